This design comes from an exercise in tuning for small area, a short achievable clock period and few clock cycles on the open sky130 flow, not from production work.
Only simulation tests tie the RTL to the original design; equivalence was not proved.
Runs are listed by start time; runs that overlapped did not see each other's results, and the first one shown may already differ from the original design.
The series may have gaps, and a smaller design here may also do less where the tests do not look.

===== flow/config.mk =====
export PLATFORM = sky130hd
export DESIGN_NAME = dcb_ap_core
export DESIGN_NICKNAME = dcb_ap_core
export VERILOG_FILES = /design/flow/design.v
export SDC_FILE = /design/flow/constraint.sdc
export NUM_CORES = 4
export LEC_CHECK = 0
export CAP_MARGIN = 20
export CORE_MARGIN = 2
export CORE_UTILIZATION = 40
export SLEW_MARGIN = 20

===== flow/constraint.sdc =====
create_clock -name core_clock -period 22.0 [get_ports {clk}]
set_input_delay 4.4000 -clock core_clock [delete_from_list [all_inputs] [get_ports {clk}]]
set_output_delay 4.4000 -clock core_clock [all_outputs]
set_load 0.01 [all_outputs]

===== flow/design.v =====
module pfx_add #(parameter W = 8) (
    input  wire [W-1:0] a,
    input  wire [W-1:0] b,
    input  wire         ci,
    output wire [W-1:0] s,
    output wire         co
);
    localparam L = (W < 2) ? 1 : (W < 4) ? 2 : (W < 8) ? 3 : (W < 16) ? 4 :
                   (W < 32) ? 5 : (W < 64) ? 6 : 7;    
    wire [W:0] g0 = {a & b, ci};
    wire [W:0] p0 = {a ^ b, 1'b0};
    wire [W:0] g [0:L];
    wire [W:0] p [0:L];
    assign g[0] = g0;
    assign p[0] = p0;
    genvar k, i;
    generate
        for (k = 0; k < L; k = k + 1) begin : lv
            for (i = 0; i <= W; i = i + 1) begin : bt
                if ((i >> k) & 1) begin : c
                    localparam integer J = ((i >> k) << k) - 1;
                    assign g[k+1][i] = g[k][i] | (p[k][i] & g[k][J]);
                    assign p[k+1][i] = p[k][i] & p[k][J];
                end else begin : t
                    assign g[k+1][i] = g[k][i];
                    assign p[k+1][i] = p[k][i];
                end
            end
        end
    endgenerate
    assign s  = p0[W:1] ^ g[L][W-1:0];
    assign co = g[L][W];
endmodule
module lzc32 (
    input  wire [31:0] v,
    output wire [4:0]  n,
    output wire        z
);
    wire [31:0] z0 = ~v;
    wire [15:0] z1;  wire [15:0]     c1;
    wire [7:0]  z2;  wire [8*2-1:0]  c2;
    wire [3:0]  z3;  wire [4*3-1:0]  c3;
    wire [1:0]  z4;  wire [2*4-1:0]  c4;
    genvar i;
    generate
        for (i = 0; i < 16; i = i + 1) begin : l1
            assign z1[i] = z0[2*i+1] & z0[2*i];
            assign c1[i] = z0[2*i+1];
        end
        for (i = 0; i < 8; i = i + 1) begin : l2
            assign z2[i] = z1[2*i+1] & z1[2*i];
            assign c2[2*i +: 2] = z1[2*i+1] ? {1'b1, c1[2*i]} : {1'b0, c1[2*i+1]};
        end
        for (i = 0; i < 4; i = i + 1) begin : l3
            assign z3[i] = z2[2*i+1] & z2[2*i];
            assign c3[3*i +: 3] = z2[2*i+1] ? {1'b1, c2[2*(2*i) +: 2]} : {1'b0, c2[2*(2*i+1) +: 2]};
        end
        for (i = 0; i < 2; i = i + 1) begin : l4
            assign z4[i] = z3[2*i+1] & z3[2*i];
            assign c4[4*i +: 4] = z3[2*i+1] ? {1'b1, c3[3*(2*i) +: 3]} : {1'b0, c3[3*(2*i+1) +: 3]};
        end
    endgenerate
    assign z = z4[1] & z4[0];
    assign n = z4[1] ? {1'b1, c4[3:0]} : {1'b0, c4[7:4]};
endmodule
module fp32_add (
    input  wire [31:0] a,
    input  wire [31:0] b,
    output reg  [31:0] y
);
    wire       sa = a[31];
    wire       sb = b[31];
    wire [7:0] ea = a[30:23];
    wire [7:0] eb = b[30:23];
    wire       a_ez = (ea == 8'd0);
    wire       b_ez = (eb == 8'd0);
    wire       a_eo = &ea;
    wire       b_eo = &eb;
    wire       a_fz = (a[22:0] == 23'd0);
    wire       b_fz = (b[22:0] == 23'd0);
    wire       a_nan = a_eo & ~a_fz;
    wire       b_nan = b_eo & ~b_fz;
    wire       a_inf = a_eo & a_fz;
    wire       b_inf = b_eo & b_fz;
    wire [7:0] Ea = {ea[7:1], ea[0] | a_ez};
    wire [7:0] Eb = {eb[7:1], eb[0] | b_ez};
    wire [30:0] cmp_s;
    wire        cmp_co;
    pfx_add #(31) u_cmp (.a(a[30:0]), .b(~b[30:0]), .ci(1'b1), .s(cmp_s), .co(cmp_co));
    wire swap = ~cmp_co;
    wire [7:0] dab, dba;
    wire       dab_co, dba_co;
    pfx_add #(8) u_dab (.a(Ea), .b(~Eb), .ci(1'b1), .s(dab), .co(dab_co));
    pfx_add #(8) u_dba (.a(Eb), .b(~Ea), .ci(1'b1), .s(dba), .co(dba_co));
    wire [7:0] d = swap ? dba : dab;
    wire        s_hi = swap ? sb : sa;
    wire [7:0]  E_hi = swap ? Eb : Ea;
    wire [23:0] m_hi = swap ? {~b_ez, b[22:0]} : {~a_ez, a[22:0]};
    wire [23:0] m_lo = swap ? {~a_ez, a[22:0]} : {~b_ez, b[22:0]};
    wire        sub  = sa ^ sb;
    reg [26:0] al;
    reg        st;
    always @* begin
        al = {m_lo, 3'b000};
        st = 1'b0;
        if (d[0]) begin st = st | al[0];     al = {1'b0,  al[26:1]}; end
        if (d[1]) begin st = st | (|al[1:0]); al = {2'b0,  al[26:2]}; end
        if (d[2]) begin st = st | (|al[3:0]); al = {4'b0,  al[26:4]}; end
        if (d[3]) begin st = st | (|al[7:0]); al = {8'b0,  al[26:8]}; end
        if (d[4]) begin st = st | (|al[15:0]); al = {16'b0, al[26:16]}; end
        if (|d[7:5]) begin st = st | (|al); al = 27'd0; end
    end
    wire [26:0] x_lo = {al[26:1], al[0] | st};
    wire [26:0] sum27;
    wire        sum_co;
    pfx_add #(27) u_sum (.a({m_hi, 3'b000}), .b(sub ? ~x_lo : x_lo), .ci(sub),
                         .s(sum27), .co(sum_co));
    wire        ovf = sum_co & ~sub;           
    wire [7:0] lim = E_hi - 8'd1;
    reg [26:0] mark;
    always @* begin
        mark = 27'd0;
        if (lim < 8'd27) mark[5'd26 - lim[4:0]] = 1'b1;
    end
    wire [26:0] zv = sum27 | mark;
    wire [4:0]  nsh;
    wire        nz_any;
    lzc32 u_lzc (.v({zv, 5'b11111}), .n(nsh), .z(nz_any));
    reg [26:0] r;
    always @* begin
        if (ovf) r = {1'b1, sum27[26:2], sum27[1] | sum27[0]};
        else     r = sum27 << nsh;
    end
    wire        up = r[2] & (r[1] | r[0] | r[3]);
    wire [23:0] m_rnd;
    wire        rnd_co;
    pfx_add #(24) u_rnd (.a(r[26:3]), .b(24'd0), .ci(up), .s(m_rnd), .co(rnd_co));
    wire [4:0] nsh_e = ovf ? 5'd0 : nsh;
    wire [9:0] e_n = {2'b00, E_hi} + {9'd0, ovf} - {5'd0, nsh_e} + {9'd0, rnd_co};
    wire       hid = m_rnd[23] | rnd_co;
    wire [22:0] frac = rnd_co ? 23'd0 : m_rnd[22:0];
    wire       exact0 = sub & (a[30:0] == b[30:0]);    
    always @* begin
        if (a_nan || b_nan || (a_inf && b_inf && sub))
            y = 32'h7FC00000;
        else if (a_inf)
            y = {sa, 8'hFF, 23'd0};
        else if (b_inf)
            y = {sb, 8'hFF, 23'd0};
        else if (exact0)
            y = 32'h00000000;
        else if (e_n >= 10'd255)
            y = {s_hi, 8'hFF, 23'd0};
        else
            y = {s_hi, (hid ? e_n[7:0] : 8'd0), frac};
    end
endmodule
module cmul_m0_core (
    input  wire [23:0] m,
    input  wire [1:0]  sel,
    output wire [47:0] p
);
    wire [23:0] mn = ~m;
    wire [47:0] r0 = (sel == 2'd0) ? ({24'd0, m} << 2) : ((sel == 2'd1) ? ({24'd0, m} << 5) : (({24'd0, m} << 0)));
    wire [47:0] r1 = (sel == 2'd0) ? ({24'd0, m} << 4) : ((sel == 2'd1) ? ({24'd0, mn} << 10) : (({24'd0, mn} << 2)));
    wire [47:0] r2 = (sel == 2'd0) ? ({24'd0, m} << 6) : ((sel == 2'd1) ? ({24'd0, mn} << 12) : (({24'd0, m} << 4)));
    wire [47:0] r3 = (sel == 2'd0) ? ({24'd0, m} << 14) : ((sel == 2'd1) ? ({24'd0, mn} << 17) : (({24'd0, mn} << 6)));
    wire [47:0] r4 = (sel == 2'd0) ? ({24'd0, m} << 16) : ((sel == 2'd1) ? ({24'd0, m} << 20) : (({24'd0, m} << 8)));
    wire [47:0] r5 = (sel == 2'd0) ? ({24'd0, mn} << 20) : ((sel == 2'd1) ? ({24'd0, mn} << 22) : (({24'd0, mn} << 10)));
    wire [47:0] r6 = (sel == 2'd0) ? ({24'd0, mn} << 22) : ((sel == 2'd1) ? ({24'd0, m} << 24) : (({24'd0, m} << 12)));
    wire [47:0] r7 = (sel == 2'd0) ? ({24'd0, m} << 24) : ((sel == 2'd1) ? 48'd0 : (({24'd0, mn} << 14)));
    wire [47:0] r8 = (sel == 2'd0) ? 48'd0 : ((sel == 2'd1) ? 48'd0 : (({24'd0, m} << 16)));
    wire [47:0] r9 = (sel == 2'd0) ? 48'd0 : ((sel == 2'd1) ? 48'd0 : (({24'd0, mn} << 18)));
    wire [47:0] r10 = (sel == 2'd0) ? 48'd0 : ((sel == 2'd1) ? 48'd0 : (({24'd0, m} << 20)));
    wire [47:0] r11 = (sel == 2'd0) ? 48'd0 : ((sel == 2'd1) ? 48'd0 : (({24'd0, mn} << 22)));
    wire [47:0] r12 = (sel == 2'd0) ? 48'd0 : ((sel == 2'd1) ? 48'd0 : (({24'd0, m} << 24)));
    wire [47:0] rc = (sel == 2'd0) ? 48'hb00000500000 : ((sel == 2'd1) ? 48'hbdec00421400 : (48'hbbbbbc444444));
    wire [47:0] s0_0 = r0 ^ r1 ^ r2;
    wire [47:0] c0_0 = (r0 & r1) | (r0 & r2) | (r1 & r2);
    wire [47:0] s0_1 = r3 ^ r4 ^ r5;
    wire [47:0] c0_1 = (r3 & r4) | (r3 & r5) | (r4 & r5);
    wire [47:0] s0_2 = r6 ^ r7 ^ r8;
    wire [47:0] c0_2 = (r6 & r7) | (r6 & r8) | (r7 & r8);
    wire [47:0] s0_3 = r9 ^ r10 ^ r11;
    wire [47:0] c0_3 = (r9 & r10) | (r9 & r11) | (r10 & r11);
    wire [47:0] k0_4 = {c0_0[46:0], 1'b0};
    wire [47:0] k0_5 = {c0_1[46:0], 1'b0};
    wire [47:0] k0_6 = {c0_2[46:0], 1'b0};
    wire [47:0] k0_7 = {c0_3[46:0], 1'b0};
    wire [47:0] s1_8 = s0_0 ^ k0_4 ^ s0_1;
    wire [47:0] c1_8 = (s0_0 & k0_4) | (s0_0 & s0_1) | (k0_4 & s0_1);
    wire [47:0] s1_9 = k0_5 ^ s0_2 ^ k0_6;
    wire [47:0] c1_9 = (k0_5 & s0_2) | (k0_5 & k0_6) | (s0_2 & k0_6);
    wire [47:0] s1_10 = s0_3 ^ k0_7 ^ r12;
    wire [47:0] c1_10 = (s0_3 & k0_7) | (s0_3 & r12) | (k0_7 & r12);
    wire [47:0] k1_11 = {c1_8[46:0], 1'b0};
    wire [47:0] k1_12 = {c1_9[46:0], 1'b0};
    wire [47:0] k1_13 = {c1_10[46:0], 1'b0};
    wire [47:0] s2_14 = s1_8 ^ k1_11 ^ s1_9;
    wire [47:0] c2_14 = (s1_8 & k1_11) | (s1_8 & s1_9) | (k1_11 & s1_9);
    wire [47:0] s2_15 = k1_12 ^ s1_10 ^ k1_13;
    wire [47:0] c2_15 = (k1_12 & s1_10) | (k1_12 & k1_13) | (s1_10 & k1_13);
    wire [47:0] k2_16 = {c2_14[46:0], 1'b0};
    wire [47:0] k2_17 = {c2_15[46:0], 1'b0};
    wire [47:0] s3_18 = s2_14 ^ k2_16 ^ s2_15;
    wire [47:0] c3_18 = (s2_14 & k2_16) | (s2_14 & s2_15) | (k2_16 & s2_15);
    wire [47:0] k3_19 = {c3_18[46:0], 1'b0};
    wire [47:0] s4_20 = s3_18 ^ k3_19 ^ k2_17;
    wire [47:0] c4_20 = (s3_18 & k3_19) | (s3_18 & k2_17) | (k3_19 & k2_17);
    wire [47:0] k4_21 = {c4_20[46:0], 1'b0};
    wire [47:0] s5_22 = s4_20 ^ k4_21 ^ rc;
    wire [47:0] c5_22 = (s4_20 & k4_21) | (s4_20 & rc) | (k4_21 & rc);
    wire [47:0] k5_23 = {c5_22[46:0], 1'b0};
    wire co_unused;
    pfx_add #(48) u_cpa (.a(s5_22), .b(k5_23), .ci(1'b0), .s(p), .co(co_unused));
endmodule
module cmul_m0 (
    input  wire [31:0] x,
    input  wire [1:0]  sel,
    output reg  [31:0] y
);
    wire [7:0]  ex = x[30:23];
    wire        ez = (ex == 8'd0);
    wire        eo = &ex;
    wire        fz = (x[22:0] == 23'd0);
    wire [23:0] mx = {~ez, x[22:0]};
    wire [7:0]  Ex = {ex[7:1], ex[0] | ez};
    wire [47:0] p;
    cmul_m0_core u_core (.m(mx), .sel(sel), .p(p));
    wire        lead = p[47];
    wire [22:0] msk_l = (sel == 2'd0) ? 23'd2097151 : ((sel == 2'd1) ? 23'd262143 : (23'd8388607));
    wire [22:0] msk_n = (sel == 2'd0) ? 23'd1048575 : ((sel == 2'd1) ? 23'd131071 : (23'd4194303));
    wire        st_l = |(x[22:0] & msk_l);
    wire        st_n = |(x[22:0] & msk_n);
    wire [25:0] nm = lead ? {p[47:23], st_l} : {p[46:22], st_n};
    wire [9:0]  ekb = (sel == 2'd0) ? 10'd1023 : ((sel == 2'd1) ? 10'd1022 : (10'd1019));
    wire [9:0]  E = {2'b00, Ex} + ekb + {9'd0, lead};
    wire        uf = E[9] | (E == 10'd0);       
    wire [9:0]  rsh = 10'd1 - E;
    reg  [25:0] sm;
    always @* begin
        sm = nm;
        if (uf) begin
            if (rsh[0]) sm = {1'd0, sm[25:2], |sm[1:0]};
            if (rsh[1]) sm = {2'd0, sm[25:3], |sm[2:0]};
            if (rsh[2]) sm = {4'd0, sm[25:5], |sm[4:0]};
        end
    end
    wire        up = sm[1] & (sm[0] | sm[2]);
    wire [23:0] m_rnd;
    wire        rco;
    pfx_add #(24) u_rnd (.a(sm[25:2]), .b(24'd0), .ci(up), .s(m_rnd), .co(rco));
    wire [7:0]  Eo = uf ? 8'd1 : E[7:0];
    wire [7:0]  Er = Eo + {7'd0, rco};
    wire        hid = m_rnd[23] | rco;
    always @* begin
        if (eo)
            y = fz ? {x[31], 8'hFF, 23'd0} : 32'h7FC00000;
        else if (ez && fz)
            y = {x[31], 31'd0};
        else
            y = {x[31], hid ? Er : 8'd0, rco ? 23'd0 : m_rnd[22:0]};
    end
endmodule
module cmul_m1_core (
    input  wire [23:0] m,
    input  wire [0:0]  sel,
    output wire [47:0] p
);
    wire [23:0] mn = ~m;
    wire [47:0] r0 = (sel == 1'd0) ? ({24'd0, mn} << 2) : (({24'd0, mn} << 0));
    wire [47:0] r1 = (sel == 1'd0) ? ({24'd0, m} << 9) : (({24'd0, m} << 3));
    wire [47:0] r2 = (sel == 1'd0) ? ({24'd0, m} << 13) : (({24'd0, mn} << 9));
    wire [47:0] r3 = (sel == 1'd0) ? ({24'd0, mn} << 15) : (({24'd0, mn} << 12));
    wire [47:0] r4 = (sel == 1'd0) ? ({24'd0, mn} << 20) : (({24'd0, m} << 14));
    wire [47:0] r5 = (sel == 1'd0) ? ({24'd0, m} << 24) : (({24'd0, mn} << 16));
    wire [47:0] r6 = (sel == 1'd0) ? 48'd0 : (({24'd0, mn} << 18));
    wire [47:0] r7 = (sel == 1'd0) ? 48'd0 : (({24'd0, mn} << 21));
    wire [47:0] r8 = (sel == 1'd0) ? 48'd0 : (({24'd0, m} << 24));
    wire [47:0] rc = (sel == 1'd0) ? 48'hef7ffc108004 : (48'hdaedff251201);
    wire [47:0] s0_0 = r0 ^ r1 ^ r2;
    wire [47:0] c0_0 = (r0 & r1) | (r0 & r2) | (r1 & r2);
    wire [47:0] s0_1 = r3 ^ r4 ^ r5;
    wire [47:0] c0_1 = (r3 & r4) | (r3 & r5) | (r4 & r5);
    wire [47:0] s0_2 = r6 ^ r7 ^ r8;
    wire [47:0] c0_2 = (r6 & r7) | (r6 & r8) | (r7 & r8);
    wire [47:0] k0_3 = {c0_0[46:0], 1'b0};
    wire [47:0] k0_4 = {c0_1[46:0], 1'b0};
    wire [47:0] k0_5 = {c0_2[46:0], 1'b0};
    wire [47:0] s1_6 = s0_0 ^ k0_3 ^ s0_1;
    wire [47:0] c1_6 = (s0_0 & k0_3) | (s0_0 & s0_1) | (k0_3 & s0_1);
    wire [47:0] s1_7 = k0_4 ^ s0_2 ^ k0_5;
    wire [47:0] c1_7 = (k0_4 & s0_2) | (k0_4 & k0_5) | (s0_2 & k0_5);
    wire [47:0] k1_8 = {c1_6[46:0], 1'b0};
    wire [47:0] k1_9 = {c1_7[46:0], 1'b0};
    wire [47:0] s2_10 = s1_6 ^ k1_8 ^ s1_7;
    wire [47:0] c2_10 = (s1_6 & k1_8) | (s1_6 & s1_7) | (k1_8 & s1_7);
    wire [47:0] k2_11 = {c2_10[46:0], 1'b0};
    wire [47:0] s3_12 = s2_10 ^ k2_11 ^ k1_9;
    wire [47:0] c3_12 = (s2_10 & k2_11) | (s2_10 & k1_9) | (k2_11 & k1_9);
    wire [47:0] k3_13 = {c3_12[46:0], 1'b0};
    wire [47:0] s4_14 = s3_12 ^ k3_13 ^ rc;
    wire [47:0] c4_14 = (s3_12 & k3_13) | (s3_12 & rc) | (k3_13 & rc);
    wire [47:0] k4_15 = {c4_14[46:0], 1'b0};
    wire co_unused;
    pfx_add #(48) u_cpa (.a(s4_14), .b(k4_15), .ci(1'b0), .s(p), .co(co_unused));
endmodule
module cmul_m1 (
    input  wire [31:0] x,
    input  wire [0:0]  sel,
    output reg  [31:0] y
);
    wire [7:0]  ex = x[30:23];
    wire        ez = (ex == 8'd0);
    wire        eo = &ex;
    wire        fz = (x[22:0] == 23'd0);
    wire [23:0] mx = {~ez, x[22:0]};
    wire [7:0]  Ex = {ex[7:1], ex[0] | ez};
    wire [47:0] p;
    cmul_m1_core u_core (.m(mx), .sel(sel), .p(p));
    wire        lead = p[47];
    wire [22:0] msk_l = (sel == 1'd0) ? 23'd2097151 : (23'd8388607);
    wire [22:0] msk_n = (sel == 1'd0) ? 23'd1048575 : (23'd4194303);
    wire        st_l = |(x[22:0] & msk_l);
    wire        st_n = |(x[22:0] & msk_n);
    wire [25:0] nm = lead ? {p[47:23], st_l} : {p[46:22], st_n};
    wire [9:0]  ekb = (sel == 1'd0) ? 10'd1023 : (10'd1023);
    wire [9:0]  E = {2'b00, Ex} + ekb + {9'd0, lead};
    wire        uf = E[9] | (E == 10'd0);       
    wire [9:0]  rsh = 10'd1 - E;
    reg  [25:0] sm;
    always @* begin
        sm = nm;
        if (uf) begin
            if (rsh[0]) sm = {1'd0, sm[25:2], |sm[1:0]};
            if (rsh[1]) sm = {2'd0, sm[25:3], |sm[2:0]};
            if (rsh[2]) sm = {4'd0, sm[25:5], |sm[4:0]};
        end
    end
    wire        up = sm[1] & (sm[0] | sm[2]);
    wire [23:0] m_rnd;
    wire        rco;
    pfx_add #(24) u_rnd (.a(sm[25:2]), .b(24'd0), .ci(up), .s(m_rnd), .co(rco));
    wire [7:0]  Eo = uf ? 8'd1 : E[7:0];
    wire [7:0]  Er = Eo + {7'd0, rco};
    wire        hid = m_rnd[23] | rco;
    always @* begin
        if (eo)
            y = fz ? {x[31], 8'hFF, 23'd0} : 32'h7FC00000;
        else if (ez && fz)
            y = {x[31], 31'd0};
        else
            y = {x[31], hid ? Er : 8'd0, rco ? 23'd0 : m_rnd[22:0]};
    end
endmodule
module cmul_m2_core (
    input  wire [23:0] m,
    input  wire [0:0]  sel,
    output wire [47:0] p
);
    wire [23:0] mn = ~m;
    wire [47:0] r0 = (sel == 1'd0) ? ({24'd0, mn} << 2) : (({24'd0, mn} << 0));
    wire [47:0] r1 = (sel == 1'd0) ? ({24'd0, m} << 5) : (({24'd0, m} << 4));
    wire [47:0] r2 = (sel == 1'd0) ? ({24'd0, m} << 7) : (({24'd0, m} << 11));
    wire [47:0] r3 = (sel == 1'd0) ? ({24'd0, mn} << 10) : (({24'd0, mn} << 13));
    wire [47:0] r4 = (sel == 1'd0) ? ({24'd0, m} << 16) : (({24'd0, m} << 16));
    wire [47:0] r5 = (sel == 1'd0) ? ({24'd0, mn} << 18) : (({24'd0, mn} << 19));
    wire [47:0] r6 = (sel == 1'd0) ? ({24'd0, m} << 24) : (({24'd0, m} << 24));
    wire [47:0] rc = (sel == 1'd0) ? 48'hfbfbfc040404 : (48'hf7dfff082001);
    wire [47:0] s0_0 = r0 ^ r1 ^ r2;
    wire [47:0] c0_0 = (r0 & r1) | (r0 & r2) | (r1 & r2);
    wire [47:0] s0_1 = r3 ^ r4 ^ r5;
    wire [47:0] c0_1 = (r3 & r4) | (r3 & r5) | (r4 & r5);
    wire [47:0] k0_2 = {c0_0[46:0], 1'b0};
    wire [47:0] k0_3 = {c0_1[46:0], 1'b0};
    wire [47:0] s1_4 = s0_0 ^ k0_2 ^ s0_1;
    wire [47:0] c1_4 = (s0_0 & k0_2) | (s0_0 & s0_1) | (k0_2 & s0_1);
    wire [47:0] s1_5 = k0_3 ^ r6 ^ rc;
    wire [47:0] c1_5 = (k0_3 & r6) | (k0_3 & rc) | (r6 & rc);
    wire [47:0] k1_6 = {c1_4[46:0], 1'b0};
    wire [47:0] k1_7 = {c1_5[46:0], 1'b0};
    wire [47:0] s2_8 = s1_4 ^ k1_6 ^ s1_5;
    wire [47:0] c2_8 = (s1_4 & k1_6) | (s1_4 & s1_5) | (k1_6 & s1_5);
    wire [47:0] k2_9 = {c2_8[46:0], 1'b0};
    wire [47:0] s3_10 = s2_8 ^ k2_9 ^ k1_7;
    wire [47:0] c3_10 = (s2_8 & k2_9) | (s2_8 & k1_7) | (k2_9 & k1_7);
    wire [47:0] k3_11 = {c3_10[46:0], 1'b0};
    wire co_unused;
    pfx_add #(48) u_cpa (.a(s3_10), .b(k3_11), .ci(1'b0), .s(p), .co(co_unused));
endmodule
module cmul_m2 (
    input  wire [31:0] x,
    input  wire [0:0]  sel,
    output reg  [31:0] y
);
    wire [7:0]  ex = x[30:23];
    wire        ez = (ex == 8'd0);
    wire        eo = &ex;
    wire        fz = (x[22:0] == 23'd0);
    wire [23:0] mx = {~ez, x[22:0]};
    wire [7:0]  Ex = {ex[7:1], ex[0] | ez};
    wire [47:0] p;
    cmul_m2_core u_core (.m(mx), .sel(sel), .p(p));
    wire        lead = p[47];
    wire [22:0] msk_l = (sel == 1'd0) ? 23'd2097151 : (23'd8388607);
    wire [22:0] msk_n = (sel == 1'd0) ? 23'd1048575 : (23'd4194303);
    wire        st_l = |(x[22:0] & msk_l);
    wire        st_n = |(x[22:0] & msk_n);
    wire [25:0] nm = lead ? {p[47:23], st_l} : {p[46:22], st_n};
    wire [9:0]  ekb = (sel == 1'd0) ? 10'd1023 : (10'd1023);
    wire [9:0]  E = {2'b00, Ex} + ekb + {9'd0, lead};
    wire        uf = E[9] | (E == 10'd0);       
    wire [9:0]  rsh = 10'd1 - E;
    reg  [25:0] sm;
    always @* begin
        sm = nm;
        if (uf) begin
            if (rsh[0]) sm = {1'd0, sm[25:2], |sm[1:0]};
            if (rsh[1]) sm = {2'd0, sm[25:3], |sm[2:0]};
            if (rsh[2]) sm = {4'd0, sm[25:5], |sm[4:0]};
        end
    end
    wire        up = sm[1] & (sm[0] | sm[2]);
    wire [23:0] m_rnd;
    wire        rco;
    pfx_add #(24) u_rnd (.a(sm[25:2]), .b(24'd0), .ci(up), .s(m_rnd), .co(rco));
    wire [7:0]  Eo = uf ? 8'd1 : E[7:0];
    wire [7:0]  Er = Eo + {7'd0, rco};
    wire        hid = m_rnd[23] | rco;
    always @* begin
        if (eo)
            y = fz ? {x[31], 8'hFF, 23'd0} : 32'h7FC00000;
        else if (ez && fz)
            y = {x[31], 31'd0};
        else
            y = {x[31], hid ? Er : 8'd0, rco ? 23'd0 : m_rnd[22:0]};
    end
endmodule
module dcb_ap_core (
    input  wire        clk,
    input  wire        rst,         
    input  wire        cmd_valid,
    output wire        cmd_ready,
    input  wire [31:0] cmd,
    input  wire [31:0] opa,
    output reg         res_valid,
    output reg  [31:0] resa
);
    localparam [7:0] OP_NOP      = 8'h00;
    localparam [7:0] OP_READ     = 8'h06;
    localparam [7:0] OP_STCLR    = 8'h07;
    localparam [7:0] OP_DCB_STEP = 8'h10;
    localparam [7:0] OP_AP_STEP  = 8'h11;
    localparam [31:0] NZ = 32'h80000000;    
    localparam [2:0] K_AP   = 3'd0;
    localparam [2:0] K_DCB  = 3'd1;
    localparam [2:0] K_ZERO = 3'd2;         
    localparam [2:0] K_RST  = 3'd3;         
    localparam [2:0] K_CLR  = 3'd4;         
    localparam [2:0] K_ILL  = 3'd5;         
    reg        q_v [0:1];
    reg [2:0]  q_k [0:1];
    reg [1:0]  q_i [0:1];
    reg [31:0] q_x [0:1];
    reg [4:0]  q_t [0:1];
    reg [4:0]  tag_in;         
    reg [4:0]  hd;             
    localparam NB = 6;
    reg        b_v [0:NB-1];
    reg [4:0]  b_t [0:NB-1];
    reg [31:0] b_d [0:NB-1];
    reg [3:0]  ovcnt;          
    reg        v   [0:8];
    reg        ap  [0:8];     
    reg        dc  [0:8];     
    reg [1:0]  ins [0:8];
    reg [4:0]  tg  [0:8];     
    reg        ov  [0:8];     
    reg [31:0] val [0:8];
    reg [31:0] ca1, ca2;                  
    reg [31:0] cb1, cb2, cb3, cb4, cb5;   
    reg [31:0] cc4, cc5, cc6, cc7, cc8;   
    reg        ill;
    reg [31:0] xp0 [0:3];
    reg [31:0] yp0 [0:3];
    reg [31:0] yp1 [0:3];
    reg [31:0] yp2 [0:3];
    reg [31:0] ds  [0:2];
    reg [31:0] dt1 [0:2];
    wire [7:0] c_op  = cmd[7:0];
    wire [3:0] c_sel = cmd[11:8];
    wire       c_rsv = |cmd[31:12];
    reg  [2:0] c_k;
    always @* begin
        if (!c_rsv && c_op == OP_AP_STEP && c_sel < 4'd4)       c_k = K_AP;
        else if (!c_rsv && c_op == OP_DCB_STEP && c_sel < 4'd3) c_k = K_DCB;
        else if (!c_rsv && c_op == OP_NOP && c_sel == 4'd0)     c_k = K_ZERO;
        else if (!c_rsv && c_op == OP_READ && c_sel < 4'd3)     c_k = K_ZERO;
        else if (!c_rsv && c_op == OP_READ && c_sel == 4'd3)    c_k = K_RST;
        else if (!c_rsv && c_op == OP_STCLR && c_sel == 4'd0)   c_k = K_CLR;
        else                                                    c_k = K_ILL;
    end
    function ready;
        input [2:0] k;
        input [1:0] i;
        begin
            ready = !((v[0] && ((ap[0] && k == K_AP) || (dc[0] && k == K_DCB)) && ins[0] == i) ||
                      (v[1] && ((ap[1] && k == K_AP) || (dc[1] && k == K_DCB)) && ins[1] == i));
        end
    endfunction
    wire q0_f = (q_k[0] == K_AP) || (q_k[0] == K_DCB);
    wire q1_f = (q_k[1] == K_AP) || (q_k[1] == K_DCB);
    reg [3:0] occ;
    integer b;
    always @* begin
        occ = 4'd0;
        for (b = 0; b < NB; b = b + 1) occ = occ + {3'd0, b_v[b]};
    end
    wire room = ({1'b0, occ} + {1'b0, ovcnt}) < NB;
    wire iss0 = q_v[0] && ready(q_k[0], q_i[0]);
    wire iss1 = !iss0 && q_v[0] && q_v[1] && q0_f && q1_f && room &&
                !(q_k[0] == q_k[1] && q_i[0] == q_i[1]) && ready(q_k[1], q_i[1]);
    wire issue = iss0 || iss1;
    wire [2:0]  f_k = iss0 ? q_k[0] : q_k[1];
    wire [1:0]  f_i = iss0 ? q_i[0] : q_i[1];
    wire [31:0] f_x = iss0 ? q_x[0] : q_x[1];
    wire [4:0]  f_t = iss0 ? q_t[0] : q_t[1];
    wire f_ap = (f_k == K_AP);
    wire f_dc = (f_k == K_DCB);
    assign cmd_ready = !q_v[1] || issue;
    wire accept = cmd_valid && cmd_ready;
    wire [31:0] a0_y;
    fp32_add u_a0 (.a(val[0]), .b(ap[0] ? yp0[ins[0]] : NZ), .y(a0_y));
    wire [31:0] m0_y;
    wire [1:0]  m0_sel = dc[1] ? 2'd2 : {1'b0, ins[1][0]};
    cmul_m0 u_m0 (.x(dc[1] ? ds[ins[1]] : val[1]), .sel(m0_sel), .y(m0_y));
    wire [31:0] m0_o = (ap[1] || dc[1]) ? m0_y : val[1];
    wire [31:0] s0_y;
    fp32_add u_s0 (.a(dc[2] ? cb2 : val[2]),
                   .b(dc[2] ? (val[2] ^ NZ) : ap[2] ? (ca2 ^ NZ) : NZ),
                   .y(s0_y));
    wire [31:0] a1_y;
    fp32_add u_a1 (.a(val[3]),
                   .b(ap[3] ? yp1[ins[3]] : dc[3] ? dt1[ins[3]] : NZ),
                   .y(a1_y));
    wire [31:0] m1_y;
    cmul_m1 u_m1 (.x(val[4]), .sel(ins[4][0]), .y(m1_y));
    wire [31:0] m1_o = ap[4] ? m1_y : val[4];
    wire [31:0] s1_y;
    fp32_add u_s1 (.a(val[5]), .b((ap[5] || dc[5]) ? (cb5 ^ NZ) : NZ), .y(s1_y));
    wire [31:0] s1_o = ap[5] ? s1_y : val[5];
    wire [31:0] a2_y;
    fp32_add u_a2 (.a(val[6]), .b(ap[6] ? yp2[ins[6]] : NZ), .y(a2_y));
    wire [31:0] m2_y;
    cmul_m2 u_m2 (.x(val[7]), .sel(ins[7][0]), .y(m2_y));
    wire [31:0] m2_o = ap[7] ? m2_y : val[7];
    wire [31:0] s2_y;
    fp32_add u_s2 (.a(val[8]), .b(ap[8] ? (cc8 ^ NZ) : NZ), .y(s2_y));
    integer p;
    wire       r0_v = iss0 ? q_v[1] : q_v[0];
    wire       r1_v = iss0 ? 1'b0 : iss1 ? 1'b0 : q_v[1];
    wire       c_hd = v[8] && tg[8] == hd;
    reg        b_hit;
    reg [2:0]  b_hi;            
    reg [2:0]  b_fr;            
    always @* begin
        b_hit = 1'b0; b_hi = 3'd0; b_fr = 3'd0;
        for (b = NB - 1; b >= 0; b = b - 1) begin
            if (b_v[b] && b_t[b] == hd) begin b_hit = 1'b1; b_hi = b; end
            if (!b_v[b]) b_fr = b;
        end
    end
    wire [2:0] b_wr = b_hit ? b_hi : b_fr;
    wire       b_we = v[8] && !c_hd;
    always @(posedge clk) begin
        if (rst) begin
            q_v[0]    <= 1'b0;
            q_v[1]    <= 1'b0;
            tag_in    <= 5'd0;
            hd        <= 5'd0;
            ovcnt     <= 4'd0;
            ill       <= 1'b0;
            res_valid <= 1'b0;
            for (p = 0; p < 9; p = p + 1) v[p] <= 1'b0;
            for (b = 0; b < NB; b = b + 1) b_v[b] <= 1'b0;
        end else begin
            if (accept) tag_in <= tag_in + 5'd1;
            q_v[0] <= r0_v || accept;
            q_v[1] <= r0_v && (r1_v || accept);
            if (iss0) begin
                q_k[0] <= q_v[1] ? q_k[1] : c_k;
                q_i[0] <= q_v[1] ? q_i[1] : c_sel[1:0];
                q_x[0] <= q_v[1] ? q_x[1] : opa;
                q_t[0] <= q_v[1] ? q_t[1] : tag_in;
            end else if (!q_v[0]) begin
                q_k[0] <= c_k;
                q_i[0] <= c_sel[1:0];
                q_x[0] <= opa;
                q_t[0] <= tag_in;
            end
            if (iss0 || iss1 || !q_v[1]) begin
                q_k[1] <= c_k;
                q_i[1] <= c_sel[1:0];
                q_x[1] <= opa;
                q_t[1] <= tag_in;
            end
            if (issue) begin
                if (f_k == K_CLR) ill <= 1'b0;
                if (f_k == K_ILL) ill <= 1'b1;
            end
            v[0] <= issue;
            for (p = 1; p < 9; p = p + 1) v[p] <= v[p-1];
            ovcnt <= ovcnt + {3'd0, iss1} - {3'd0, v[8] && ov[8]};
            res_valid <= c_hd || b_hit;
            if (c_hd || b_hit) hd <= hd + 5'd1;
            if (b_hit) b_v[b_hi] <= 1'b0;
            if (b_we)  b_v[b_wr] <= 1'b1;
        end
    end
    always @(posedge clk) begin
        resa <= c_hd ? s2_y : b_d[b_hi];
        if (b_we) begin
            b_t[b_wr] <= tg[8];
            b_d[b_wr] <= s2_y;
        end
    end
    always @(posedge clk) begin
        ap[0]  <= f_ap;
        dc[0]  <= f_dc;
        ins[0] <= f_i;
        tg[0]  <= f_t;
        ov[0]  <= iss1;
        val[0] <= (f_ap || f_dc) ? f_x : (f_k == K_RST) ? {31'd0, ill} : 32'd0;
        for (p = 1; p < 9; p = p + 1) begin
            ap[p]  <= ap[p-1];
            dc[p]  <= dc[p-1];
            ins[p] <= ins[p-1];
            tg[p]  <= tg[p-1];
            ov[p]  <= ov[p-1];
        end
        val[1] <= a0_y;
        ca1    <= xp0[ins[0]];
        cb1    <= dc[0] ? val[0] : yp0[ins[0]];
        val[2] <= m0_o;   ca2 <= ca1; cb2 <= cb1;
        val[3] <= s0_y;   cb3 <= cb2;
        val[4] <= a1_y;   cb4 <= cb3; cc4 <= yp1[ins[3]];
        val[5] <= m1_o;   cb5 <= cb4; cc5 <= cc4;
        val[6] <= s1_o;   cc6 <= cc5;
        val[7] <= a2_y;   cc7 <= cc6;
        val[8] <= m2_o;   cc8 <= cc7;
    end
    integer j;
    always @(posedge clk) begin
        for (j = 0; j < 4; j = j + 1) begin
            if (rst || (v[0] && ap[0] && ins[0] == j)) xp0[j] <= rst ? 32'd0 : val[0];
            if (rst || (v[2] && ap[2] && ins[2] == j)) yp0[j] <= rst ? 32'd0 : s0_y;
            if (rst || (v[5] && ap[5] && ins[5] == j)) yp1[j] <= rst ? 32'd0 : s1_y;
            if (rst || (v[8] && ap[8] && ins[8] == j)) yp2[j] <= rst ? 32'd0 : s2_y;
        end
        for (j = 0; j < 3; j = j + 1) begin
            if (rst || (v[3] && dc[3] && ins[3] == j)) ds[j]  <= rst ? 32'd0 : a1_y;
            if (rst || (v[5] && dc[5] && ins[5] == j)) dt1[j] <= rst ? 32'd0 : s1_y;
        end
    end
endmodule

===== flow/run.sh =====
#!/bin/bash
# synth_recipe.tcl (not shown) runs the flow's synth.tcl, then flattens the netlist and writes it again
# the make line also repeats each setting of config.mk as NAME=value (left out here)
make -C /OpenROAD-flow-scripts/flow DESIGN_CONFIG=/design/flow/config.mk WORK_HOME=/design/flow/orfs CLKGATE_MAP_FILE= SYNTH_SCRIPT=/design/flow/synth_recipe.tcl finish

==> results of run 1 <==
[logic make-up after synthesis]
kind of cell               after synthesis  share of synthesized area [%]
buffers and inverters                 2325                           5.64
muxes                                  909                           7.15
DFF                                   1834                           28.8
adders and majority gates             1664                           15.8
xor gates and xnor gates               736                           4.03
and+or+nand+nor                       6351                           18.5
AOI/OAI and AO/OA                     4865                           20.2
[synthesized netlist by cell type (233+ instances only)]
library cell	number	share of area, %
a211oi_1	257	1.2
a21o_1	258	1.2
a21oi_1	1200	3.7
clkbuf_1	644	1.5
dfxtp_1	824	10
edfxtp_1	1010	19
fa_1	644	7.9
ha_1	1020	7.8
inv_1	1340	3.1
mux2_2	247	1.7
mux2i_1	482	3.0
nand2_1	2041	4.7
nand3_1	523	1.6
nand4_1	235	0.90
nor2_1	1675	3.9
nor3_1	434	1.3
o21ai_0	916	2.8
xnor2_1	495	2.7
xor2_1	233	1.3
[worst max-delay path: cells and delay by family (launching register included)]
family          cells  cell delay (ns)
simple gates       21             6.72
compound gates     22             6.24
fa+ha+maj           6             2.24
buf+inv             7             2.12
xor+xnor            3             0.98
mux                 2             0.89
flops               1             0.31
[sequential cells by signal, summed over array words and instances, names as in the netlist, 32 cells and up]
signal	cells
xp0	128
ds	96
yp1	128
cc4	32
cb4	32
tg	45
dt1	96
cc8	32
cc6	32
cc7	32
val	288
yp2	128
ca2	32
yp0	128
cb1	32
b_d	192
cc5	32
ca1	32
resa	32
q_x	64
cb5	32
cb3	32
cb2	32
[final timing paths]
path	from	endpoint	slack (ns)	cells past startpoint
max reg2reg	ap[5]	yp1[1][16]	2.11	61
min	cb3[23]	cb4[23]	0.28	0
min reg2reg	cb3[23]	cb4[23]	0.28	0
max	ap[5]	yp1[1][16]	2.11	61
[stage by stage]
| step | area (µm²) | setup WS, ns | utilization, % | hold WS, ns | instances |
|---|---|---|---|---|---|
| floorplan | 163000 | 6.24 | - | 0.310 | 18700 |
| global placement | 169000 | 2.24 | 41.8 | 0.310 | 23600 |
| detailed placement | 169000 | 2.64 | 41.8 | 0.312 | 23600 |
| CTS | 176000 | 2.54 | 43.4 | 0.266 | 23900 |
| global route | 176000 | 1.11 | 43.4 | 0.283 | 23900 |
| finish | 176000 | 2.11 | 43.4 | 0.277 | 23900 |
[placed cells by master, fill, tap and decap left out, drive strengths merged, types with 70 or more instances in the layout]
cell type      Yosys  final
a311oi            71     71
nand3            528    528
o21a             102    102
a22oi            145    145
ha              1020   1020
clkdlybuf4s50      0     99
or2              127    127
xnor2            495    495
a221oi            75     75
inv             1343   1365
nor2b            178    178
nor3             441    441
nor4             211    211
a211o             70     70
and3             208    208
buf              329    328
mux2i            486    486
nand4            238    238
dfxtp            824    824
o22ai            147    147
xor2             233    233
o21bai            87     87
or3               93     93
edfxtp          1010   1010
and2             219    219
nand2           2051   2051
fa               644    644
o31ai            119    119
o211ai           205    205
mux4             174    174
a21oi           1213   1213
mux2             249    249
a21o             259    259
clkbuf           647    271
nor2            1685   1685
a31oi            211    211
nand2b           108    108
o21ai           1011   1011
a211oi           268    268
[cell type report]
type                       count  area [µm²]
antenna                        4        10.0
fill                       39900      230000
sequential                  1834       46800
multi-input combinational  14500      107000
clock inverter                81         855
clock buffer                 271        5520
tap                         5428        6790
timing repair buffer         427        3450
inverter                    1349        5060
[layer usage]
layer  vias to the layer above  routed length, µm  track usage (%)
met1                     71500             251000             37.3
met2                      7086             283000             46.6
met4                         0              34700             13.7
met5                         -                  0                0
met3                      1493              46900             4.02
li1                      67300                  -                -
==> impl_metrics.py, run 1 <==
metrics = {
    "status": {
        "outcome": "timing/DRC/antenna clean",
    },
    "min_path": {
        "worstHoldPathType": "register to register",
    },
    "clocking": {
        "numCtsBuffers": 189,
        "clk_latency_ns": 0.93,
        "cts_buffer_depth": 4,
        "path_clk_slew_ns": 0.08,
        "cts_tree": "done",
        "post_cts_resized": 0,
        "hold_buffers": 0,
        "post_cts_buffers": 0,
        "cts_root_buf": "clkbuf_16",
        "clock_sinks": 1834,
        "htreeDepth": 4,
    },
    "routing": {
        "postRouteAntennaNets": 0,
        "drt_iter0_drc": 17100,
        "wl_per_cell_um": 25.7,
        "routed_wl_um": 616000,
        "drcViolationCount": 0,
        "via_per_inst": 6.16,
        "dr.pass1.iters": 9,
        "num_vias": 147000,
    },
    "floorplanning": {
        "die_h_um": 642,
        "core_area_mm2": 0.406,
        "io_pins": 101,
        "die_x_um": 642,
        "die-area_mm2": 0.412,
        "placementRows": 234,
        "start_util_pct": 40.1,
    },
    "grt": {
        "grt.total_usage_pct": 28.6,
        "grt_pass1_vias": 140000,
        "antenna_found_initial": 13,
        "grt_start_max_net_pins": 87,
        "grt_pass1_wl_um": 914000,
        "overflow": 0,
    },
    "logic_synthesis": {
        "seq_area_frac_synth_pct": 28.8,
        "yosysWarnings": 46,
        "yosys_most_used_dff": "edfxtp_1",
        "synthArstFlopShare_pct": 0,
        "syn_area_mm2": 0.163,
        "synth_edf_count": 1010,
        "syn_inst": 18700,
        "synth_fp_nets": 20400,
        "synth_area_per_cell_um2": 8.71,
        "synth.distinct_cells": 156,
        "ys_ff_latch": 1834,
    },
    "setup_path": {
        "critical_path.max_fanout": 56,
        "worstPathRequired_ns": 22.57,
        "cpPeakStageDelay_ns": 0.86,
        "arrival_ns": 20.46,
        "critPathKind": "register to register",
        "endpoint_kind": "register",
        "cp_slowest_cell": "o311ai_2",
        "start_kind": "register",
        "critPathMostFrequentCell": "a21o_1",
    },
    "final_layout": {
        "nets": 20100,
        "syn2layout_area_growth_pct": 8.07,
        "drive_above_1_share_pct": 7.97,
    },
    "timing": {
        "maxClockFrequency_mhz": 50.3,
        "final.period_utilization_pct": 90.4,
        "slew_viol_final": 0,
        "hold_violations": 0,
        "fin_skew_ns": 0.0921,
        "worst_slew_pin_slew_ns": 1.32,
        "fin_crit_ns": 19.89,
        "setup_viol": 0,
        "rsz0062_at_grt": "false",
        "maxSlewHeadroom_pct": 12.3,
        "tns_ns": 0,
    },
    "flow_run": {
        "drv_cap": 0,
    },
    "place": {
        "portBuffers": 100,
        "dp_hpwl_um": 479000,
        "globalplace.congestion": 1.01,
    },
}
Testbench counts, summed over its fixed seeds: cycles 26,958.
Power of run 1 is not shown: default switching activity piles up to over one toggle a cycle in this logic, so the estimate is an artifact.
==> run 2: changes to the inputs <==
--- a/flow/design.v
+++ b/flow/design.v
@@ -83,20 +83,19 @@
     wire       a_inf = a_eo & a_fz;
     wire       b_inf = b_eo & b_fz;
-    wire [7:0] Ea = {ea[7:1], ea[0] | a_ez};
-    wire [7:0] Eb = {eb[7:1], eb[0] | b_ez};
-    wire [30:0] cmp_s;
-    wire        cmp_co;
-    pfx_add #(31) u_cmp (.a(a[30:0]), .b(~b[30:0]), .ci(1'b1), .s(cmp_s), .co(cmp_co));
-    wire swap = ~cmp_co;
+    wire       sub  = sa ^ sb;
+    wire [7:0]  Ea = {ea[7:1], ea[0] | a_ez};
+    wire [7:0]  Eb = {eb[7:1], eb[0] | b_ez};
+    wire [23:0] ma = {~a_ez, a[22:0]};
+    wire [23:0] mb = {~b_ez, b[22:0]};
     wire [7:0] dab, dba;
-    wire       dab_co, dba_co;
-    pfx_add #(8) u_dab (.a(Ea), .b(~Eb), .ci(1'b1), .s(dab), .co(dab_co));
+    wire       a_ge, dba_co;
+    pfx_add #(8) u_dab (.a(Ea), .b(~Eb), .ci(1'b1), .s(dab), .co(a_ge));
     pfx_add #(8) u_dba (.a(Eb), .b(~Ea), .ci(1'b1), .s(dba), .co(dba_co));
-    wire [7:0] d = swap ? dba : dab;
-    wire        s_hi = swap ? sb : sa;
-    wire [7:0]  E_hi = swap ? Eb : Ea;
-    wire [23:0] m_hi = swap ? {~b_ez, b[22:0]} : {~a_ez, a[22:0]};
-    wire [23:0] m_lo = swap ? {~a_ez, a[22:0]} : {~b_ez, b[22:0]};
-    wire        sub  = sa ^ sb;
+    wire [7:0] d = a_ge ? dab : dba;
+    wire       d_le1 = (d[7:1] == 7'd0);
+    wire        s_hi = a_ge ? sa : sb;
+    wire [7:0]  E_hi = a_ge ? Ea : Eb;
+    wire [23:0] m_hi = a_ge ? ma : mb;
+    wire [23:0] m_lo = a_ge ? mb : ma;
     reg [26:0] al;
     reg        st;
@@ -104,41 +103,65 @@
         al = {m_lo, 3'b000};
         st = 1'b0;
-        if (d[0]) begin st = st | al[0];     al = {1'b0,  al[26:1]}; end
-        if (d[1]) begin st = st | (|al[1:0]); al = {2'b0,  al[26:2]}; end
-        if (d[2]) begin st = st | (|al[3:0]); al = {4'b0,  al[26:4]}; end
-        if (d[3]) begin st = st | (|al[7:0]); al = {8'b0,  al[26:8]}; end
+        if (d[0]) begin st = st | al[0];      al = {1'b0,  al[26:1]}; end
+        if (d[1]) begin st = st | (|al[1:0]);  al = {2'b0,  al[26:2]}; end
+        if (d[2]) begin st = st | (|al[3:0]);  al = {4'b0,  al[26:4]}; end
+        if (d[3]) begin st = st | (|al[7:0]);  al = {8'b0,  al[26:8]}; end
         if (d[4]) begin st = st | (|al[15:0]); al = {16'b0, al[26:16]}; end
         if (|d[7:5]) begin st = st | (|al); al = 27'd0; end
     end
     wire [26:0] x_lo = {al[26:1], al[0] | st};
-    wire [26:0] sum27;
+    wire [26:0] sum;
     wire        sum_co;
     pfx_add #(27) u_sum (.a({m_hi, 3'b000}), .b(sub ? ~x_lo : x_lo), .ci(sub),
-                         .s(sum27), .co(sum_co));
-    wire        ovf = sum_co & ~sub;           
-    wire [7:0] lim = E_hi - 8'd1;
-    reg [26:0] mark;
-    always @* begin
-        mark = 27'd0;
-        if (lim < 8'd27) mark[5'd26 - lim[4:0]] = 1'b1;
-    end
-    wire [26:0] zv = sum27 | mark;
-    wire [4:0]  nsh;
-    wire        nz_any;
-    lzc32 u_lzc (.v({zv, 5'b11111}), .n(nsh), .z(nz_any));
-    reg [26:0] r;
-    always @* begin
-        if (ovf) r = {1'b1, sum27[26:2], sum27[1] | sum27[0]};
-        else     r = sum27 << nsh;
+                         .s(sum), .co(sum_co));
+    wire        f_r1 = ~sub & sum_co;          
+    wire        f_l1 = sub & ~sum[26];         
+    reg  [26:0] r;
+    always @* begin
+        if (f_r1)      r = {1'b1, sum[26:2], sum[1] | sum[0]};
+        else if (f_l1) r = {sum[25:0], 1'b0};
+        else           r = sum;
     end
     wire        up = r[2] & (r[1] | r[0] | r[3]);
     wire [23:0] m_rnd;
-    wire        rnd_co;
-    pfx_add #(24) u_rnd (.a(r[26:3]), .b(24'd0), .ci(up), .s(m_rnd), .co(rnd_co));
-    wire [4:0] nsh_e = ovf ? 5'd0 : nsh;
-    wire [9:0] e_n = {2'b00, E_hi} + {9'd0, ovf} - {5'd0, nsh_e} + {9'd0, rnd_co};
-    wire       hid = m_rnd[23] | rnd_co;
-    wire [22:0] frac = rnd_co ? 23'd0 : m_rnd[22:0];
-    wire       exact0 = sub & (a[30:0] == b[30:0]);    
+    wire        rco;
+    pfx_add #(24) u_rnd (.a(r[26:3]), .b(24'd0), .ci(up), .s(m_rnd), .co(rco));
+    wire [8:0]  e_m1 = {1'b0, E_hi} - 9'd1;
+    wire [8:0]  e_p1 = {1'b0, E_hi} + 9'd1;
+    wire [8:0]  e_p2 = {1'b0, E_hi} + 9'd2;
+    wire [8:0]  e_nr = f_r1 ? e_p1 : f_l1 ? e_m1 : {1'b0, E_hi};
+    wire [8:0]  e_rr = f_r1 ? e_p2 : f_l1 ? {1'b0, E_hi} : e_p1;
+    wire [8:0]  e_f  = rco ? e_rr : e_nr;
+    wire        f_hid = m_rnd[23] | rco;
+    wire [31:0] y_far = (e_f >= 9'd255) ? {s_hi, 8'hFF, 23'd0} :
+                        {s_hi, (f_hid ? e_f[7:0] : 8'd0), (rco ? 23'd0 : m_rnd[22:0])};
+    wire        d0 = ~(Ea[0] ^ Eb[0]);
+    wire [24:0] pa = {ma, 1'b0};
+    wire [24:0] pb = {mb, 1'b0};
+    wire [24:0] qa = d0 ? pa : {1'b0, ma};
+    wire [24:0] qb = d0 ? pb : {1'b0, mb};
+    wire [24:0] n_ab, n_ba;
+    wire        n_ab_co, n_ba_co;
+    pfx_add #(25) u_nab (.a(pa), .b(~qb), .ci(1'b1), .s(n_ab), .co(n_ab_co));
+    pfx_add #(25) u_nba (.a(pb), .b(~qa), .ci(1'b1), .s(n_ba), .co(n_ba_co));
+    wire        n_a   = d0 ? n_ab_co : a_ge;
+    wire [24:0] nd    = n_a ? n_ab : n_ba;
+    wire        s_n   = n_a ? sa : sb;
+    wire [7:0]  E_n   = a_ge ? Ea : Eb;
+    wire        n_top = nd[24];
+    wire [7:0]  lim = E_n - 8'd1;
+    reg  [24:0] mark;
+    always @* begin
+        mark = 25'd0;
+        if (lim < 8'd25) mark[5'd24 - lim[4:0]] = 1'b1;
+    end
+    wire [4:0]  nsh;
+    wire        nz_all;
+    lzc32 u_lzc (.v({nd | mark, 7'h7F}), .n(nsh), .z(nz_all));
+    wire [24:0] nr = nd << nsh;
+    wire [7:0]  e_n = E_n - {3'd0, nsh};
+    wire [31:0] y_near = {s_n, (nr[24] ? e_n : 8'd0), nr[23:1]};
+    wire        use_near = sub & d_le1 & (d0 | ~n_top);
+    wire        exact0 = sub & (a[30:0] == b[30:0]);    
     always @* begin
         if (a_nan || b_nan || (a_inf && b_inf && sub))
@@ -150,8 +173,8 @@
         else if (exact0)
             y = 32'h00000000;
-        else if (e_n >= 10'd255)
-            y = {s_hi, 8'hFF, 23'd0};
+        else if (use_near)
+            y = y_near;
         else
-            y = {s_hi, (hid ? e_n[7:0] : 8'd0), frac};
+            y = y_far;
     end
 endmodule
@@ -228,5 +251,5 @@
     wire [47:0] p;
     cmul_m0_core u_core (.m(mx), .sel(sel), .p(p));
-    wire        lead = p[47];
+    wire        lead = (sel == 2'd0) ? (mx >= 24'd12115476) : ((sel == 2'd1) ? (mx >= 24'd10428609) : ((mx >= 24'd10485760)));
     wire [22:0] msk_l = (sel == 2'd0) ? 23'd2097151 : ((sel == 2'd1) ? 23'd262143 : (23'd8388607));
     wire [22:0] msk_n = (sel == 2'd0) ? 23'd1048575 : ((sel == 2'd1) ? 23'd131071 : (23'd4194303));
@@ -241,17 +264,20 @@
     always @* begin
         sm = nm;
-        if (uf) begin
-            if (rsh[0]) sm = {1'd0, sm[25:2], |sm[1:0]};
-            if (rsh[1]) sm = {2'd0, sm[25:3], |sm[2:0]};
-            if (rsh[2]) sm = {4'd0, sm[25:5], |sm[4:0]};
-        end
-    end
-    wire        up = sm[1] & (sm[0] | sm[2]);
-    wire [23:0] m_rnd;
-    wire        rco;
-    pfx_add #(24) u_rnd (.a(sm[25:2]), .b(24'd0), .ci(up), .s(m_rnd), .co(rco));
-    wire [7:0]  Eo = uf ? 8'd1 : E[7:0];
-    wire [7:0]  Er = Eo + {7'd0, rco};
-    wire        hid = m_rnd[23] | rco;
+        if (rsh[0]) sm = {1'd0, sm[25:2], |sm[1:0]};
+        if (rsh[1]) sm = {2'd0, sm[25:3], |sm[2:0]};
+        if (rsh[2]) sm = {4'd0, sm[25:5], |sm[4:0]};
+    end
+    wire        up_n = nm[1] & (nm[0] | nm[2]);
+    wire [23:0] mr_n;
+    wire        rco_n;
+    pfx_add #(24) u_rnn (.a(nm[25:2]), .b(24'd0), .ci(up_n), .s(mr_n), .co(rco_n));
+    wire        up_u = sm[1] & (sm[0] | sm[2]);
+    wire [23:0] mr_u;
+    wire        rco_u;
+    pfx_add #(24) u_rnu (.a(sm[25:2]), .b(24'd0), .ci(up_u), .s(mr_u), .co(rco_u));
+    wire [7:0]  E1 = E[7:0] + 8'd1;
+    wire [7:0]  Er_n = rco_n ? E1 : E[7:0];
+    wire [31:0] yn = {x[31], Er_n, rco_n ? 23'd0 : mr_n[22:0]};
+    wire [31:0] yu = {x[31], 7'd0, mr_u[23], mr_u[22:0]};
     always @* begin
         if (eo)
@@ -260,5 +286,5 @@
             y = {x[31], 31'd0};
         else
-            y = {x[31], hid ? Er : 8'd0, rco ? 23'd0 : m_rnd[22:0]};
+            y = uf ? yu : yn;
     end
 endmodule
@@ -319,5 +345,5 @@
     wire [47:0] p;
     cmul_m1_core u_core (.m(mx), .sel(sel), .p(p));
-    wire        lead = p[47];
+    wire        lead = (sel == 1'd0) ? (mx >= 24'd8961562) : ((mx >= 24'd9797818));
     wire [22:0] msk_l = (sel == 1'd0) ? 23'd2097151 : (23'd8388607);
     wire [22:0] msk_n = (sel == 1'd0) ? 23'd1048575 : (23'd4194303);
@@ -332,17 +358,18 @@
     always @* begin
         sm = nm;
-        if (uf) begin
-            if (rsh[0]) sm = {1'd0, sm[25:2], |sm[1:0]};
-            if (rsh[1]) sm = {2'd0, sm[25:3], |sm[2:0]};
-            if (rsh[2]) sm = {4'd0, sm[25:5], |sm[4:0]};
-        end
+        if (rsh[0]) sm = {1'd0, sm[25:2], |sm[1:0]};
     end
-    wire        up = sm[1] & (sm[0] | sm[2]);
-    wire [23:0] m_rnd;
-    wire        rco;
-    pfx_add #(24) u_rnd (.a(sm[25:2]), .b(24'd0), .ci(up), .s(m_rnd), .co(rco));
-    wire [7:0]  Eo = uf ? 8'd1 : E[7:0];
-    wire [7:0]  Er = Eo + {7'd0, rco};
-    wire        hid = m_rnd[23] | rco;
+    wire        up_n = nm[1] & (nm[0] | nm[2]);
+    wire [23:0] mr_n;
+    wire        rco_n;
+    pfx_add #(24) u_rnn (.a(nm[25:2]), .b(24'd0), .ci(up_n), .s(mr_n), .co(rco_n));
+    wire        up_u = sm[1] & (sm[0] | sm[2]);
+    wire [23:0] mr_u;
+    wire        rco_u;
+    pfx_add #(24) u_rnu (.a(sm[25:2]), .b(24'd0), .ci(up_u), .s(mr_u), .co(rco_u));
+    wire [7:0]  E1 = E[7:0] + 8'd1;
+    wire [7:0]  Er_n = rco_n ? E1 : E[7:0];
+    wire [31:0] yn = {x[31], Er_n, rco_n ? 23'd0 : mr_n[22:0]};
+    wire [31:0] yu = {x[31], 7'd0, mr_u[23], mr_u[22:0]};
     always @* begin
         if (eo)
@@ -351,5 +378,5 @@
             y = {x[31], 31'd0};
         else
-            y = {x[31], hid ? Er : 8'd0, rco ? 23'd0 : m_rnd[22:0]};
+            y = uf ? yu : yn;
     end
 endmodule
@@ -402,5 +429,5 @@
     wire [47:0] p;
     cmul_m2_core u_core (.m(mx), .sel(sel), .p(p));
-    wire        lead = p[47];
+    wire        lead = (sel == 1'd0) ? (mx >= 24'd8488523) : ((mx >= 24'd8627673));
     wire [22:0] msk_l = (sel == 1'd0) ? 23'd2097151 : (23'd8388607);
     wire [22:0] msk_n = (sel == 1'd0) ? 23'd1048575 : (23'd4194303);
@@ -415,17 +442,18 @@
     always @* begin
         sm = nm;
-        if (uf) begin
-            if (rsh[0]) sm = {1'd0, sm[25:2], |sm[1:0]};
-            if (rsh[1]) sm = {2'd0, sm[25:3], |sm[2:0]};
-            if (rsh[2]) sm = {4'd0, sm[25:5], |sm[4:0]};
-        end
+        if (rsh[0]) sm = {1'd0, sm[25:2], |sm[1:0]};
     end
-    wire        up = sm[1] & (sm[0] | sm[2]);
-    wire [23:0] m_rnd;
-    wire        rco;
-    pfx_add #(24) u_rnd (.a(sm[25:2]), .b(24'd0), .ci(up), .s(m_rnd), .co(rco));
-    wire [7:0]  Eo = uf ? 8'd1 : E[7:0];
-    wire [7:0]  Er = Eo + {7'd0, rco};
-    wire        hid = m_rnd[23] | rco;
+    wire        up_n = nm[1] & (nm[0] | nm[2]);
+    wire [23:0] mr_n;
+    wire        rco_n;
+    pfx_add #(24) u_rnn (.a(nm[25:2]), .b(24'd0), .ci(up_n), .s(mr_n), .co(rco_n));
+    wire        up_u = sm[1] & (sm[0] | sm[2]);
+    wire [23:0] mr_u;
+    wire        rco_u;
+    pfx_add #(24) u_rnu (.a(sm[25:2]), .b(24'd0), .ci(up_u), .s(mr_u), .co(rco_u));
+    wire [7:0]  E1 = E[7:0] + 8'd1;
+    wire [7:0]  Er_n = rco_n ? E1 : E[7:0];
+    wire [31:0] yn = {x[31], Er_n, rco_n ? 23'd0 : mr_n[22:0]};
+    wire [31:0] yu = {x[31], 7'd0, mr_u[23], mr_u[22:0]};
     always @* begin
         if (eo)
@@ -434,5 +462,5 @@
             y = {x[31], 31'd0};
         else
-            y = {x[31], hid ? Er : 8'd0, rco ? 23'd0 : m_rnd[22:0]};
+            y = uf ? yu : yn;
     end
 endmodule
@@ -459,12 +487,13 @@
     localparam [2:0] K_CLR  = 3'd4;         
     localparam [2:0] K_ILL  = 3'd5;         
-    reg        q_v [0:1];
-    reg [2:0]  q_k [0:1];
-    reg [1:0]  q_i [0:1];
-    reg [31:0] q_x [0:1];
-    reg [4:0]  q_t [0:1];
+    localparam QW = 3;
+    reg        q_v [0:QW-1];
+    reg [2:0]  q_k [0:QW-1];
+    reg [1:0]  q_i [0:QW-1];
+    reg [31:0] q_x [0:QW-1];
+    reg [4:0]  q_t [0:QW-1];
     reg [4:0]  tag_in;         
     reg [4:0]  hd;             
-    localparam NB = 6;
+    localparam NB = 8;
     reg        b_v [0:NB-1];
     reg [4:0]  b_t [0:NB-1];
@@ -478,7 +507,10 @@
     reg        ov  [0:8];     
     reg [31:0] val [0:8];
-    reg [31:0] ca1, ca2;                  
-    reg [31:0] cb1, cb2, cb3, cb4, cb5;   
-    reg [31:0] cc4, cc5, cc6, cc7, cc8;   
+    reg [31:0] ca1;                       
+    reg [31:0] cb1, cb2, cb3, cb4;        
+    reg [31:0] cc4, cc5, cc6, cc7;        
+    reg [31:0] s0a, s0b;                  
+    reg [31:0] s1b, s2b;                  
+    reg [31:0] r0, r3, r6;                
     reg        ill;
     reg [31:0] xp0 [0:3];
@@ -509,6 +541,4 @@
         end
     endfunction
-    wire q0_f = (q_k[0] == K_AP) || (q_k[0] == K_DCB);
-    wire q1_f = (q_k[1] == K_AP) || (q_k[1] == K_DCB);
     reg [3:0] occ;
     integer b;
@@ -518,46 +548,81 @@
     end
     wire room = ({1'b0, occ} + {1'b0, ovcnt}) < NB;
-    wire iss0 = q_v[0] && ready(q_k[0], q_i[0]);
-    wire iss1 = !iss0 && q_v[0] && q_v[1] && q0_f && q1_f && room &&
-                !(q_k[0] == q_k[1] && q_i[0] == q_i[1]) && ready(q_k[1], q_i[1]);
-    wire issue = iss0 || iss1;
-    wire [2:0]  f_k = iss0 ? q_k[0] : q_k[1];
-    wire [1:0]  f_i = iss0 ? q_i[0] : q_i[1];
-    wire [31:0] f_x = iss0 ? q_x[0] : q_x[1];
-    wire [4:0]  f_t = iss0 ? q_t[0] : q_t[1];
+    reg        issue;
+    reg [1:0]  sel;
+    reg        can, older_ok;
+    integer e, o;
+    always @* begin
+        issue = 1'b0;
+        sel   = 2'd0;
+        for (e = QW - 1; e >= 0; e = e - 1) begin
+            older_ok = 1'b1;
+            for (o = 0; o < e; o = o + 1)
+                if (!(q_k[o] == K_AP || q_k[o] == K_DCB) ||
+                    (q_k[o] == q_k[e] && q_i[o] == q_i[e])) older_ok = 1'b0;
+            can = q_v[e] && ready(q_k[e], q_i[e]) &&
+                  (e == 0 || ((q_k[e] == K_AP || q_k[e] == K_DCB) && older_ok && room));
+            if (can) begin issue = 1'b1; sel = e; end
+        end
+    end
+    wire ovt = issue && sel != 2'd0;       
+    wire [2:0]  f_k = q_k[sel];
+    wire [1:0]  f_i = q_i[sel];
+    wire [31:0] f_x = q_x[sel];
+    wire [4:0]  f_t = q_t[sel];
     wire f_ap = (f_k == K_AP);
     wire f_dc = (f_k == K_DCB);
-    assign cmd_ready = !q_v[1] || issue;
+    assign cmd_ready = !q_v[QW-1] || issue;
     wire accept = cmd_valid && cmd_ready;
     wire [31:0] a0_y;
-    fp32_add u_a0 (.a(val[0]), .b(ap[0] ? yp0[ins[0]] : NZ), .y(a0_y));
+    fp32_add u_a0 (.a(val[0]), .b(r0), .y(a0_y));
     wire [31:0] m0_y;
     wire [1:0]  m0_sel = dc[1] ? 2'd2 : {1'b0, ins[1][0]};
-    cmul_m0 u_m0 (.x(dc[1] ? ds[ins[1]] : val[1]), .sel(m0_sel), .y(m0_y));
-    wire [31:0] m0_o = (ap[1] || dc[1]) ? m0_y : val[1];
+    cmul_m0 u_m0 (.x(val[1]), .sel(m0_sel), .y(m0_y));
     wire [31:0] s0_y;
-    fp32_add u_s0 (.a(dc[2] ? cb2 : val[2]),
-                   .b(dc[2] ? (val[2] ^ NZ) : ap[2] ? (ca2 ^ NZ) : NZ),
-                   .y(s0_y));
+    fp32_add u_s0 (.a(s0a), .b(s0b), .y(s0_y));
     wire [31:0] a1_y;
-    fp32_add u_a1 (.a(val[3]),
-                   .b(ap[3] ? yp1[ins[3]] : dc[3] ? dt1[ins[3]] : NZ),
-                   .y(a1_y));
+    fp32_add u_a1 (.a(val[3]), .b(r3), .y(a1_y));
     wire [31:0] m1_y;
     cmul_m1 u_m1 (.x(val[4]), .sel(ins[4][0]), .y(m1_y));
     wire [31:0] m1_o = ap[4] ? m1_y : val[4];
     wire [31:0] s1_y;
-    fp32_add u_s1 (.a(val[5]), .b((ap[5] || dc[5]) ? (cb5 ^ NZ) : NZ), .y(s1_y));
+    fp32_add u_s1 (.a(val[5]), .b(s1b), .y(s1_y));
     wire [31:0] s1_o = ap[5] ? s1_y : val[5];
     wire [31:0] a2_y;
-    fp32_add u_a2 (.a(val[6]), .b(ap[6] ? yp2[ins[6]] : NZ), .y(a2_y));
+    fp32_add u_a2 (.a(val[6]), .b(r6), .y(a2_y));
     wire [31:0] m2_y;
     cmul_m2 u_m2 (.x(val[7]), .sel(ins[7][0]), .y(m2_y));
     wire [31:0] m2_o = ap[7] ? m2_y : val[7];
     wire [31:0] s2_y;
-    fp32_add u_s2 (.a(val[8]), .b(ap[8] ? (cc8 ^ NZ) : NZ), .y(s2_y));
+    fp32_add u_s2 (.a(val[8]), .b(s2b), .y(s2_y));
+    wire [31:0] rd0 = (v[2] && ap[2] && ins[2] == f_i) ? s0_y : yp0[f_i];
+    wire [31:0] rd1 = (v[3] && dc[3] && ins[3] == ins[0]) ? a1_y : ds[ins[0]];
+    wire [31:0] rd3 = ap[2] ? ((v[5] && ap[5] && ins[5] == ins[2]) ? s1_y : yp1[ins[2]]) :
+                              ((v[5] && dc[5] && ins[5] == ins[2]) ? s1_y : dt1[ins[2]]);
+    wire [31:0] rd6 = (v[8] && ap[8] && ins[8] == ins[5]) ? s2_y : yp2[ins[5]];
     integer p;
-    wire       r0_v = iss0 ? q_v[1] : q_v[0];
-    wire       r1_v = iss0 ? 1'b0 : iss1 ? 1'b0 : q_v[1];
+    reg [1:0]  n_in;           
+    integer    src;
+    reg        n_v [0:QW-1];
+    reg [2:0]  n_k [0:QW-1];
+    reg [1:0]  n_i [0:QW-1];
+    reg [31:0] n_x [0:QW-1];
+    reg [4:0]  n_t [0:QW-1];
+    always @* begin
+        n_in = 2'd0;
+        for (e = 0; e < QW; e = e + 1) n_in = n_in + {1'b0, q_v[e]};
+        n_in = n_in - {1'b0, issue};
+        for (e = 0; e < QW; e = e + 1) begin
+            src = (issue && e >= sel) ? e + 1 : e;
+            if (src > QW - 1) src = QW - 1;
+            if (e < n_in) begin
+                n_v[e] = 1'b1;
+                n_k[e] = q_k[src]; n_i[e] = q_i[src]; n_x[e] = q_x[src]; n_t[e] = q_t[src];
+            end else begin
+                n_v[e] = (e == n_in) && accept;
+                n_k[e] = c_k; n_i[e] = c_sel[1:0]; n_x[e] = opa; n_t[e] = tag_in;
+            end
+        end
+    end
     wire       c_hd = v[8] && tg[8] == hd;
     reg        b_hit;
@@ -575,6 +640,4 @@
     always @(posedge clk) begin
         if (rst) begin
-            q_v[0]    <= 1'b0;
-            q_v[1]    <= 1'b0;
             tag_in    <= 5'd0;
             hd        <= 5'd0;
@@ -584,25 +647,8 @@
             for (p = 0; p < 9; p = p + 1) v[p] <= 1'b0;
             for (b = 0; b < NB; b = b + 1) b_v[b] <= 1'b0;
+            for (e = 0; e < QW; e = e + 1) q_v[e] <= 1'b0;
         end else begin
             if (accept) tag_in <= tag_in + 5'd1;
-            q_v[0] <= r0_v || accept;
-            q_v[1] <= r0_v && (r1_v || accept);
-            if (iss0) begin
-                q_k[0] <= q_v[1] ? q_k[1] : c_k;
-                q_i[0] <= q_v[1] ? q_i[1] : c_sel[1:0];
-                q_x[0] <= q_v[1] ? q_x[1] : opa;
-                q_t[0] <= q_v[1] ? q_t[1] : tag_in;
-            end else if (!q_v[0]) begin
-                q_k[0] <= c_k;
-                q_i[0] <= c_sel[1:0];
-                q_x[0] <= opa;
-                q_t[0] <= tag_in;
-            end
-            if (iss0 || iss1 || !q_v[1]) begin
-                q_k[1] <= c_k;
-                q_i[1] <= c_sel[1:0];
-                q_x[1] <= opa;
-                q_t[1] <= tag_in;
-            end
+            for (e = 0; e < QW; e = e + 1) q_v[e] <= n_v[e];
             if (issue) begin
                 if (f_k == K_CLR) ill <= 1'b0;
@@ -611,5 +657,5 @@
             v[0] <= issue;
             for (p = 1; p < 9; p = p + 1) v[p] <= v[p-1];
-            ovcnt <= ovcnt + {3'd0, iss1} - {3'd0, v[8] && ov[8]};
+            ovcnt <= ovcnt + {3'd0, ovt} - {3'd0, v[8] && ov[8]};
             res_valid <= c_hd || b_hit;
             if (c_hd || b_hit) hd <= hd + 5'd1;
@@ -619,4 +665,7 @@
     end
     always @(posedge clk) begin
+        for (e = 0; e < QW; e = e + 1) begin
+            q_k[e] <= n_k[e]; q_i[e] <= n_i[e]; q_x[e] <= n_x[e]; q_t[e] <= n_t[e];
+        end
         resa <= c_hd ? s2_y : b_d[b_hi];
         if (b_we) begin
@@ -630,5 +679,5 @@
         ins[0] <= f_i;
         tg[0]  <= f_t;
-        ov[0]  <= iss1;
+        ov[0]  <= ovt;
         val[0] <= (f_ap || f_dc) ? f_x : (f_k == K_RST) ? {31'd0, ill} : 32'd0;
         for (p = 1; p < 9; p = p + 1) begin
@@ -639,14 +688,21 @@
             ov[p]  <= ov[p-1];
         end
-        val[1] <= a0_y;
+        r0     <= f_ap ? rd0 : NZ;
+        val[1] <= dc[0] ? rd1 : a0_y;    
         ca1    <= xp0[ins[0]];
-        cb1    <= dc[0] ? val[0] : yp0[ins[0]];
-        val[2] <= m0_o;   ca2 <= ca1; cb2 <= cb1;
+        cb1    <= dc[0] ? val[0] : r0;
+        s0a    <= dc[1] ? cb1 : (ap[1] ? m0_y : val[1]);
+        s0b    <= dc[1] ? (m0_y ^ NZ) : ap[1] ? (ca1 ^ NZ) : NZ;
+        cb2    <= cb1;
         val[3] <= s0_y;   cb3 <= cb2;
-        val[4] <= a1_y;   cb4 <= cb3; cc4 <= yp1[ins[3]];
-        val[5] <= m1_o;   cb5 <= cb4; cc5 <= cc4;
+        r3     <= (ap[2] || dc[2]) ? rd3 : NZ;
+        val[4] <= a1_y;   cb4 <= cb3; cc4 <= r3;
+        val[5] <= m1_o;   cc5 <= cc4;
+        s1b    <= (ap[4] || dc[4]) ? (cb4 ^ NZ) : NZ;
         val[6] <= s1_o;   cc6 <= cc5;
+        r6     <= ap[5] ? rd6 : NZ;
         val[7] <= a2_y;   cc7 <= cc6;
-        val[8] <= m2_o;   cc8 <= cc7;
+        val[8] <= m2_o;
+        s2b    <= ap[7] ? (cc7 ^ NZ) : NZ;
     end
     integer j;
==> flow/flow/run.sh (new file) <==
#!/bin/bash
# The standard layout (standard.sh: standard synthesis, floorplan,
# placement, CTS, routing) at the design's clock period and constraints,
# with the timing repair steps asked to leave 10 ns of setup slack, so that
# they keep improving the critical paths well past the 22 ns the clock needs.
# make's full output goes to flow_standard.log here; ORFS keeps each tool's
# own log under orfs/logs/.
set -euo pipefail
bash standard.sh SETUP_SLACK_MARGIN=10 finish > flow_standard.log 2>&1
==> flow/standard.sh (new file) <==
#!/bin/bash
# synth_recipe.tcl (not shown) runs the flow's synth.tcl, then flattens the netlist and writes it again
# the make line also repeats each setting of config.mk as NAME=value (left out here)
make -C /OpenROAD-flow-scripts/flow DESIGN_CONFIG=/design/flow/config.mk WORK_HOME=/design/flow/orfs CLKGATE_MAP_FILE= SYNTH_SCRIPT=/design/flow/synth_recipe.tcl "${@:-finish}"
--- a/flow/config.mk
+++ b/flow/config.mk
@@ -8,4 +8,4 @@
 export CAP_MARGIN = 20
 export CORE_MARGIN = 2
-export CORE_UTILIZATION = 40
+export CORE_UTILIZATION = 55
 export SLEW_MARGIN = 20
removed: flow/run.sh
==> run 2 against run 1 <==
- clock skew is 0.012 ns higher
- critical path type unchanged
- flip-flop and latch count is 215 higher
- via count is 13% higher
- synthesized cell count is 11% higher
- core utilization is 16 points higher
- cell count is 4.8% higher
==> impl_metrics.py, run 2 <==
metrics = {
    "routing": {
        "drt_iter0_drc": 19600,
        "dr.pass1.iters": 9,
        "via_per_inst": 6.66,
        "drcViolationCount": 0,
        "wl_per_cell_um": 28.4,
        "postRouteAntennaNets": 0,
        "num_vias": 167000,
        "routed_wl_um": 711000,
    },
    "status": {
        "outcome": "timing/DRC/antenna clean",
    },
    "logic_synthesis": {
        "syn_inst": 20800,
        "synth_fp_nets": 22600,
        "synth_fa_ha_area_share_pct": 15.0,
        "synth_largest_area_cell": "edfxtp_1",
        "syn_area_mm2": 0.184,
        "synth_edf_count": 1126,
        "synth_area_per_cell_um2": 8.87,
        "synthArstFlopShare_pct": 0,
        "synth_mux_area_share_pct": 9.37,
        "synth.distinct_cells": 155,
        "yosysWarnings": 56,
        "synth_commonest_cells": "1860 x nor2_1, 1833 x nand2_1, 1361 x inv_1",
        "synth.most_common_cell": "nor2_1",
        "ys_ff_latch": 2049,
        "synth-simple-area-share_pct": 16.9,
        "synth_area_leaders": "edfxtp_1 18%, dfxtp_1 10%, fa_1 7.6%, ha_1 7.4%, mux2i_1 5.6%",
        "synth-compound-area-share_pct": 19.6,
        "yosys.area_share.xor_xnor_pct": 5.43,
        "synth_top_area_share_pct": 18.3,
        "seq_area_frac_synth_pct": 28.4,
        "synth_comb_area_leader": "compound AO/OA/AOI/OAI gates",
        "yosys_most_used_dff": "edfxtp_1",
    },
    "setup_path": {
        "worstPathRequired_ns": 22.85,
        "cpPeakStageDelay_ns": 1.08,
        "endpoint_kind": "register",
        "critPathKind": "register to register",
        "cp_slowest_cell": "a2111oi_0",
        "arrival_ns": 12.62,
        "critical_path.max_fanout": 55,
        "start_kind": "register",
    },
    "grt": {
        "grt_pass1_wl_um": 1040000,
        "grt_start_max_net_pins": 106,
        "overflow": 0,
        "grt.total_usage_pct": 40.4,
        "antenna_found_initial": 58,
        "grt_pass1_vias": 156000,
    },
    "timing": {
        "final.period_utilization_pct": 53.5,
        "rsz0062_at_grt": "false",
        "maxSlewHeadroom_pct": 15.4,
        "worst_slew_pin_slew_ns": 1.24,
        "setup_viol": 0,
        "fin_crit_ns": 11.77,
        "fin_skew_ns": 0.104,
        "slew_viol_final": 0,
        "maxClockFrequency_mhz": 84.9,
        "hold_violations": 0,
        "tns_ns": 0,
    },
    "flow_run": {
        "drv_cap": 0,
    },
    "clocking": {
        "htreeDepth": 4,
        "cts_buffer_depth": 4,
        "numCtsBuffers": 215,
        "cts_root_buf": "clkbuf_16",
        "path_clk_slew_ns": 0.09,
        "clk_latency_ns": 0.97,
        "hold_buffers": 0,
        "clock_sinks": 2049,
        "cts_tree": "done",
    },
    "floorplanning": {
        "die_x_um": 583,
        "placementRows": 212,
        "die-area_mm2": 0.340,
        "io_pins": 101,
        "die_h_um": 583,
        "start_util_pct": 55.3,
        "core_area_mm2": 0.333,
    },
    "final_layout": {
        "fill_cells": 29800,
        "drive_above_1_share_pct": 8.85,
        "nets": 22300,
        "final_common_cell": "nor2_1",
        "reg.largest.list": "b_d x256, val x256",
        "final_cell_mix": "1845 x nor2_1, 1825 x nand2_1, 1353 x inv_1, 1217 x a21oi_1, 1126 x edfxtp_1",
        "syn2layout_area_growth_pct": 7.53,
    },
    "min_path": {
        "worstHoldPathType": "register to register",
    },
    "place": {
        "dp_hpwl_um": 548000,
        "globalplace.congestion": 1.07,
        "portBuffers": 100,
    },
}
==> run 2: cell count changes in the layout (fill, tap and decap cells not counted), moves of 91 or more <==
cell,before,now
mux2i_1,482,1011
nand2_1,2037,1825
xnor2_1,489,699
nor2_1,1659,1845
xor2_1,229,403
edfxtp_1,1010,1126
mux2_2,247,344
dfxtp_1,812,903
==> run 2: kinds of logic (layout without fill, tap and decap cells) <==
kind of cell | after synthesis | after routing
AOI/OAI and AO/OA | 5338 | 5338
xor gates and xnor gates | 1129 | 1131
adders and majority gates | 1795 | 1795
buffers and inverters | 2454 | 2307
DFF | 2049 | 2049
muxes | 1517 | 1517
other | 0 | 52
and+or+nand+nor | 6487 | 6487
==> run 2: worst paths after layout <==
kind / startpoint / to / slack [ns] / cells past startpoint
max: val[3][26] / val[1][22] / 10.23 / 31
min: cc4[18] / cc5[18] / 0.30 / 0
max reg2reg: val[3][26] / val[1][22] / 10.23 / 31
min reg2reg: cc4[18] / cc5[18] / 0.30 / 0
==> run 2: cell type report <==
type	count	area (µm²)	share of cell area [%]
well taps	4387	5490	2.77
clock inverters	139	1520	0.766
flip-flops and latches	2049	52300	26.4
clock buffers	262	5840	2.95
inverters	1400	5300	2.68
repair buffers	505	4170	2.10
repair inverters	1	5.00	0.00252
diodes	52	130	0.0656
multi-input cells	16300	123000	62.3
==> run 2: metal layers <==
layer	part of all wire, %	GRT usage, %	vias to the layer above
li1	-	-	75400
met1	39	52.8	80500
met2	43	60.8	8945
met3	10	8.75	1974
met4	7.4	25.2	24
met5	0.024	0	-
==> run 2: timing repair <==
action                                  CTS  global route
endpoints found under the setup margin  577          1038
setup buffers                             9            15
pin swaps                                 2             6
gates cloned                              1             3
gates resized for setup                  31           109
==> run 2: worst max-delay path: cells and delay by family (launching register included) <==
kind	cells	cell delay (ns)
compound gates	15	5.94
mux	3	1.49
fa+ha+maj	3	1.27
simple gates	7	1.18
flops	1	0.62
buf+inv	2	0.62
xor+xnor	1	0.46
==> run 2: stage by stage <==
stage                     std cells  utilization, %  hold slack, ns  setup WS (ns)  area (µm²)
final                         25100            59.4           0.302          10.23      198000
after global routing          25000            59.4           0.319           9.99      198000
after global placement        24600            56.9           0.310           9.24      190000
after detailed placement      24600            56.9           0.312           9.16      190000
after CTS                     25000            59.2           0.302          10.01      197000
after floorplan               20800               -           0.310          11.90      184000
Testbench counts for the RTL of run 2, summed over its fixed seeds: cycles 25,342.
Power of run 2 is left out for the same reason.
==> run 3: changes to the inputs <==
--- a/flow/design.v
+++ b/flow/design.v
@@ -487,5 +487,5 @@
     localparam [2:0] K_CLR  = 3'd4;         
     localparam [2:0] K_ILL  = 3'd5;         
-    localparam QW = 3;
+    localparam QW = 4;
     reg        q_v [0:QW-1];
     reg [2:0]  q_k [0:QW-1];
@@ -572,5 +572,5 @@
     wire f_ap = (f_k == K_AP);
     wire f_dc = (f_k == K_DCB);
-    assign cmd_ready = !q_v[QW-1] || issue;
+    assign cmd_ready = !q_v[QW-1];
     wire accept = cmd_valid && cmd_ready;
     wire [31:0] a0_y;
@@ -602,5 +602,5 @@
     wire [31:0] rd6 = (v[8] && ap[8] && ins[8] == ins[5]) ? s2_y : yp2[ins[5]];
     integer p;
-    reg [1:0]  n_in;           
+    reg [2:0]  n_in;           
     integer    src;
     reg        n_v [0:QW-1];
@@ -610,7 +610,7 @@
     reg [4:0]  n_t [0:QW-1];
     always @* begin
-        n_in = 2'd0;
-        for (e = 0; e < QW; e = e + 1) n_in = n_in + {1'b0, q_v[e]};
-        n_in = n_in - {1'b0, issue};
+        n_in = 3'd0;
+        for (e = 0; e < QW; e = e + 1) n_in = n_in + {2'b0, q_v[e]};
+        n_in = n_in - {2'b0, issue};
         for (e = 0; e < QW; e = e + 1) begin
             src = (issue && e >= sel) ? e + 1 : e;
@@ -627,8 +627,8 @@
     wire       c_hd = v[8] && tg[8] == hd;
     reg        b_hit;
-    reg [2:0]  b_hi;            
-    reg [2:0]  b_fr;            
+    reg [3:0]  b_hi;            
+    reg [3:0]  b_fr;            
     always @* begin
-        b_hit = 1'b0; b_hi = 3'd0; b_fr = 3'd0;
+        b_hit = 1'b0; b_hi = 4'd0; b_fr = 4'd0;
         for (b = NB - 1; b >= 0; b = b - 1) begin
             if (b_v[b] && b_t[b] == hd) begin b_hit = 1'b1; b_hi = b; end
@@ -636,5 +636,5 @@
         end
     end
-    wire [2:0] b_wr = b_hit ? b_hi : b_fr;
+    wire [3:0] b_wr = b_hit ? b_hi : b_fr;
     wire       b_we = v[8] && !c_hd;
     always @(posedge clk) begin
==> flow/flow/run.sh (replaced) <==
#!/bin/bash
# The standard layout (standard.sh: standard synthesis, floorplan,
# placement, CTS, routing) at the design's clock period and constraints,
# with the timing repair steps asked to leave 12 ns of setup slack, so that
# they keep improving the critical paths well past the 22 ns the clock needs.
# make's full output goes to flow_standard.log here; ORFS keeps each tool's
# own log under orfs/logs/.
set -euo pipefail
bash standard.sh SETUP_SLACK_MARGIN=12 finish > flow_standard.log 2>&1
==> run 3 against run 2 <==
- critical endpoint is now val[1][13]
- first-iteration DRC count grew 2.7%
- global-route usage rose by 0.75 points
- via count rose by 2.9%
- critical path type unchanged
- design area increased by 5.7%
- fmax increased by 17%
==> impl_metrics.py, run 3 <==
metrics = {
    "clocking": {
        "clock_sinks": 2092,
        "clk_latency_ns": 0.99,
        "hold_buffers": 0,
        "path_clk_slew_ns": 0.06,
        "cts_tree": "done",
        "numCtsBuffers": 224,
        "cts_root_buf": "clkbuf_16",
        "cts_buffer_depth": 4,
        "htreeDepth": 4,
    },
    "final_layout": {
        "multiInputGateArea_mm2": 0.128,
        "final_common_cell": "nor2_1",
        "fin_area_mm2": 0.209,
        "final_cell_mix": "1787 x nor2_1, 1745 x nand2_1, 1380 x inv_1, 1246 x a21oi_1, 1168 x edfxtp_1",
        "nets": 22900,
        "drive_above_1_share_pct": 14.8,
        "seq_area_mm2": 0.0537,
        "fill_cells": 28600,
        "reg.largest.list": "b_d x256, val x256",
        "syn2layout_area_growth_pct": 13.5,
    },
    "floorplanning": {
        "die_h_um": 583,
        "core_area_mm2": 0.334,
        "placementRows": 212,
        "die-area_mm2": 0.340,
        "die_x_um": 583,
        "io_pins": 101,
        "start_util_pct": 55.3,
    },
    "timing": {
        "worst_slew_pin_slew_ns": 1.24,
        "tns_ns": 0,
        "final.period_utilization_pct": 45.6,
        "fin_skew_ns": 0.146,
        "maxSlewHeadroom_pct": 17.1,
        "fin_crit_ns": 10.04,
        "rsz0062_at_grt": "true",
        "setup_viol": 0,
        "maxClockFrequency_mhz": 99.6,
        "slew_viol_final": 0,
        "hold_violations": 0,
        "worst_slack_ns": 11.96,
    },
    "routing": {
        "postRouteAntennaNets": 0,
        "dr.pass1.iters": 10,
        "drcViolationCount": 0,
        "wl_per_cell_um": 28.7,
        "routed_wl_um": 735000,
        "num_vias": 172000,
        "drt_iter0_drc": 20100,
        "via_per_inst": 6.70,
    },
    "setup_path": {
        "critical_path.max_fanout": 14,
        "cp_slowest_cell": "fa_2",
        "cpPeakStageDelay_ns": 0.51,
        "arrival_ns": 10.78,
        "worstPathRequired_ns": 22.74,
        "critPathKind": "register to register",
        "endpoint_kind": "register",
        "start_kind": "register",
        "critPathMostFrequentCell": "a21o_1",
    },
    "logic_synthesis": {
        "synth_largest_area_cell": "edfxtp_1",
        "synth_fp_nets": 22700,
        "synth_top_area_share_pct": 19.0,
        "yosysWarnings": 56,
        "synth_area_per_cell_um2": 8.86,
        "syn_inst": 20800,
        "synth_area_leaders": "edfxtp_1 19%, dfxtp_1 10%, fa_1 7.6%, ha_1 7.4%, mux2i_1 5.5%",
        "ys_ff_latch": 2092,
        "seq_area_frac_synth_pct": 29.0,
        "synthArstFlopShare_pct": 0,
        "synth_commonest_cells": "1893 x nor2_1, 1801 x nand2_1, 1421 x inv_1",
        "synth.most_common_cell": "nor2_1",
        "yosys_most_used_dff": "edfxtp_1",
        "synth_edf_count": 1168,
        "synth.distinct_cells": 136,
        "syn_area_mm2": 0.185,
    },
    "place": {
        "placed_cell_area_mm2": 0.190,
        "globalplace.congestion": 1.05,
        "portBuffers": 100,
        "place_ws_ns": 8.55,
        "dp_hpwl_um": 543000,
    },
    "grt": {
        "grt_start_max_net_pins": 99,
        "grt_use_met2_pct": 61.9,
        "grt.total_usage_pct": 41.1,
        "overflow": 0,
        "antenna_found_initial": 61,
        "use_met1_pct": 53.9,
        "busiest_layer": "met2",
        "grt_pass1_wl_um": 1050000,
        "grt_use_met3_pct": 9.18,
        "grt_pass1_vias": 159000,
    },
    "status": {
        "outcome": "timing/DRC/antenna clean",
    },
    "flow_run": {
        "drv_cap": 0,
    },
    "min_path": {
        "worstHoldPathType": "register to register",
    },
}
-- run 3: cell count changes in the layout (fill, tap and decap cells not counted), sizes merged, moves of 32 or more --
cell / before / now
xnor2: 720 / 761
a21oi: 1239 / 1353
edfxtp: 1126 / 1168
o21a: 158 / 118
nor2: 1869 / 1901
clkbuf: 266 / 338
o22ai: 193 / 288
a31oi: 219 / 171
buf: 402 / 820
a22o: 76 / 42
nand2: 1836 / 1803
inv: 1408 / 1457
mux2: 355 / 433
a21o: 349 / 295
-- run 3: path summary, 6_finish.rpt --
check                           startpoint         end  slack, ns  cells after the start
worst max-delay path                r0[24]  val[1][13]      11.96                     50
worst min-delay path               cc4[28]     cc5[28]       0.29                      0
worst max register to register      r0[24]  val[1][13]      11.96                     50
worst min register to register     cc4[28]     cc5[28]       0.29                      0
-- run 3: timing repair --
item,CTS,global route
resized for setup,670,794
gates cloned,25,41
pin swaps,105,264
hold endpoints to repair,0,0
endpoints found under the setup margin,1184,1178
setup buffers,143,296
-- run 3: layout make-up --
cell class / instances / share of cell area (%)
multi-input combinational: 16300 / 61.0
sequential: 2092 / 25.6
timing repair buffer: 959 / 4.35
clock buffer: 312 / 3.08
inverter: 1459 / 2.69
tap: 4387 / 2.62
clock inverter: 107 / 0.551
antenna: 37 / 0.0442
timing repair inverter: 5 / 0.0155
-- run 3: cell families after synthesis --
group | Yosys count | share of synthesized area [%]
buffers and inverters | 2514 | 5.32
flip-flops | 2092 | 29.0
XOR/XNOR | 1163 | 5.53
multiplexers | 1558 | 9.47
AO/OA/AOI/OAI | 5296 | 19.1
adder cells (fa/ha/maj) | 1794 | 15.0
AND/OR/NAND/NOR | 6427 | 16.6
-- run 3: per-layer routing --
metal	up-vias	part of all wire (%)
li1	76400	-
met1	82600	39
met2	10300	43
met3	2348	11
met4	34	7.6
met5	-	0.039
-- run 3: worst max-delay path: cells and delay by family, from the launching register on --
kind / cells / cell delay [ns]
compound gates: 23 / 4.09
simple gates: 17 / 3.32
buf+inv: 6 / 0.98
fa+ha+maj: 3 / 0.92
flops: 1 / 0.36
mux: 1 / 0.13
-- run 3: stage by stage --
| step | util, % | std cells | hold slack (ns) |
|---|---|---|---|
| 6_report | 62.8 | 25600 | 0.292 |
| 5_1_grt | 62.8 | 25600 | 0.312 |
| 4_1_cts | 60.8 | 25200 | 0.293 |
| 3_5_place_dp | 57.1 | 24700 | 0.312 |
| 3_3_place_gp | 57.1 | 24700 | 0.310 |
| 2_1_floorplan | - | 20800 | 0.310 |
Testbench counts for the RTL of run 3, summed over its fixed seeds: cycles 25,333.
Power of run 3 is left out for the same reason.
==> run 4: changes to the inputs <==
--- a/flow/config.mk
+++ b/flow/config.mk
@@ -8,4 +8,4 @@
 export CAP_MARGIN = 20
 export CORE_MARGIN = 2
-export CORE_UTILIZATION = 55
+export CORE_UTILIZATION = 65
 export SLEW_MARGIN = 20
==> run 4 against run 3 <==
- non-clock buffer count fell by 99
- setup slack improved by 0.028 ns
- routed wire length fell by 1.6%
- still clean on timing, DRC and antenna
- critical path depth fell by 15
==> impl_metrics.py, run 4 <==
metrics = {
    "grt": {
        "grt_pass1_wl_um": 1040000,
        "grt_start_max_net_pins": 102,
        "antenna_found_initial": 76,
        "overflow": 0,
        "grt_pass1_vias": 163000,
        "grt.total_usage_pct": 47.6,
    },
    "setup_path": {
        "cpPeakStageDelay_ns": 0.58,
        "r2r_end": "resa[14]",
        "critical_path.max_fanout": 19,
        "worstPathRequired_ns": 22.92,
        "critPathKind": "register to register",
        "rrSetupSlack_ns": 11.99,
        "endpoint_kind": "register",
        "cp_slowest_cell": "mux2i_2",
        "arrival_ns": 10.93,
        "reg2reg_depth": 35,
        "r2r_start": "val[8][24]",
        "start_kind": "register",
    },
    "logic_synthesis": {
        "syn_area_mm2": 0.185,
        "ys_ff_latch": 2092,
        "synth_top_area_share_pct": 19.0,
        "synthArstFlopShare_pct": 0,
        "synth_area_leaders": "edfxtp_1 19%, dfxtp_1 10%, fa_1 7.6%, ha_1 7.4%, mux2i_1 5.5%",
        "seq_area_frac_synth_pct": 29.0,
        "synth_fp_nets": 22700,
        "synth_edf_count": 1168,
        "syn_inst": 20800,
        "yosys_most_used_dff": "edfxtp_1",
        "synth_area_per_cell_um2": 8.86,
        "synth_largest_area_cell": "edfxtp_1",
        "synth.distinct_cells": 136,
        "synth_commonest_cells": "1893 x nor2_1, 1801 x nand2_1, 1421 x inv_1",
        "yosysWarnings": 56,
        "synth.most_common_cell": "nor2_1",
    },
    "clocking": {
        "numCtsBuffers": 218,
        "path_clk_slew_ns": 0.07,
        "clk_latency_ns": 0.99,
        "clock_sinks": 2092,
        "hold_buffers": 0,
        "htreeDepth": 4,
        "cts_tree": "done",
        "cts_root_buf": "clkbuf_16",
        "cts_buffer_depth": 4,
    },
    "routing": {
        "wl_per_cell_um": 29.1,
        "dr.pass1.iters": 17,
        "drt_iter0_drc": 26600,
        "num_vias": 177000,
        "drcViolationCount": 0,
        "postRouteAntennaNets": 0,
        "via_per_inst": 7.10,
        "routed_wl_um": 724000,
    },
    "place": {
        "placed_cell_area_mm2": 0.189,
        "placedCellCount": 24000,
        "dp_hpwl_um": 528000,
        "portBuffers": 100,
        "globalplace.congestion": 1.12,
    },
    "final_layout": {
        "reg.largest.list": "b_d x256, val x256",
        "drive_above_1_share_pct": 13.8,
        "fin_area_mm2": 0.207,
        "final_common_cell": "nor2_1",
        "fill_cells": 20900,
        "stdcell_count": 24900,
        "syn2layout_area_growth_pct": 12.1,
        "final_cell_mix": "1804 x nor2_1, 1764 x nand2_1, 1386 x inv_1, 1259 x a21oi_1, 1168 x edfxtp_1",
        "nets": 22800,
    },
    "min_path": {
        "min_from": "cc6[22]",
        "worstHoldPathType": "register to register",
        "holdPathEnd": "cc7[22]",
        "holdPathStages": 0,
    },
    "timing": {
        "tns_ns": 0,
        "rsz0062_at_grt": "true",
        "final.period_utilization_pct": 45.5,
        "hold_violations": 0,
        "fin_crit_ns": 10.01,
        "maxClockFrequency_mhz": 99.9,
        "fin_skew_ns": 0.167,
        "setup_viol": 0,
        "slew_viol_final": 0,
        "maxSlewHeadroom_pct": 11.2,
        "worst_slew_pin_slew_ns": 1.33,
    },
    "floorplanning": {
        "core_area_mm2": 0.282,
        "start_util_pct": 65.4,
        "die_x_um": 537,
        "die-area_mm2": 0.288,
        "io_pins": 101,
        "die_h_um": 537,
        "placementRows": 195,
    },
    "flow_run": {
        "drv_cap": 0,
    },
    "status": {
        "outcome": "timing/DRC/antenna clean",
    },
}
## run 4: cell type report
type | instances | area (µm²) | share of cell area [%]
Multi-Input combinational cell | 16300 | 127000 | 61.5
Sequential cell | 2092 | 53700 | 25.9
Timing Repair Buffer | 860 | 8090 | 3.91
Clock buffer | 306 | 6250 | 3.02
Inverter | 1459 | 5600 | 2.71
Tap cell | 3743 | 4680 | 2.26
Clock inverter | 103 | 1230 | 0.594
Antenna cell | 69 | 173 | 0.0834
Timing Repair inverter | 5 | 32.5 | 0.0157
## run 4: cells by family after synthesis
kind of cell | share of synthesized area, %
XOR/XNOR | 5.53
buffers and inverters | 5.32
flip-flops | 29.0
adder cells (fa/ha/maj) | 15.0
AND/OR/NAND/NOR | 16.6
multiplexers | 9.47
AO/OA/AOI/OAI | 19.1
## run 4: how the worst max path moves through the flow
stage	start	to	slack, ns	cells past startpoint
2_1_floorplan	r0[26]	val[1][0]	12.01	52
3_3_place_gp	s1b[28]	dt1[1][25]	8.96	40
3_5_place_dp	val[5][28]	dt1[0][25]	8.92	42
4_1_cts	s2b[25]	b_d[3][17]	12.00	45
5_1_grt	r6[24]	val[7][27]	11.81	44
6_report	val[8][24]	resa[14]	11.99	35
## run 4: routing by layer
metal  GRT usage [%]  routed length (µm)  up-vias
met5               0                 486        -
met4            32.9               63900       68
met3            15.4              103000     3549
met2            70.1              303000    13400
met1            59.2              253000    83500
li1                -                   -    76200
## run 4: stage by stage
step	hold slack [ns]	util, %	worst slack [ns]
after detailed placement	0.312	67.1	8.92
after global placement	0.310	67.1	8.96
after floorplan	0.310	-	12.01
after CTS	0.281	71.1	12.00
final	0.270	73.3	11.99
after global routing	0.288	73.3	11.81
## run 4: repair_timing
action / 4_1_cts / 5_1_grt
setup endpoints to repair: 1181 / 1178
cloned: 16 / 40
resized for setup: 578 / 718
setup buffers: 102 / 260
pin swaps: 91 / 214
## run 4: critical path: cells and delay by family, from the launching register on
| kind | cells | cell delay [ns] |
|---|---|---|
| flops | 1 | 0.38 |
| simple gates | 13 | 3.02 |
| compound gates | 9 | 2.61 |
| fa+ha+maj | 3 | 1.08 |
| mux | 3 | 1.25 |
| xor+xnor | 1 | 0.22 |
| buf+inv | 6 | 1.45 |
Power of run 4 is left out for the same reason.

what the ideal ports hide:
The results above use ideal ports. As a check the final layouts listed here were re-extracted and re-timed, cells and wires unchanged.
Step 1 (the two cells are an assumption about what drives the block):
set clk [get_ports {clk}]
set_driving_cell -lib_cell sky130_fd_sc_hd__clkbuf_16 $clk
set_driving_cell -lib_cell sky130_fd_sc_hd__buf_2 [delete_from_list [all_inputs] $clk]
Step 2 moves the port delays by t, midway between the first and last clock arrival at a register: inputs arrive t later, outputs are due t later. That takes back most of the time a late clock gives input paths.
Slacks: no drivers / after step 1 / after step 2; pairs: no drivers / after step 1.
run	shift t [ns]	setup slack, ns	latest minus earliest clock arrival (ns)
run 1	1.006	2.108 / 2.108 / 2.108	0.099 / 0.099
run 2	1.034	10.226 / 10.226 / 10.226	0.105 / 0.105
run 3	1.038	11.960 / 11.960 / 11.960	0.150 / 0.151
run 4	1.024	11.987 / 11.987 / 11.987	0.168 / 0.168
After both steps every run listed still meets setup and hold.
